Background: an optimization exercise with open tools, aiming at small area. Do not read the settings as production practice. In this exercise RTL edits were held to simulation tests only and were not proved equivalent to the original. The runs stand in the order in which they began. Some may have run side by side, so a run need not build on the results above it, and the first need not be the original design. Some runs may be left out. An edit can pass the tests and still lose a function that they never use. No activity file was given, so power comes from the tool's default toggle rates.

$ cat config.mk
export PLATFORM = sky130hd
export DESIGN_NAME = xbee_rx
export DESIGN_NICKNAME = xbee_rx
export VERILOG_FILES = /design/flow/design.v
export SDC_FILE = /design/flow/constraint.sdc
export NUM_CORES = 4
export LEC_CHECK = 0
export CAP_MARGIN = 35
export CORE_MARGIN = 2
export CORE_UTILIZATION = 15
export PLACE_DENSITY = 0.3
export SLEW_MARGIN = 20
$ cat run.sh
#!/bin/bash
# synth_recipe.tcl (not shown) runs the flow's synth.tcl, then flattens the netlist and writes it again
# the make line also repeats each setting of config.mk as NAME=value (left out here)
make -C /OpenROAD-flow-scripts/flow DESIGN_CONFIG=/design/flow/config.mk WORK_HOME=/design/flow/orfs CLKGATE_MAP_FILE= SYNTH_SCRIPT=/design/flow/synth_recipe.tcl finish
$ cat design.v
module xbee_rx (
    input  wire        clk,
    input  wire        rst,             
    input  wire        in_valid,
    output wire        in_ready,
    input  wire [7:0]  in_op,           
    input  wire [7:0]  in_arg,          
    output reg         out_valid,
    input  wire        out_ready,
    output reg  [1:0]  out_kind,        
    output reg  [3:0]  out_code,        
    output wire [63:0] out_src64,
    output wire [15:0] out_src16,
    output wire [7:0]  out_options,
    output wire [15:0] out_length,
    output wire [7:0]  out_checksum,
    output reg  [8:0]  out_data_len,
    input  wire [7:0]  rd_addr,
    output wire [7:0]  rd_data
);
    localparam OP_CONNECT    = 8'h01;
    localparam OP_STOP       = 8'h02;
    localparam OP_RX_BYTE    = 8'h04;
    localparam OP_RX_ERROR   = 8'h05;
    localparam OP_RX_TIMEOUT = 8'h06;
    localparam DELIM     = 8'h7E;
    localparam TYPE_RX   = 8'h90;
    localparam RX_FIXED  = 11;
    localparam DATA_CAP  = 256;
    localparam BODY_CAP  = RX_FIXED + DATA_CAP;    
    localparam K_STATUS = 2'd0;
    localparam K_FRAME  = 2'd1;
    localparam K_DROP   = 2'd2;
    localparam K_ERROR  = 2'd3;
    localparam E_OK           = 4'd0;
    localparam E_CONNECTION   = 4'd1;
    localparam E_ALREADY      = 4'd2;
    localparam E_TRANSPORT_RD = 4'd6;
    localparam E_TIMEOUT      = 4'd8;
    localparam E_ZERO_LENGTH  = 4'd9;
    localparam E_CHECKSUM     = 4'd10;
    localparam E_UNKNOWN_TYPE = 4'd11;
    localparam E_SHORT        = 4'd12;
    localparam E_OVERSIZE     = 4'd13;
    localparam S_IDLE  = 3'd0;
    localparam S_DELIM = 3'd1;
    localparam S_LENHI = 3'd2;
    localparam S_LENLO = 3'd3;
    localparam S_TYPE  = 3'd4;
    localparam S_BODY  = 3'd5;
    localparam S_CKSUM = 3'd6;
    reg [2:0]  rx_state;
    reg [15:0] rx_len;
    reg [7:0]  rx_type;
    reg [7:0]  rx_sum;
    reg [15:0] rx_count;
    reg [7:0]  rx_ck;
    reg [7:0]  body [0:BODY_CAP-1];
    wire       take = in_valid & in_ready;
    wire [7:0] b    = in_arg;
    assign in_ready = ~out_valid;
    wire [7:0]  sum_all   = rx_sum + b;
    wire [15:0] n_payload = rx_len - 16'd12;       
    reg [3:0] dec_code;
    always @* begin
        if (sum_all != 8'hFF)
            dec_code = E_CHECKSUM;
        else if (rx_type != TYPE_RX)
            dec_code = E_UNKNOWN_TYPE;
        else if (rx_len < 16'd12)
            dec_code = E_SHORT;
        else if (rx_len > 16'd12 + DATA_CAP)
            dec_code = E_OVERSIZE;
        else
            dec_code = E_OK;
    end
    reg [8:0] zlen;
    reg       zfound;
    integer   i;
    always @* begin
        zlen   = n_payload[8:0];
        zfound = 1'b0;
        for (i = 0; i < DATA_CAP; i = i + 1) begin
            if (!zfound && i < n_payload && body[RX_FIXED + i] == 8'h00) begin
                zlen   = i;
                zfound = 1'b1;
            end
        end
    end
    always @(posedge clk) begin
        if (rst) begin
            rx_state  <= S_IDLE;
            rx_len    <= 16'd0;
            rx_type   <= 8'd0;
            rx_sum    <= 8'd0;
            rx_count  <= 16'd0;
            rx_ck     <= 8'd0;
            out_valid <= 1'b0;
            out_kind  <= K_STATUS;
            out_code  <= E_OK;
            out_data_len <= 9'd0;
        end else begin
            if (out_valid && out_ready)
                out_valid <= 1'b0;
            if (take) begin
                case (in_op)
                OP_CONNECT: begin
                    out_valid <= 1'b1;
                    out_kind  <= K_STATUS;
                    if (rx_state != S_IDLE)
                        out_code <= E_ALREADY;
                    else if (!in_arg[0])
                        out_code <= E_CONNECTION;
                    else begin
                        out_code <= E_OK;
                        rx_state <= S_DELIM;
                        rx_len   <= 16'd0;
                        rx_type  <= 8'd0;
                        rx_sum   <= 8'd0;
                        rx_count <= 16'd0;
                    end
                end
                OP_STOP: begin
                    out_valid <= 1'b1;
                    out_kind  <= K_STATUS;
                    out_code  <= E_OK;
                    rx_state  <= S_IDLE;
                end
                OP_RX_ERROR: begin
                    if (rx_state != S_IDLE) begin
                        out_valid <= 1'b1;
                        out_kind  <= K_ERROR;
                        out_code  <= E_TRANSPORT_RD;
                        rx_state  <= S_DELIM;
                    end
                end
                OP_RX_TIMEOUT: begin
                    if (rx_state != S_IDLE && rx_state != S_DELIM) begin
                        out_valid <= 1'b1;
                        out_kind  <= K_ERROR;
                        out_code  <= E_TIMEOUT;
                        rx_state  <= S_DELIM;
                    end
                end
                OP_RX_BYTE: begin
                    case (rx_state)
                    S_DELIM: begin
                        if (b == DELIM)
                            rx_state <= S_LENHI;
                    end
                    S_LENHI: begin
                        rx_len   <= {b, 8'h00};
                        rx_state <= S_LENLO;
                    end
                    S_LENLO: begin
                        rx_len   <= {rx_len[15:8], b};
                        rx_state <= S_TYPE;
                    end
                    S_TYPE: begin
                        rx_type  <= b;
                        rx_sum   <= b;
                        rx_count <= 16'd0;
                        if (rx_len == 16'd0) begin
                            out_valid <= 1'b1;
                            out_kind  <= K_DROP;
                            out_code  <= E_ZERO_LENGTH;
                            rx_state  <= S_DELIM;
                        end else if (rx_len == 16'd1)
                            rx_state <= S_CKSUM;
                        else
                            rx_state <= S_BODY;
                    end
                    S_BODY: begin
                        rx_count <= rx_count + 16'd1;
                        rx_sum   <= rx_sum + b;
                        if (rx_count + 16'd1 == rx_len - 16'd1)
                            rx_state <= S_CKSUM;
                    end
                    S_CKSUM: begin
                        rx_ck     <= b;
                        out_valid <= 1'b1;
                        out_code  <= dec_code;
                        out_kind  <= (dec_code == E_OK) ? K_FRAME : K_DROP;
                        out_data_len <= zlen;
                        rx_state  <= S_DELIM;
                    end
                    default: ;    
                    endcase
                end
                default: ;        
                endcase
            end
        end
    end
    integer j;
    always @(posedge clk) begin
        for (j = 0; j < BODY_CAP; j = j + 1)
            if (take && in_op == OP_RX_BYTE && rx_state == S_BODY && rx_count == j)
                body[j] <= b;
    end
    assign out_src64    = {body[0], body[1], body[2], body[3],
                           body[4], body[5], body[6], body[7]};
    assign out_src16    = {body[8], body[9]};
    assign out_options  = body[10];
    assign out_length   = rx_len;
    assign out_checksum = rx_ck;
    assign rd_data      = body[RX_FIXED + rd_addr];
endmodule
$ cat constraint.sdc
create_clock -name core_clock -period 14.0 [get_ports {clk}]
set_input_delay 2.8000 -clock core_clock [delete_from_list [all_inputs] [get_ports {clk}]]
set_output_delay 2.8000 -clock core_clock [all_outputs]
set_load 0.01 [all_outputs]
==> results of run 1 <==
## placed cells by master (no fill, tap or decap), types with 71 or more instances in the layout
cell type        synthesis  routed
nor4_1                 524     445
edfxtp_1              2136    2136
dfxtp_1                 75      75
or4_1                   82      82
clkbuf_16                0     303
o21ai_0                214     201
a22o_1                 197     196
diode_2                  0     238
nor2_2                   0     116
nor3_1                 125     115
nor4_2                   3      77
nand2_1                501     462
buf_4                   11     996
a21oi_1                219     215
a222oi_1                87      87
nand3_1                188     178
nand4_1                181     181
nor2_1                 883     709
clkdlybuf4s50_1          0     154
a31oi_1                 71      71
a221oi_1               182     146
a22oi_1                551     534
## layer usage
layer  global-route usage  vias up  wire length (um)
li1                     -    34140                 -
met1               0.4795    54270            528500
met2               0.5595     8158            543300
met3               0.1162     1814            117500
met4               0.2659       84            109300
met5                    0        -               842
## synthesized netlist by cell type, drive strengths merged (15+ instances only)
master      n
o32ai      23
a21o       28
nor2b      39
nand2     501
a21boi     18
a31oi      71
o221ai     16
or2        32
o2111ai    36
nand3     190
nand2b     49
ha         21
a211oi     49
nor3      131
a22o      197
a22oi     551
o211ai     41
nor4      531
buf        54
and3       39
o31ai      20
a221oi    182
a32oi      16
edfxtp   2136
or3        28
or4        82
o21bai     18
clkbuf    231
dfxtp      75
xnor2      40
a222oi     87
nor2      883
o22ai      69
nand4     181
mux2i      15
a41oi      38
inv        52
o21ai     225
a2111oi    21
a21oi     219
o21a       18
nor3b      17
and2       29
## through the flow
step / instances / hold WS, ns / power [mW] / area [um2] / utilization
after global routing: 17770 / 0.4738 / 16.24 / 131700 / 0.2039
after global placement: 16930 / 0.4423 / 8.047 / 117900 / 0.1825
after CTS: 17670 / 0.4552 / 16.05 / 131100 / 0.2030
after detailed placement: 17130 / 0.4495 / 8.050 / 121300 / 0.1878
after floorplan: 7485 / 0.4279 / 7.475 / 97280 / -
final: 17950 / 0.4534 / 16.01 / 132100 / 0.2046
## state kept, by name, indices dropped and copies added (netlist names), 4 cells and up
register	cells
rx_sum	8
out_data_len	9
rx_len	16
out_code	4
rx_type	8
body	2136
rx_ck	8
rx_count	16
## final timing paths
| kind | start | depth (start not counted) | slack [ns] | to |
|---|---|---|---|---|
| setup reg to reg | rx_len[4] | 21 | 4.86 | out_data_len[2] |
| hold / removal | rx_type[5] | 2 | 0.45 | rx_type[5] |
| setup / recovery | rd_addr[1] | 20 | 0.03 | rd_data[0] |
| hold reg to reg | rx_type[5] | 2 | 0.45 | rx_type[5] |
## what timing repair did
item | CTS | global route
gates resized for setup | 1 | 1
cloned | 0 | 0
setup endpoints to repair | 1 | 1
hold endpoints to repair | 0 | 0
hold buffers | 0 | 0
## cell families (layout without fill, tap and decap cells)
group,Yosys count,after routing
other,0,238
DFF,2211,2211
muxes,16,16
AOI/OAI and AO/OA,2068,2068
adders and majority gates,22,22
xor gates and xnor gates,54,54
and+or+nand+nor,2777,2777
buffers and inverters,337,1947
## worst min-delay path, stage by stage (launching register included)
cell	delay (ns)
dfxtp_1	0.31
nand2_1	0.05
a21oi_1	0.05
## layout make-up
type                            instances  area, um2
Multi-Input combinational cell       4937      32510
Antenna cell                          238      595.6
Sequential cell                      2211      65640
Timing Repair Buffer                 1353      12610
Inverter                               52      195.2
Clock buffer                          353       7747
Clock inverter                        189       2054
Fill cell                           69500     513800
Tap cell                             8613      10780
## power by group through the flow
stage / clock network [mW] / registers, mW / logic, mW
CTS: 8.14 / 7.25 / 0.664
floorplan: 0 / 7.39 / 0.0857
global route: 8.34 / 7.25 / 0.655
global placement: 0 / 7.39 / 0.658
detailed placement: 0 / 7.39 / 0.662
finish: 8.08 / 7.25 / 0.683
==> impl_results.md, run 1 <==
- Status: complete, no violations
- Post-synthesis xor/xnor area fraction: 0.004862
- Clk Tree Root Cell: clkbuf_16
- CTS max path bufs: 4
- Dpl hpwl: about 1100 mm
- Count of final max-slew check failures: 0
- RSZ-0062 raised after global routing: false
- Die W: slightly above 800 um
- Max-Cap Viols: 0
- Family with the most delay on the worst path: simple AND/OR/NAND/NOR gates
- Floorplan Core Area: 645900 um2
- Adder-Cell Fraction of Synth Area: 0.002907
- IO buf count: about 160
- Min-Delay Path Class: reg2reg
- Yosys cell types: 106
- Post-synthesis average cell area: approximately 13 um2
- Arr. time, crit path: approximately 11 ns
- Cells after synthesis: 7485
- Final Skew: roughly 0.098 ns
- CTS H-tree lvls: 5
- Critical Path RT: roughly 11 ns
- I/O pins: 165
- Setup CP Type: in2out
- Detailed-route wire length: about 1300 mm
- Synthesized area: slightly below 100000 um2
- Worst Max-Slew Pin Slew: around 1.3 ns
- Iter 0 DRT Violations: approximately 19000
- Maximum vdd drop: approximately 97 uV
- TritonCTS clock tree: done
- CP Max Fanout: 20
- Slew HR: 0.1291
- PnR worst setup slack: 0.03494 ns
- Number of global-route vias before repair: roughly 86000
- Cell-internal power: 11.87 mW
- Compound-Gate Fraction of Synth Area: 0.1589
- Fin crit share: 0.9975
- DRC: 0
- Simple-gate share of the synthesized area: 0.1430
- Final antenna-violating net count: 0
- Cts bufs inserted: approximately 300
- GR Overflow Total: 0
- Detailed-route via count: approximately 98000
- Worst skew pair latency: ~1.1 ns
- Setup TNS: 0 ns
- Ratio of cells with drive above 1 in the final layout: 0.2332
- Startpoint types: input pin
- Post-synthesis mux area share: 0.001659
- GRT Total Usage: 0.3822
- First-pass GRT wire length: approximately 1500 mm
- Largest family of logic cells by synthesized area: compound AO/OA/AOI/OAI gates
- Slowest cell delay on critical path: 0.84 ns
- Final Hold Viols: 0
- Crit end category: output port
- Crit path top cell by count: buf_4
- DRT Pass-1 Iters: 10
- # clock sinks: around 2200
- Combinational fraction of design power: 0.043
- Largest net degree at the start of global routing: 70
- Share of synthesized registers carrying an async set or reset: 0
- Initial core utilization: 0.1506
- Routability cong.: about 1.1
- Nets@finish: roughly 8900
- Sw Pwr: ~4.1 mW
- Leading area contributor after synthesis: edfxtp_1
- Part of the power in the clock network: 0.505
- Top-area cell type share of the netlist area: 0.6593
- Seq/Total Area, Yosys: 0.6748
- Fmax: between 0.07 and 0.08 GHz
- Sw frac: 0.2587
- Synth-to-layout area growth: 35.82%
- Die area: 655000 um2
- Post-synth EDFFs: 2136
- Setup violations, final: 0
- Synth area leaders: edfxtp_1 (66%), a22oi_1 (4.3%), nor2_1 (3.4%), nor4_1 (3.4%), nand2_1 (1.9%)
- Min Tclk post-route: approximately 14 ns
- Routed vias/inst: 5.487
- CP max stage cell: a221oi_1
- DP Worst Slack: -0.1418 ns
- Buf+Inv Stages, Crit Path: 7
- Worst-path clk slew: approximately 0.050 ns
- Share of power burned in registers: 0.453
- Cells along the critical path: clkdlybuf4s50_1 -> or2_2 -> a21oi_2 -> xnor2_1 -> nor2b_1 -> nand2_1 -> buf_12 -> nor2_1 -> buf_4 -> a22o_1 -> a221oi_1 -> buf_4 -> nand4_1 -> nor4_4 -> buf_4 -> nand2_1 -> nor3_1 -> nand4_1 -> buf_4 -> clkdlybuf4s50_1
- PwrDens: around 120 nW/um2
- Rows: 295
- Post-DR wirelength/cell: 72.41 um
- Synth warnings: 2
- Leakage Power: roughly 41 nW
- Synth Register Bits: 2211
- Setup bufs post-CTS: 0
- Die height: 809.3 um
- Initial antenna violation count: approximately 410
- Prevailing post-synth register cell: edfxtp_1
==> inputs of run 2 (changes only) <==
--- a/design.v
+++ b/design.v
@@ -28,5 +28,4 @@
     localparam RX_FIXED  = 11;
     localparam DATA_CAP  = 256;
-    localparam BODY_CAP  = RX_FIXED + DATA_CAP;    
     localparam K_STATUS = 2'd0;
     localparam K_FRAME  = 2'd1;
@@ -52,19 +51,25 @@
     reg [2:0]  rx_state;
     reg [15:0] rx_len;
-    reg [7:0]  rx_type;
+    reg        rx_type_ok;      
     reg [7:0]  rx_sum;
-    reg [15:0] rx_count;
+    reg [15:0] rx_cnt;          
     reg [7:0]  rx_ck;
-    reg [7:0]  body [0:BODY_CAP-1];
+    reg        rx_zero;         
+    reg [7:0]  hdr [0:RX_FIXED-1];
+    reg [8*DATA_CAP-1:0] pay;    
     wire       take = in_valid & in_ready;
     wire [7:0] b    = in_arg;
+    wire       rxb  = take & (in_op == OP_RX_BYTE);
     assign in_ready = ~out_valid;
-    wire [7:0]  sum_all   = rx_sum + b;
-    wire [15:0] n_payload = rx_len - 16'd12;       
+    wire body_b   = rxb & (rx_state == S_BODY);
+    wire in_hdr   = rx_cnt < 16'd13;
+    wire hdr_sh   = body_b & in_hdr;
+    wire pay_sh   = body_b & ~in_hdr & ~rx_zero & (b != 8'h00);
+    wire [7:0] sum_all = rx_sum + b;
     reg [3:0] dec_code;
     always @* begin
         if (sum_all != 8'hFF)
             dec_code = E_CHECKSUM;
-        else if (rx_type != TYPE_RX)
+        else if (!rx_type_ok)
             dec_code = E_UNKNOWN_TYPE;
         else if (rx_len < 16'd12)
@@ -75,29 +80,8 @@
             dec_code = E_OK;
     end
-    reg [8:0] zlen;
-    reg       zfound;
-    integer   i;
-    always @* begin
-        zlen   = n_payload[8:0];
-        zfound = 1'b0;
-        for (i = 0; i < DATA_CAP; i = i + 1) begin
-            if (!zfound && i < n_payload && body[RX_FIXED + i] == 8'h00) begin
-                zlen   = i;
-                zfound = 1'b1;
-            end
-        end
-    end
     always @(posedge clk) begin
         if (rst) begin
             rx_state  <= S_IDLE;
-            rx_len    <= 16'd0;
-            rx_type   <= 8'd0;
-            rx_sum    <= 8'd0;
-            rx_count  <= 16'd0;
-            rx_ck     <= 8'd0;
             out_valid <= 1'b0;
-            out_kind  <= K_STATUS;
-            out_code  <= E_OK;
-            out_data_len <= 9'd0;
         end else begin
             if (out_valid && out_ready)
@@ -115,8 +99,4 @@
                         out_code <= E_OK;
                         rx_state <= S_DELIM;
-                        rx_len   <= 16'd0;
-                        rx_type  <= 8'd0;
-                        rx_sum   <= 8'd0;
-                        rx_count <= 16'd0;
                     end
                 end
@@ -150,15 +130,10 @@
                     end
                     S_LENHI: begin
-                        rx_len   <= {b, 8'h00};
                         rx_state <= S_LENLO;
                     end
                     S_LENLO: begin
-                        rx_len   <= {rx_len[15:8], b};
                         rx_state <= S_TYPE;
                     end
                     S_TYPE: begin
-                        rx_type  <= b;
-                        rx_sum   <= b;
-                        rx_count <= 16'd0;
                         if (rx_len == 16'd0) begin
                             out_valid <= 1'b1;
@@ -172,15 +147,11 @@
                     end
                     S_BODY: begin
-                        rx_count <= rx_count + 16'd1;
-                        rx_sum   <= rx_sum + b;
-                        if (rx_count + 16'd1 == rx_len - 16'd1)
+                        if (rx_cnt == rx_len)
                             rx_state <= S_CKSUM;
                     end
                     S_CKSUM: begin
-                        rx_ck     <= b;
                         out_valid <= 1'b1;
                         out_code  <= dec_code;
                         out_kind  <= (dec_code == E_OK) ? K_FRAME : K_DROP;
-                        out_data_len <= zlen;
                         rx_state  <= S_DELIM;
                     end
@@ -193,16 +164,115 @@
         end
     end
+    always @(posedge clk) begin
+        if (rxb) begin
+            if (rx_state == S_LENHI)
+                rx_len[15:8] <= b;
+            if (rx_state == S_LENLO)
+                rx_len[7:0] <= b;
+            if (rx_state == S_TYPE) begin
+                rx_type_ok   <= (b == TYPE_RX);
+                rx_sum       <= b;
+                rx_cnt       <= 16'd2;
+                rx_zero      <= 1'b0;
+                out_data_len <= 9'd0;
+            end
+            if (rx_state == S_BODY) begin
+                rx_sum <= rx_sum + b;
+                rx_cnt <= rx_cnt + 16'd1;
+                if (!in_hdr && b == 8'h00)
+                    rx_zero <= 1'b1;
+            end
+            if (rx_state == S_CKSUM)
+                rx_ck <= b;
+        end
+        if (pay_sh)
+            out_data_len <= out_data_len + 9'd1;
+    end
     integer j;
     always @(posedge clk) begin
-        for (j = 0; j < BODY_CAP; j = j + 1)
-            if (take && in_op == OP_RX_BYTE && rx_state == S_BODY && rx_count == j)
-                body[j] <= b;
-    end
-    assign out_src64    = {body[0], body[1], body[2], body[3],
-                           body[4], body[5], body[6], body[7]};
-    assign out_src16    = {body[8], body[9]};
-    assign out_options  = body[10];
+        if (hdr_sh) begin
+            hdr[0] <= b;
+            for (j = 1; j < RX_FIXED; j = j + 1)
+                hdr[j] <= hdr[j-1];
+        end
+    end
+    wire [7:0]   addr = out_valid ? rd_addr : out_data_len[7:0];
+    wire         keep = ~(rxb & (rx_state == S_TYPE));    
+    wire [7:0]   wb   = b & {8{pay_sh}};
+    wire [15:0]  hi_n, lo_n;
+    wire [255:0] sel;
+    xrx_predec u_phi (.a(addr[7:4]), .y_n(hi_n));
+    xrx_predec u_plo (.a(addr[3:0]), .y_n(lo_n));
+    genvar gp, gb, gt;
+    generate
+        for (gp = 0; gp < DATA_CAP; gp = gp + 1) begin : g_byte
+            wire [7:0] d;
+            xrx_nor2 u_s (.a(hi_n[gp/16]), .b(lo_n[gp%16]), .y(sel[gp]));
+            for (gb = 0; gb < 8; gb = gb + 1) begin : g_d
+                xrx_ao22 u_d (.a0(pay[8*gp+gb]), .s0(keep),
+                              .a1(wb[gb]), .s1(sel[gp]), .y(d[gb]));
+            end
+            always @(posedge clk)
+                pay[8*gp +: 8] <= d;
+        end
+        for (gb = 0; gb < 8; gb = gb + 1) begin : g_bit
+            wire [85:0] t_n;
+            for (gt = 0; gt < 85; gt = gt + 1) begin : g_t
+                xrx_aoi222 u_t (
+                    .a0(pay[8*(3*gt)+gb]),   .s0(sel[3*gt]),
+                    .a1(pay[8*(3*gt+1)+gb]), .s1(sel[3*gt+1]),
+                    .a2(pay[8*(3*gt+2)+gb]), .s2(sel[3*gt+2]),
+                    .y_n(t_n[gt]));
+            end
+            xrx_nand2 u_last (.a(pay[8*255+gb]), .b(sel[255]), .y(t_n[85]));
+            xrx_nand_all #(.N(86)) u_or (.a_n(t_n), .y(rd_data[gb]));
+        end
+    endgenerate
+    assign out_src64    = {hdr[10], hdr[9], hdr[8], hdr[7],
+                           hdr[6], hdr[5], hdr[4], hdr[3]};
+    assign out_src16    = {hdr[2], hdr[1]};
+    assign out_options  = hdr[0];
     assign out_length   = rx_len;
     assign out_checksum = rx_ck;
-    assign rd_data      = body[RX_FIXED + rd_addr];
-endmodule
+endmodule
+module xrx_ao22 (
+    input  wire a0, s0, a1, s1,
+    output wire y
+);
+    assign y = (a0 & s0) | (a1 & s1);
+endmodule
+module xrx_aoi222 (
+    input  wire a0, s0, a1, s1, a2, s2,
+    output wire y_n
+);
+    assign y_n = ~((a0 & s0) | (a1 & s1) | (a2 & s2));
+endmodule
+module xrx_nand2 (
+    input  wire a, b,
+    output wire y
+);
+    assign y = ~(a & b);
+endmodule
+module xrx_nor2 (
+    input  wire a, b,
+    output wire y
+);
+    assign y = ~(a | b);
+endmodule
+module xrx_predec (
+    input  wire [3:0]  a,
+    output wire [15:0] y_n
+);
+    genvar k;
+    generate
+        for (k = 0; k < 16; k = k + 1) begin : g_k
+            assign y_n[k] = ~(a == k);
+        end
+    endgenerate
+endmodule
+module xrx_nand_all #(parameter N = 2) (
+    input  wire [N-1:0] a_n,
+    output wire         y
+);
+    assign y = ~&a_n;
+endmodule
--- a/config.mk
+++ b/config.mk
@@ -6,7 +6,10 @@
 export NUM_CORES = 4
 export LEC_CHECK = 0
-export CAP_MARGIN = 35
+export CAP_MARGIN = 0
 export CORE_MARGIN = 2
-export CORE_UTILIZATION = 15
-export PLACE_DENSITY = 0.3
-export SLEW_MARGIN = 20
+export CORE_UTILIZATION = 60
+export CTS_CLUSTER_DIAMETER = 100
+export CTS_CLUSTER_SIZE = 30
+export PLACE_DENSITY = 0.7
+export SLEW_MARGIN = 0
+export SYNTH_HIERARCHICAL = 1
==> impl_results.md, run 2 <==
- Routed vias/inst: 7.273 (+33%)
- Startpoint types: input pin
- Cts bufs inserted: 83 (-72%)
- Iter 0 DRT Violations: 9736 (-49%)
- Largest net degree at the start of global routing: 271 (+290%)
- Share of synthesized registers carrying an async set or reset: 0 (unchanged)
- Min Tclk post-route: 11.39 ns (-2.570 ns)
- Slowest cell delay on critical path: 1.19 ns (+0.35 ns)
- Synth warnings: 8 (+6)
- Detailed-route wire length: 209.6 mm (-84%)
- Cells along the critical path: clkdlybuf4s50_1 -> mux2_2 -> or4b_1 -> nor2_1 -> a222oi_1 -> nand4_1 -> nor4_1 -> nand4_1 -> or4_1 -> clkdlybuf4s50_1
- Synth Register Bits: 2205 (-0.27%)
- Worst skew pair latency: 0.72 ns (-0.37 ns)
- Final Hold Viols: 0 (unchanged)
- Post-synthesis average cell area: 13.04 um2 (+0.30%)
- First-pass GRT wire length: 319.1 mm (-79%)
- Worst Max-Slew Pin Slew: 1.378 ns (+0.07209 ns)
- Initial antenna violation count: 2 (-99.5%)
- Final Skew: 0.02241 ns (-0.07561 ns)
- Leading area contributor after synthesis: dfxtp_1
- Setup TNS: 0 ns (unchanged)
- Worst Hold End: hdr[4][0]
- Reg-to-reg endpoint: pay[1874]
- Top-area cell type share of the netlist area: 0.5460 (-0.1134)
- Commonest cells post-synth: dfxtp_1 (2052), a22o_1 (2048), a222oi_1 (680), nor2_1 (293), nand4_1 (192)
- Routability cong.: 0.8440 (-20%)
- I/O pins: 165 (unchanged)
- Register area: 45670 um2 (-30%)
- Reg with most FFs: pay
- DRC: 0 (unchanged)
- TritonCTS clock tree: done
- Yosys cell types: 58 (-45%)
- Synth area leaders: dfxtp_1 (55%), a22o_1 (24%), a222oi_1 (9.0%), edfxtp_1 (6.1%), nand4_1 (1.6%)
- Cells after synthesis: 5772 (-23%)
- GRT Total Usage: 0.3129 (-0.06932)
- Post-synth EDFFs: 153 (-93%)
- Combined area of the multi-input logic cells: 29540 um2 (-9.1%)
- Post-DR wirelength/cell: 26.66 um (-63%)
- Slew HR: 0.07258 (-0.05653)
- Worst-path clk slew: 0.11 ns (+0.06 ns)
- Fin crit share: 0.8139 (-0.1836)
- Status: complete, no violations
- Seq/Total Area, Yosys: 0.6070 (-0.06773)
- GR Overflow Total: 0 (unchanged)
- Ratio of cells with drive above 1 in the final layout: 0.05879 (-0.1744)
- Detailed-route via count: 57190 (-42%)
- Count of final max-slew check failures: 0 (unchanged)
- Crit end category: output port
- Arr. time, crit path: 8.59 ns (-2.58 ns)
- Highest-count cells in the layout ignoring fill and taps: dfxtp_1 (2052), a22o_1 (2048), a222oi_1 (680)
- Prevailing post-synth register cell: dfxtp_1
- Critical Path RT: 11.20 ns (about the same)
- Number of global-route vias before repair: 51550 (-40%)
- Synth-to-layout area growth: 10.16%
- Min-Delay Path Class: reg2reg
- Largest regs: pay (2048), hdr (88)
- DRT Pass-1 Iters: 13 (+3)
- Setup CP Type: in2out
- Die area: 128300 um2 (-80%)
- CP Max Fanout: 16 (-20%)
- Worst r2r path cells: 8 (-62%)
- CP max stage cell: nor4_1
- CTS Hold Buffers Added: 0 (unchanged)
- Nets@finish: 6252 (-30%)
- Clk Tree Root Cell: clkbuf_16
- Max-Cap Viols: 0 (unchanged)
- Floorplan Core Area: 124100 um2 (-81%)
- Dpl hpwl: 125.5 mm (-89%)
- CTS H-tree lvls: 3 (-2)
- Fill cells: 9437 (-86%)
- Reg-to-Reg Start: out_valid
- Hold Path Depth: 0 (-2)
- Fin util: 0.6678 (+0.4633)
- Die W: 358.1 um (-56%)
- RSZ-0062 raised after global routing: false
- # clock sinks: 2205 (-0.27%)
- Most common cell after layout, fill and taps aside: dfxtp_1
- Fmax: 0.08776 GHz (+23%)
- CTS max path bufs: 3 (-1)
- Setup bufs post-CTS: 0 (unchanged)
- Initial core utilization: 0.6062 (+0.4556)
- Hold path startpoint: hdr[3][0]
- Top-count cell post-synth: dfxtp_1
- Die height: 358.1 um (-56%)
- R2r setup slk: 9.33 ns (+4.47 ns)
- Setup violations, final: 0 (unchanged)
- Max reg flops: 2048 (-4.1%)
- Rows: 129 (-56%)
- IO buf count: 164 (unchanged)
- Synthesized area: 75240 um2 (-23%)
- Final antenna-violating net count: 0 (unchanged)
- Gates resized, CTS repair: 0 (-1)
==> run 2: cell types whose count changed after synthesis, moves of 182 or more <==
cell      change
a222oi_1    +593
edfxtp_1   -1983
a22oi_1     -551
dfxtp_1    +1977
a221oi_1    -182
o21ai_0     -198
nand2_1     -461
nor2_1      -590
clkbuf_1    -214
nor4_1      -483
a21oi_1     -207
a22o_1     +1851
==> run 2: area by class of cell <==
cell class | instances | share of cell area
Timing Repair Buffer | 377 | 0.04030
Tap cell | 1637 | 0.02471
Clock buffer | 96 | 0.02693
Clock inverter | 2 | 0.0002415
Multi-Input combinational cell | 3538 | 0.3563
Sequential cell | 2205 | 0.5510
Inverter | 8 | 0.0004227
Antenna cell | 1 | 0.00003019
==> run 2: how the worst max path moves through the flow <==
stage	to	cells after the start	from	slack, ns
after global routing	rd_data[7]	10	rd_addr[3]	2.52
after detailed placement	rd_data[7]	10	rd_addr[3]	2.81
final	rd_data[6]	10	rd_addr[3]	2.61
after global placement	rd_data[7]	10	rd_addr[3]	2.78
after CTS	rd_data[7]	10	rd_addr[3]	2.78
after floorplan	out_data_len[0]	7	in_op[0]	2.81
==> run 2: worst max-delay path, delay by kind of cell <==
kind	cells	cell delay (ns)
and+or+nand+nor	6	3.85
buffers and inverters	2	1.02
AOI/OAI and AO/OA	1	0.48
muxes	1	0.41
==> run 2: kinds of logic (layout without fill, tap and decap cells) <==
group                      count (synthesis)  count (layout)  share of synthesized area
AOI/OAI and AO/OA                       2776            2776                     0.3330
xor gates and xnor gates                  45              45                   0.005238
adders and majority gates                 11              11                   0.001929
buffers and inverters                     29             483                   0.001829
DFF                                     2205            2205                     0.6070
muxes                                     16              16                   0.002345
other                                      0               1                          0
and+or+nand+nor                          690             690                    0.04862
==> run 2: per-module statistics from Yosys (local to each module, per instance), excerpt <==
| module | flops+latches | copies in the design | cells | cell area (um2) |
|---|---|---|---|---|
| xbee_rx | 2205 | 1 | 2508 | 47680 |
| xrx_aoi222 | 0 | 680 | 1 | 10.01 |
| xrx_nor2 | 0 | 256 | 1 | 3.754 |
| xrx_predec | 0 | 2 | 20 | 186.4 |
| xrx_nand2 | 0 | 8 | 1 | 3.754 |
| xrx_ao22 | 0 | 2048 | 1 | 8.758 |
==> run 2: routing by layer <==
layer	up-vias	share of wire	routed length, um	track usage
li1	26030	-	-	-
met1	28840	0.46	95570	0.4707
met2	2053	0.45	93800	0.4726
met3	268	0.071	14930	0.04555
met4	0	0.025	5328	0.07992
met5	-	0	0	0
==> run 2: stage by stage <==
step	setup slack (ns)	hold slack [ns]	cells	cell area, um2
4_1_cts	2.782	0.4521	7863	82880
3_5_place_dp	2.805	0.4312	7765	80630
3_3_place_gp	2.784	0.4281	7765	80630
6_report	2.605	0.4535	7864	82890
5_1_grt	2.525	0.4671	7863	82890
2_1_floorplan	2.810	0.4553	5772	75260
Power of run 2 is not shown: the default activity estimate is doubtful for this run.
==> inputs of run 3 (changes only) <==
--- a/config.mk
+++ b/config.mk
@@ -9,6 +9,6 @@
 export CORE_MARGIN = 2
 export CORE_UTILIZATION = 60
-export CTS_CLUSTER_DIAMETER = 100
-export CTS_CLUSTER_SIZE = 30
+export CTS_CLUSTER_DIAMETER = 80
+export CTS_CLUSTER_SIZE = 24
 export PLACE_DENSITY = 0.7
 export SLEW_MARGIN = 0
==> impl_results.md, run 3 <==
- Status: complete, no violations
- First-pass GRT wire length: 320.7 mm (+0.50%)
- Rows: 129 (unchanged)
- Cells along the critical path: clkdlybuf4s50_1 -> mux2_2 -> or4b_1 -> nor2_1 -> a222oi_1 -> nand4_1 -> nor4_1 -> nand4_1 -> or4_1 -> clkdlybuf4s50_1
- Setup CP Type: in2out
- Setup violations, final: 0 (unchanged)
- Floorplan Core Area: 124100 um2 (unchanged)
- Min Tclk post-route: 11.51 ns (+0.1162 ns)
- CTS Hold Buffers Added: 0 (unchanged)
- Most common cell after layout, fill and taps aside: dfxtp_1
- Setup TNS: 0 ns (unchanged)
- Reg with most FFs: pay
- Detailed-route via count: 57390 (+0.34%)
- # diodes: 0 (-1)
- Prevailing post-synth register cell: dfxtp_1
- Initial core utilization: 0.6062 (unchanged)
- GR Overflow Total: 0 (unchanged)
- Final Skew: 0.01915 ns (-0.003262 ns)
- GRT Total Usage: 0.3145 (+0.001629)
- Startpoint types: input pin
- Top-count cell post-synth: dfxtp_1
- Worst-path clk slew: 0.09 ns (-0.02 ns)
- Initial antenna violation count: 4 (+2)
- Slowest cell delay on critical path: 1.19 ns (about the same)
- Max-Cap Viols: 0 (unchanged)
- Setup bufs post-CTS: 0 (unchanged)
- Gates resized, CTS repair: 0 (unchanged)
- Leading area contributor after synthesis: dfxtp_1
- Dpl hpwl: 125.5 mm (unchanged)
- Nets@finish: 6272 (+0.32%)
- IO buf count: 164 (unchanged)
- DRC: 0 (unchanged)
- CTS max path bufs: 3 (unchanged)
- Family with the most delay on the worst path: simple AND/OR/NAND/NOR gates
- Slew HR: 0.07516 (+0.002579)
- Cts bufs inserted: 103 (+24%)
- Cells after synthesis: 5772 (unchanged)
- Critical Path RT: 11.20 ns (about the same)
- Top-area cell type share of the netlist area: 0.5460 (unchanged)
- Fin crit share: 0.8222 (+0.008302)
- RSZ-0062 raised after global routing: false
- Arr. time, crit path: 8.71 ns (+0.12 ns)
- Highest-count cells in the layout ignoring fill and taps: dfxtp_1 (2052), a22o_1 (2048), a222oi_1 (680)
- Commonest cells post-synth: dfxtp_1 (2052), a22o_1 (2048), a222oi_1 (680), nor2_1 (293), nand4_1 (192)
- Worst Max-Slew Pin Slew: 1.375 ns (-0.003833 ns)
- CP max stage cell: nor4_1
- Routability cong.: 0.8440 (unchanged)
- Count of final max-slew check failures: 0 (unchanged)
- Seq/Total Area, Yosys: 0.6070 (unchanged)
- DRT Pass-1 Iters: 13 (unchanged)
- Clk Tree Root Cell: clkbuf_16
- Worst skew pair latency: 0.76 ns (+0.04 ns)
- Post-synthesis average cell area: 13.04 um2 (unchanged)
- Max reg flops: 2048 (unchanged)
- TritonCTS clock tree: done
- Share of synthesized registers carrying an async set or reset: 0 (unchanged)
- Synth-to-layout area growth: 11.02%
- # clock sinks: 2205 (unchanged)
- Buf+Inv Stages, Crit Path: 2 (unchanged)
- Ratio of cells with drive above 1 in the final layout: 0.06311 (+0.004323)
- Synth Register Bits: 2205 (unchanged)
- Yosys cell types: 58 (unchanged)
- Routed vias/inst: 7.268 (about the same)
- Fmax: 0.08687 GHz (-1.0%)
- Synth warnings: 8 (unchanged)
- Largest regs: pay (2048), hdr (88)
- Post-DR wirelength/cell: 26.63 um (about the same)
- Synth area leaders: dfxtp_1 (55%), a22o_1 (24%), a222oi_1 (9.0%), edfxtp_1 (6.1%), nand4_1 (1.6%)
- Final antenna-violating net count: 0 (unchanged)
- Largest net degree at the start of global routing: 271 (unchanged)
- Detailed-route wire length: 210.3 mm (+0.31%)
- Final Hold Viols: 0 (unchanged)
- Post-synth EDFFs: 153 (unchanged)
- Min-Delay Path Class: reg2reg
- Die W: 358.1 um (unchanged)
- Synthesized area: 75240 um2 (unchanged)
- CTS H-tree lvls: 3 (unchanged)
- CP Max Fanout: 16 (unchanged)
- Die height: 358.1 um (unchanged)
- Number of global-route vias before repair: 51860 (+0.60%)
- Die area: 128300 um2 (unchanged)
- I/O pins: 165 (unchanged)
- Crit end category: output port
- Iter 0 DRT Violations: 9489 (-2.5%)
run 3: cells by family after synthesis:
kind of cell / Yosys count / share of synthesized area
AO/OA/AOI/OAI: 2776 / 0.3330
flip-flops: 2205 / 0.6070
AND/OR/NAND/NOR: 690 / 0.04862
XOR/XNOR: 45 / 0.005238
buffers and inverters: 29 / 0.001829
multiplexers: 16 / 0.002345
adder cells (fa/ha/maj): 11 / 0.001929
run 3: worst register-to-register path, cell delays in order (launching register included):
cell      delay, ns
dfxtp_1        0.67
and2b_1        0.32
nand2_4        0.15
clkinv_4       0.10
nand2_8        0.56
buf_12         0.69
buf_4          0.97
buf_4          0.89
a22o_1         0.36
run 3: metal layers:
metal | GRT usage | wire (um) | up-vias
met5 | 0 | 26 | -
met4 | 0.07958 | 5486 | 4
met3 | 0.04514 | 15440 | 291
met2 | 0.4762 | 94130 | 2104
met1 | 0.4728 | 95190 | 28900
li1 | - | - | 26090
run 3: cell type report:
class,instances,area [um2]
Inverter,8,35.03
Fill cell,9345,40590
Timing Repair Buffer,377,3341
Clock buffer,122,2775
Clock inverter,9,122.6
Tap cell,1637,2048
Multi-Input combinational cell,3538,29540
Sequential cell,2205,45670
run 3: metrics by stage:
stage	utilization	std cells	hold slack, ns	setup WS, ns	area (um2)
after global routing	0.6730	7896	0.4624	2.562	83530
final	0.6730	7896	0.4489	2.489	83530
after global placement	0.6496	7765	0.4281	2.784	80630
after CTS	0.6730	7896	0.4509	2.780	83530
after detailed placement	0.6496	7765	0.4312	2.805	80630
after floorplan	-	5772	0.4553	2.810	75260
run 3: path summary, 6_finish.rpt:
path	endpoint	slack, ns	cells past startpoint	startpoint
setup / recovery	rd_data[7]	2.49	10	rd_addr[3]
hold / removal	hdr[1][2]	0.45	0	hdr[0][2]
setup reg to reg	pay[1874]	9.26	8	out_valid
hold reg to reg	hdr[1][2]	0.45	0	hdr[0][2]
run 3: Yosys stat by module, one instance, submodules excluded, excerpt:
module	cell area, um2	cells	flops+latches
xrx_predec	186.4	20	0
xrx_aoi222	10.01	1	0
xrx_nand2	3.754	1	0
xrx_nor2	3.754	1	0
xbee_rx	47680	2508	2205
xrx_ao22	8.758	1	0
Power of run 3 is not shown: the default activity estimate is doubtful for this run.
==> inputs of run 4 (changes only) <==
==> flow/run.sh (new file) <==
#!/bin/bash
set -euo pipefail
export BUFFER_PORTS_ARGS="-buffer_cell sky130_fd_sc_hd__buf_1"
bash standard.sh > standard.log 2>&1
==> standard.sh (new file) <==
#!/bin/bash
# synth_recipe.tcl (not shown) runs the flow's synth.tcl, then flattens the netlist and writes it again
# the make line also repeats each setting of config.mk as NAME=value (left out here)
make -C /OpenROAD-flow-scripts/flow DESIGN_CONFIG=/design/flow/config.mk WORK_HOME=/design/flow/orfs CLKGATE_MAP_FILE= SYNTH_SCRIPT=/design/flow/synth_recipe.tcl "${@:-finish}"
--- a/config.mk
+++ b/config.mk
@@ -9,6 +9,7 @@
 export CORE_MARGIN = 2
 export CORE_UTILIZATION = 60
-export CTS_CLUSTER_DIAMETER = 80
-export CTS_CLUSTER_SIZE = 24
+export CTS_CLUSTER_DIAMETER = 100
+export CTS_CLUSTER_SIZE = 30
+export GPL_TIMING_DRIVEN = 0
 export PLACE_DENSITY = 0.7
 export SLEW_MARGIN = 0
removed: run.sh
==> impl_results.md, run 4 <==
- Synth Register Bits: 2205 (unchanged)
- RSZ-0062 raised after global routing: false
- Crit end category: output port
- Max reg flops: 2048 (unchanged)
- Ratio of cells with drive above 1 in the final layout: 0.03625 (-0.02686)
- PnR worst setup slack: 2.830 ns (+0.3412 ns)
- Post-DR wirelength/cell: 26.32 um (-1.2%)
- Top-count cell post-synth: dfxtp_1
- Worst-path clk slew: 0.11 ns (+0.02 ns)
- CTS Hold Buffers Added: 0 (unchanged)
- Max-Cap Viols: 1 (+1)
- Floorplan Core Area: 124100 um2 (unchanged)
- Routability cong.: 0.8050 (-4.6%)
- Commonest cells post-synth: dfxtp_1 (2052), a22o_1 (2048), a222oi_1 (680), nor2_1 (293), nand4_1 (192)
- Cts bufs inserted: 83 (-19%)
- First-pass GRT wire length: 312.0 mm (-2.7%)
- Prevailing post-synth register cell: dfxtp_1
- Fmax: 0.08953 GHz (+3.1%)
- Cells along the critical path: buf_1 -> mux2_2 -> clkbuf_1 -> nand4b_1 -> nor2_1 -> a222oi_1 -> nand4_1 -> nor4_1 -> nand4_1 -> or4_1 -> buf_1
- Final antenna-violating net count: 0 (unchanged)
- Largest net degree at the start of global routing: 169 (-38%)
- Synth area leaders: dfxtp_1 (55%), a22o_1 (24%), a222oi_1 (9.0%), edfxtp_1 (6.1%), nand4_1 (1.6%)
- Min-Delay Path Class: reg2reg
- Worst r2r path cells: 11 (+3)
- Slew HR: -0.05899 (-0.1341)
- Nets@finish: 6121 (-2.4%)
- Fin area: 81730 um2 (-2.2%)
- Clk Tree Root Cell: clkbuf_16
- Die area: 128300 um2 (unchanged)
- CP Max Fanout: 16 (unchanged)
- Arr. time, crit path: 8.37 ns (-0.34 ns)
- Detailed-route wire length: 203.7 mm (-3.1%)
- TritonCTS clock tree: done
- Initial core utilization: 0.6062 (unchanged)
- Setup violations, final: 0 (unchanged)
- Hold path startpoint: hdr[6][4]
- Synth-to-layout area growth: 8.627%
- Number of global-route vias before repair: 51270 (-1.1%)
- Critical Path RT: 11.20 ns (about the same)
- Combined area of the multi-input logic cells: 29560 um2 (about the same)
- CTS H-tree lvls: 3 (unchanged)
- Most common cell after layout, fill and taps aside: dfxtp_1
- Startpoint types: input pin
- Area of placed instances: 79480 um2 (-1.4%)
- Cells after synthesis: 5772 (unchanged)
- DRC: 0 (unchanged)
- Die W: 358.1 um (unchanged)
- Fin util: 0.6585 (-0.01449)
- Largest regs: pay (2048), hdr (88)
- Final Skew: 0.02904 ns (+0.009885 ns)
- CP max stage cell: nor4_1
- Iter 0 DRT Violations: 9180 (-3.3%)
- Count of final max-slew check failures: 2 (+2)
- Reg-to-Reg Start: out_valid
- Yosys cell types: 58 (unchanged)
- Leading area contributor after synthesis: dfxtp_1
- Buf+Inv Stages, Crit Path: 3 (+1)
- I/O pins: 165 (unchanged)
- CP startpoint: rd_addr[4]
- Slowest cell delay on critical path: 1.30 ns (+0.11 ns)
- Setup bufs post-CTS: 0 (unchanged)
- Post-synth EDFFs: 153 (unchanged)
- Critical path depth in cells: 11 (+1)
- # clock sinks: 2205 (unchanged)
- Synthesized area: 75240 um2 (unchanged)
- Family with the most delay on the worst path: simple AND/OR/NAND/NOR gates
- Top-area cell type share of the netlist area: 0.5460 (unchanged)
- Register area: 45670 um2 (unchanged)
- Hold Path Depth: 0 (unchanged)
- Worst Max-Slew Pin Slew: 1.574 ns (+0.1994 ns)
- Dpl hpwl: 125.9 mm (+0.39%)
- Initial antenna violation count: 5 (+1)
- Detailed-route via count: 56740 (-1.1%)
- Fill cells: 9425 (+0.86%)
- Reg with most FFs: pay
- Highest-count cells in the layout ignoring fill and taps: dfxtp_1 (2052), a22o_1 (2048), a222oi_1 (680)
- Setup CP Type: in2out
- DRT Pass-1 Iters: 11 (-2)
- GRT Total Usage: 0.3041 (-0.01049)
- Fin cells: 7737 (-2.0%)
- Share of synthesized registers carrying an async set or reset: 0 (unchanged)
- Final Hold Viols: 0 (unchanged)
- Worst skew pair latency: 0.73 ns (-0.03 ns)
- Routed vias/inst: 7.333 (+0.90%)
- Rows: 129 (unchanged)
- Synth warnings: 8 (unchanged)
- Die height: 358.1 um (unchanged)
- DP Worst Slack: 3.016 ns (+0.2107 ns)
- Placed Cells: 7633 (-1.7%)
- Post-synthesis average cell area: 13.04 um2 (unchanged)
- CTS max path bufs: 3 (unchanged)
- Gates resized, CTS repair: 0 (unchanged)
- Status: complete, but fails checks
- Layout check failures: capacitance limit, slew limit
- Min Tclk post-route: 11.17 ns (-0.3412 ns)
- GR Overflow Total: 0 (unchanged)
- Fin crit share: 0.7978 (-0.02437)
- IO buf count: 163 (-0.61%)
- Seq/Total Area, Yosys: 0.6070 (unchanged)
[run 4: area by class of cell]
class	count	share of cell area
Sequential cell	2205	0.5588
Multi-Input combinational cell	3538	0.3617
Clock buffer	94	0.02644
Timing Repair Buffer	225	0.02527
Tap cell	1637	0.02506
Buffer	21	0.001255
Clock inverter	6	0.0009185
Inverter	8	0.0004286
Antenna cell	3	0.00009185
[run 4: worst reg2reg max path, cell delays in order, from the launching register on]
cell	delay (ns)
dfxtp_1	0.34
clkbuf_1	0.49
and2b_1	0.34
nand2_4	0.16
clkinv_4	0.10
nand2_8	0.31
buf_16	0.40
buf_16	0.42
buf_16	0.45
buf_16	0.56
buf_16	0.54
a22o_1	0.44
[run 4: cells by family after synthesis]
family	Yosys count	synth area share
XOR/XNOR	45	0.005238
AO/OA/AOI/OAI	2776	0.3330
AND/OR/NAND/NOR	690	0.04862
flip-flops	2205	0.6070
adder cells (fa/ha/maj)	11	0.001929
multiplexers	16	0.002345
buffers and inverters	29	0.001829
[run 4: through the flow]
stage / hold slack, ns / TNS (ns)
3_5_place_dp: 0.4310 / 0
3_3_place_gp: 0.4268 / -7.186
6_report: 0.4511 / 0
4_1_cts: 0.4570 / 0
2_1_floorplan: 0.4553 / 0
5_1_grt: 0.4608 / 0
[run 4: worst paths after layout]
path | end | slack (ns)
worst max-delay path | rd_data[4] | 2.83
worst min-delay path | hdr[7][4] | 0.45
worst max register to register | pay[743] | 9.39
worst min register to register | hdr[7][4] | 0.45
[run 4: metal layers]
| layer | share of wire | up-vias | GRT usage |
|---|---|---|---|
| met5 | 0.000064 | - | 0 |
| li1 | - | 25780 | - |
| met4 | 0.025 | 2 | 0.07573 |
| met3 | 0.066 | 281 | 0.04051 |
| met2 | 0.45 | 1902 | 0.4597 |
| met1 | 0.46 | 28770 | 0.4601 |
[run 4: modules after synthesis, one instance, submodules excluded, a selection]
module / cells inside / copies in the design / area (um2) / flip-flops and latches
xrx_aoi222: 1 / 680 / 10.01 / 0
xbee_rx: 2508 / 1 / 47680 / 2205
xrx_nand2: 1 / 8 / 3.754 / 0
xrx_ao22: 1 / 2048 / 8.758 / 0
xrx_nor2: 1 / 256 / 3.754 / 0
xrx_predec: 20 / 2 / 186.4 / 0
Power of run 4 is not shown: the default activity estimate is doubtful for this run.
==> inputs of run 5 (changes only) <==
--- a/config.mk
+++ b/config.mk
@@ -6,5 +6,5 @@
 export NUM_CORES = 4
 export LEC_CHECK = 0
-export CAP_MARGIN = 0
+export CAP_MARGIN = 15
 export CORE_MARGIN = 2
 export CORE_UTILIZATION = 60
@@ -13,4 +13,4 @@
 export GPL_TIMING_DRIVEN = 0
 export PLACE_DENSITY = 0.7
-export SLEW_MARGIN = 0
+export SLEW_MARGIN = 15
 export SYNTH_HIERARCHICAL = 1
==> impl_results.md, run 5 <==
- Post-synth EDFFs: 153 (unchanged)
- Synth Register Bits: 2205 (unchanged)
- Synthesized area: 75240 um2 (unchanged)
- Prevailing post-synth register cell: dfxtp_1
- Iter 0 DRT Violations: 9120 (-0.65%)
- Placed Cells: 7654 (+0.28%)
- Commonest cells post-synth: dfxtp_1 (2052), a22o_1 (2048), a222oi_1 (680), nor2_1 (293), nand4_1 (192)
- Die area: 128300 um2 (unchanged)
- Initial core utilization: 0.6062 (unchanged)
- PnR worst setup slack: 3.372 ns (+0.5413 ns)
- Fin crit share: 0.7592 (-0.03867)
- Setup CP Type: in2out
- Post-DR wirelength/cell: 26.20 um (-0.45%)
- Rows: 129 (unchanged)
- I/O pins: 165 (unchanged)
- Met3 WL post-DR: 13.80 mm (+3.1%)
- Met2 wire len: 91.17 mm (+0.57%)
- GRT Total Usage: 0.3033 (-0.0007345)
- Fmax: 0.09409 GHz (+5.1%)
- # diodes: 0 (-3)
- RSZ-0062 raised after global routing: false
- Highest-count cells in the layout ignoring fill and taps: dfxtp_1 (2052), a22o_1 (2048), a222oi_1 (680)
- Ratio of cells with drive above 1 in the final layout: 0.04297 (+0.006720)
- # clock sinks: 2205 (unchanged)
- Worst Max-Slew Pin Slew: 1.283 ns (-0.2909 ns)
- Min Tclk post-route: 10.63 ns (-0.5413 ns)
- Synth-to-layout area growth: 9.196%
- Routability cong.: 0.8050 (unchanged)
- Startpoint types: input pin
- Gates resized, CTS repair: 0 (unchanged)
- Final Skew: 0.02898 ns (-0.00005260 ns)
- Combined area of the multi-input logic cells: 29660 um2 (+0.33%)
- Top-count cell post-synth: dfxtp_1
- Critical Path RT: 11.20 ns (about the same)
- Arr. time, crit path: 7.83 ns (-0.54 ns)
- Cts bufs inserted: 83 (unchanged)
- Floorplan Core Area: 124100 um2 (unchanged)
- Fin cells: 7758 (+0.27%)
- Reg with most FFs: pay
- Worst hold slack: 0.4504 ns (-0.0007040 ns)
- Share of synthesized registers carrying an async set or reset: 0 (unchanged)
- Seq/Total Area, Yosys: 0.6070 (unchanged)
- Dpl hpwl: 126.5 mm (+0.45%)
- CP Max Fanout: 16 (unchanged)
- Setup violations, final: 0 (unchanged)
- Largest net degree at the start of global routing: 148 (-12%)
- Min-Delay Path Class: reg2reg
- Die height: 358.1 um (unchanged)
- Count of final max-slew check failures: 0 (-2)
- Initial antenna violation count: 6 (+1)
- Slew HR: 0.1367 (+0.1957)
- Register area: 45670 um2 (unchanged)
- Nets@finish: 6147 (+0.42%)
- Worst-path clk slew: 0.11 ns (about the same)
- Die W: 358.1 um (unchanged)
- Number of global-route vias before repair: 50870 (-0.78%)
- Post-synthesis average cell area: 13.04 um2 (unchanged)
- CTS max path bufs: 3 (unchanged)
- IO buf count: 163 (unchanged)
- Cells after synthesis: 5772 (unchanged)
- DRT Pass-1 Iters: 13 (+2)
- Most common cell after layout, fill and taps aside: dfxtp_1
- Fin util: 0.6619 (+0.003448)
- Fill cells: 9321 (-1.1%)
- DRC: 0 (unchanged)
- Setup bufs post-CTS: 0 (unchanged)
- DP Worst Slack: 3.508 ns (+0.4922 ns)
- Detailed-route via count: 56760 (+0.044%)
- Worst skew pair latency: 0.72 ns (about the same)
- CTS H-tree lvls: 3 (unchanged)
- GR Overflow Total: 0 (unchanged)
- Final Hold Viols: 0 (unchanged)
- Max reg flops: 2048 (unchanged)
- Clk Tree Root Cell: clkbuf_16
- Top-area cell type share of the netlist area: 0.5460 (unchanged)
- Synth area leaders: dfxtp_1 (55%), a22o_1 (24%), a222oi_1 (9.0%), edfxtp_1 (6.1%), nand4_1 (1.6%)
- Status: complete, no violations
- TritonCTS clock tree: done
- Yosys cell types: 58 (unchanged)
- Routed vias/inst: 7.316 (-0.23%)
- First-pass GRT wire length: 310.6 mm (-0.44%)
- Detailed-route wire length: 203.3 mm (-0.18%)
- Top Metal Used: met5
- Met1 WL: 93.49 mm (-1.1%)
- Leading area contributor after synthesis: dfxtp_1
- Crit end category: output port
- Synth warnings: 8 (unchanged)
- CTS Hold Buffers Added: 0 (unchanged)
- Final antenna-violating net count: 0 (unchanged)
- Max-Cap Viols: 0 (-1)
- Largest regs: pay (2048), hdr (88)
run 5: cell families after synthesis:
group                    Yosys count  share of synthesized area
flip-flops                      2205                     0.6070
buffers and inverters             29                   0.001829
AO/OA/AOI/OAI                   2776                     0.3330
AND/OR/NAND/NOR                  690                    0.04862
XOR/XNOR                          45                   0.005238
adder cells (fa/ha/maj)           11                   0.001929
multiplexers                      16                   0.002345
run 5: layout make-up:
class / instances / area share
clock inverters: 2 / 0.0003046
flip-flops and latches: 2205 / 0.5559
clock buffers: 96 / 0.02703
inverters: 8 / 0.0004264
multi-input cells: 3538 / 0.3610
plain buffers: 21 / 0.001249
repair buffers: 251 / 0.02912
well taps: 1637 / 0.02493
run 5: critical path, cell delays in order:
cell and delay (ns):
buf_1 0.07, mux2_2 0.32, clkbuf_1 0.31, nand4_1 0.68, buf_6 0.30, nor2_1 0.27
a222oi_1 0.60, nand4_1 0.30, nor4_1 1.12, nand4_1 0.18, or4_1 0.57, buf_1 0.28
run 5: path summary, 6_finish.rpt:
kind              start    endpoint  slack, ns  depth (start not counted)
max          rd_addr[0]  rd_data[4]       3.37                         12
max reg2reg   out_valid    pay[723]       9.20                         11
min           hdr[5][3]   hdr[6][3]       0.45                          0
min reg2reg   hdr[5][3]   hdr[6][3]       0.45                          0
run 5: routing by layer:
metal | up-vias | track usage
met5 | - | 0
met4 | 2 | 0.06979
met3 | 231 | 0.03898
met2 | 2024 | 0.4595
met1 | 28650 | 0.4615
li1 | 25850 | -
run 5: modules after synthesis, one instance, submodules excluded, a selection:
module / copies in the design / area (um2)
xbee_rx: 1 / 47680
xrx_ao22: 2048 / 8.758
xrx_aoi222: 680 / 10.01
xrx_nand2: 8 / 3.754
xrx_nor2: 256 / 3.754
xrx_predec: 2 / 186.4
run 5: through the flow:
stage                     setup TNS [ns]  instance area, um2
after global placement            -7.186               77920
final                                  0               82160
after global routing                   0               82160
after CTS                              0               82080
after detailed placement               0               79840
after floorplan                        0               75260
Power of run 5 is not shown: the default activity estimate is doubtful for this run.
==> inputs of run 6 (changes only) <==
--- a/config.mk
+++ b/config.mk
@@ -6,5 +6,5 @@
 export NUM_CORES = 4
 export LEC_CHECK = 0
-export CAP_MARGIN = 15
+export CAP_MARGIN = 8
 export CORE_MARGIN = 2
 export CORE_UTILIZATION = 60
@@ -13,4 +13,4 @@
 export GPL_TIMING_DRIVEN = 0
 export PLACE_DENSITY = 0.7
-export SLEW_MARGIN = 15
+export SLEW_MARGIN = 8
 export SYNTH_HIERARCHICAL = 1
==> impl_results.md, run 6 <==
- Die W: 358.1 um (unchanged)
- Cells after synthesis: 5772 (unchanged)
- Final Hold Viols: 0 (unchanged)
- Top-count cell post-synth: dfxtp_1
- Setup violations, final: 0 (unchanged)
- DRC: 0 (unchanged)
- CP Max Fanout: 16 (unchanged)
- Startpoint types: input pin
- Critical Path RT: 11.20 ns (about the same)
- Fin cells: 7749 (-0.12%)
- First-pass GRT wire length: 310.4 mm (about the same)
- DRT Pass-1 Iters: 14 (+1)
- Detailed-route wire length: 203.1 mm (about the same)
- Iter 0 DRT Violations: 9077 (-0.47%)
- Placed Cells: 7648 (-0.078%)
- Worst skew pair latency: 0.72 ns (about the same)
- Floorplan Core Area: 124100 um2 (unchanged)
- Synth warnings: 8 (unchanged)
- CTS H-tree lvls: 3 (unchanged)
- Initial core utilization: 0.6062 (unchanged)
- Fmax: 0.09355 GHz (-0.57%)
- CTS max path bufs: 3 (unchanged)
- Min-Delay Path Class: reg2reg
- GRT Total Usage: 0.3028 (-0.0004719)
- Setup CP Type: in2out
- Synthesized area: 75240 um2 (unchanged)
- Number of global-route vias before repair: 50820 (-0.085%)
- Nets@finish: 6137 (-0.16%)
- DP Worst Slack: 3.261 ns (-0.2476 ns)
- Post-DR wirelength/cell: 26.22 um (about the same)
- Routed vias/inst: 7.309 (about the same)
- TritonCTS clock tree: done
- CP max stage cell: nand4b_1
- Synth area leaders: dfxtp_1 (55%), a22o_1 (24%), a222oi_1 (9.0%), edfxtp_1 (6.1%), nand4_1 (1.6%)
- Count of final max-slew check failures: 0 (unchanged)
- Worst-path clk slew: 0.11 ns (about the same)
- Post-synthesis average cell area: 13.04 um2 (unchanged)
- Top-area cell type share of the netlist area: 0.5460 (unchanged)
- PnR worst setup slack: 3.310 ns (-0.06129 ns)
- Share of synthesized registers carrying an async set or reset: 0 (unchanged)
- Dpl hpwl: 126.6 mm (+0.11%)
- Seq/Total Area, Yosys: 0.6070 (unchanged)
- Max-Cap Viols: 0 (unchanged)
- Die height: 358.1 um (unchanged)
- Post-synth EDFFs: 153 (unchanged)
- IO buf count: 163 (unchanged)
- Largest net degree at the start of global routing: 158 (+6.8%)
- CTS Hold Buffers Added: 0 (unchanged)
- RSZ-0062 raised after global routing: false
- Worst Max-Slew Pin Slew: 1.351 ns (+0.06827 ns)
- Fill cells: 9423 (+1.1%)
- Die area: 128300 um2 (unchanged)
- Slew HR: 0.09078 (-0.04593)
- Largest regs: pay (2048), hdr (88)
- Yosys cell types: 58 (unchanged)
- Fin crit share: 0.7636 (+0.004378)
- Ratio of cells with drive above 1 in the final layout: 0.03878 (-0.004184)
- Initial antenna violation count: 5 (-1)
- Clk Tree Root Cell: clkbuf_16
- Prevailing post-synth register cell: dfxtp_1
- Combined area of the multi-input logic cells: 29590 um2 (-0.24%)
- Reg with most FFs: pay
- Area of placed instances: 79780 um2 (about the same)
- # clock sinks: 2205 (unchanged)
- I/O pins: 165 (unchanged)
- Setup bufs post-CTS: 0 (unchanged)
- Arr. time, crit path: 7.89 ns (+0.06 ns)
- Leading area contributor after synthesis: dfxtp_1
- GR Overflow Total: 0 (unchanged)
- Cts bufs inserted: 83 (unchanged)
- Commonest cells post-synth: dfxtp_1 (2052), a22o_1 (2048), a222oi_1 (680), nor2_1 (293), nand4_1 (192)
- Synth-to-layout area growth: 9.041%
- Fin area: 82040 um2 (-0.14%)
- Status: complete, no violations
- Register area: 45670 um2 (unchanged)
- Max reg flops: 2048 (unchanged)
- Rows: 129 (unchanged)
- Final antenna-violating net count: 0 (unchanged)
- Routability cong.: 0.8050 (unchanged)
- Detailed-route via count: 56640 (-0.21%)
- Highest-count cells in the layout ignoring fill and taps: dfxtp_1 (2052), a22o_1 (2048), a222oi_1 (680)
- Synth Register Bits: 2205 (unchanged)
- Most common cell after layout, fill and taps aside: dfxtp_1
- Slowest cell delay on critical path: 0.94 ns (-0.18 ns)
- Gates resized, CTS repair: 0 (unchanged)
- Cells along the critical path: buf_1 -> mux2_2 -> clkbuf_1 -> nand4b_1 -> nor2_1 -> a222oi_1 -> nand4_1 -> nor4_2 -> nand4_1 -> or4_1 -> buf_1
- Crit end category: output port
- Final Skew: 0.02215 ns (-0.006828 ns)
- Min Tclk post-route: 10.69 ns (+0.06129 ns)
==> run 6: changes by cell type in the layout (fill, tap and decap cells not counted), moves of 2 or more <==
| cell | delta |
|---|---|
| buf_12 | -3 |
| buf_16 | +3 |
| buf_2 | -2 |
| buf_4 | -5 |
| buf_6 | -8 |
| buf_8 | +5 |
| nand4bb_4 | -2 |
| nor2_1 | +12 |
| nor2_2 | -12 |
==> run 6: area by class of cell <==
cell class | instances | share of cell area
Antenna cell | 1 | 0.00003050
Buffer | 21 | 0.001251
Clock buffer | 95 | 0.02690
Clock inverter | 3 | 0.0003660
Inverter | 8 | 0.0004270
Multi-Input combinational cell | 3538 | 0.3607
Sequential cell | 2205 | 0.5567
Tap cell | 1637 | 0.02496
Timing Repair Buffer | 241 | 0.02867
==> run 6: metal layers <==
| metal | GRT usage | share of wire |
|---|---|---|
| met5 | 0 | 0.00021 |
| met4 | 0.07305 | 0.024 |
| met1 | 0.4602 | 0.46 |
| met2 | 0.4579 | 0.45 |
| met3 | 0.03888 | 0.070 |
==> run 6: modules after synthesis, one instance, submodules excluded, a selection <==
module / times used / cells / flops+latches / cell area, um2
xbee_rx: 1 / 2508 / 2205 / 47680
xrx_predec: 2 / 20 / 0 / 186.4
xrx_aoi222: 680 / 1 / 0 / 10.01
xrx_ao22: 2048 / 1 / 0 / 8.758
xrx_nand2: 8 / 1 / 0 / 3.754
xrx_nor2: 256 / 1 / 0 / 3.754
==> run 6: critical path: cells and delay by family <==
family | cells | cell delay [ns]
and+or+nand+nor | 6 | 3.56
muxes | 1 | 0.36
buffers and inverters | 3 | 0.53
AOI/OAI and AO/OA | 1 | 0.58
==> run 6: cells by family (layout without fill, tap and decap cells) <==
family	Yosys count	in the layout	share of synthesized area
muxes	16	16	0.002345
adders and majority gates	11	11	0.001929
buffers and inverters	29	368	0.001829
DFF	2205	2205	0.6070
AOI/OAI and AO/OA	2776	2776	0.3330
xor gates and xnor gates	45	45	0.005238
other	0	1	0
and+or+nand+nor	690	690	0.04862
==> run 6: worst paths after layout <==
path | end | slack [ns] | depth (start not counted) | from
worst max register to register | pay[737] | 9.43 | 10 | out_valid
worst min-delay path | hdr[2][2] | 0.45 | 0 | hdr[1][2]
worst max-delay path | rd_data[7] | 3.31 | 11 | rd_addr[4]
worst min register to register | hdr[2][2] | 0.45 | 0 | hdr[1][2]
==> run 6: stage by stage <==
stage            util  TNS [ns]  hold WS [ns]
6_report       0.6610         0        0.4512
4_1_cts        0.6608         0        0.4539
5_1_grt        0.6610         0        0.4607
2_1_floorplan       -         0        0.4553
3_5_place_dp   0.6428         0        0.4310
3_3_place_gp   0.6278    -7.186        0.4268
Power of run 6 is not shown: the default activity estimate is doubtful for this run.
==> inputs of run 7 (changes only) <==
--- a/config.mk
+++ b/config.mk
@@ -8,9 +8,9 @@
 export CAP_MARGIN = 8
 export CORE_MARGIN = 2
-export CORE_UTILIZATION = 60
+export CORE_UTILIZATION = 75
 export CTS_CLUSTER_DIAMETER = 100
 export CTS_CLUSTER_SIZE = 30
 export GPL_TIMING_DRIVEN = 0
-export PLACE_DENSITY = 0.7
+export PLACE_DENSITY = 0.85
 export SLEW_MARGIN = 8
 export SYNTH_HIERARCHICAL = 1
==> impl_results.md, run 7 <==
- TritonCTS clock tree: done
- Worst-path clk slew: 0.12 ns (about the same)
- Routability cong.: 0.8506 (+5.7%)
- Hold Path Depth: 0 (unchanged)
- Floorplan Core Area: 99710 um2 (-20%)
- Die area: 102900 um2 (-20%)
- Share of synthesized registers carrying an async set or reset: 0 (unchanged)
- Top-area cell type share of the netlist area: 0.5460 (unchanged)
- Fmax: 0.09091 GHz (-2.8%)
- Worst r2r path cells: 6 (-4)
- Number of global-route vias before repair: 53630 (+5.5%)
- RSZ-0062 raised after global routing: false
- Synth-to-layout area growth: 8.125%
- Setup CP Type: in2out
- Cells after synthesis: 5772 (unchanged)
- Yosys cell types: 58 (unchanged)
- DP Worst Slack: 3.098 ns (-0.1629 ns)
- Slew HR: 0.05321 (-0.03756)
- I/O pins: 165 (unchanged)
- DRT Pass-1 Iters: 14 (unchanged)
- Highest-count cells in the layout ignoring fill and taps: dfxtp_1 (2052), a22o_1 (2048), a222oi_1 (680)
- Critical Path RT: 11.20 ns (about the same)
- Top-count cell post-synth: dfxtp_1
- First-pass GRT wire length: 311.7 mm (+0.42%)
- Fin area: 81360 um2 (-0.84%)
- Initial antenna violation count: 4 (-1)
- CP Max Fanout: 16 (unchanged)
- Clk Tree Root Cell: clkbuf_16
- Largest regs: pay (2048), hdr (88)
- Iter 0 DRT Violations: 10130 (+12%)
- Synth warnings: 8 (unchanged)
- Cells along the critical path: buf_1 -> mux2_2 -> clkbuf_1 -> nand4b_1 -> nor2_1 -> a222oi_1 -> nand4_1 -> nor4_1 -> nand4_1 -> or4_1 -> buf_1
- Commonest cells post-synth: dfxtp_1 (2052), a22o_1 (2048), a222oi_1 (680), nor2_1 (293), nand4_1 (192)
- Combined area of the multi-input logic cells: 29580 um2 (about the same)
- Fin crit share: 0.7857 (+0.02214)
- R2r setup slk: 9.45 ns (+0.02 ns)
- GR Overflow Total: 0 (unchanged)
- Hold path startpoint: hdr[2][0]
- IO buf count: 163 (unchanged)
- Fin cells: 7399 (-4.5%)
- Synth area leaders: dfxtp_1 (55%), a22o_1 (24%), a222oi_1 (9.0%), edfxtp_1 (6.1%), nand4_1 (1.6%)
- Worst skew pair latency: 0.73 ns (about the same)
- Min Tclk post-route: 11.00 ns (+0.3099 ns)
- CTS max path bufs: 3 (unchanged)
- Rows: 116 (-10%)
- Count of final max-slew check failures: 0 (unchanged)
- Max-Cap Viols: 0 (unchanged)
- Reg-to-reg endpoint: pay[1336]
- Final antenna-violating net count: 0 (unchanged)
- Synth Register Bits: 2205 (unchanged)
- Dpl hpwl: 124.5 mm (-1.7%)
- Detailed-route via count: 58420 (+3.1%)
- Final Skew: 0.04852 ns (+0.02636 ns)
- Startpoint types: input pin
- Post-synthesis average cell area: 13.04 um2 (unchanged)
- Synthesized area: 75240 um2 (unchanged)
- CTS H-tree lvls: 3 (unchanged)
- Die height: 320.7 um (-10%)
- Prevailing post-synth register cell: dfxtp_1
- Reg-to-Reg Start: out_valid
- Placed Cells: 7295 (-4.6%)
- Slowest cell delay on critical path: 1.14 ns (+0.20 ns)
- # clock sinks: 2205 (unchanged)
- Largest net degree at the start of global routing: 166 (+5.1%)
- Ratio of cells with drive above 1 in the final layout: 0.03657 (-0.002213)
- DRC: 0 (unchanged)
- Register area: 45670 um2 (unchanged)
- Gates resized, CTS repair: 0 (unchanged)
- Min-Delay Path Class: reg2reg
- Initial core utilization: 0.7546 (+0.1484)
- Worst Hold End: hdr[3][0]
- Nets@finish: 6125 (-0.20%)
- GRT Total Usage: 0.3752 (+0.07239)
- Leading area contributor after synthesis: dfxtp_1
- Setup violations, final: 0 (unchanged)
- Routed vias/inst: 7.896 (+8.0%)
- Final Hold Viols: 0 (unchanged)
- Setup bufs post-CTS: 0 (unchanged)
- Reg with most FFs: pay
- Crit end category: output port
- Seq/Total Area, Yosys: 0.6070 (unchanged)
- CTS Hold Buffers Added: 0 (unchanged)
- Post-synth EDFFs: 153 (unchanged)
- Die W: 320.7 um (-10%)
- PnR worst setup slack: 3.000 ns (-0.3099 ns)
- Post-DR wirelength/cell: 27.39 um (+4.5%)
- Detailed-route wire length: 202.7 mm (-0.23%)
- Most common cell after layout, fill and taps aside: dfxtp_1
- Area of placed instances: 79060 um2 (-0.90%)
- Setup TNS: 0 ns (unchanged)
- Fill cells: 5793 (-39%)
- CP max stage cell: nor4_1
- Arr. time, crit path: 8.20 ns (+0.31 ns)
- Cts bufs inserted: 83 (unchanged)
- Worst Max-Slew Pin Slew: 1.407 ns (+0.05583 ns)
- Status: complete, no violations
- Max reg flops: 2048 (unchanged)
==> run 7: cell counts after synthesis <==
No cell type changed its count.
==> run 7: layout make-up <==
class                   instances  share of cell area
multi-input cells            3538              0.3636
clock inverters                 2           0.0003076
plain buffers                  21            0.001261
clock buffers                  95             0.02713
inverters                       8           0.0004306
well taps                    1298             0.01996
repair buffers                229             0.02578
diodes                          3          0.00009228
flip-flops and latches       2205              0.5614
==> run 7: kinds of logic after synthesis <==
group / count (synthesis) / synth area share
compound gates: 2776 / 0.3330
xor+xnor: 45 / 0.005238
fa+ha+maj: 11 / 0.001929
buf+inv: 29 / 0.001829
flops: 2205 / 0.6070
mux: 16 / 0.002345
simple gates: 690 / 0.04862
==> run 7: how the worst max path moves through the flow <==
stage / startpoint / endpoint / depth (start not counted) / slack (ns)
global placement: in_op[0] / out_data_len[7] / 7 / -0.42
floorplan: in_op[0] / out_data_len[0] / 7 / 2.81
detailed placement: rd_addr[6] / rd_data[3] / 11 / 3.10
global route: rd_addr[4] / rd_data[3] / 11 / 3.03
finish: rd_addr[4] / rd_data[3] / 11 / 3.00
CTS: rd_addr[6] / rd_data[3] / 11 / 3.08
==> run 7: metrics by stage <==
stage / hold slack (ns) / util
after floorplan: 0.4553 / -
after global placement: 0.4263 / 0.7772
after detailed placement: 0.4318 / 0.7929
after CTS: 0.4529 / 0.8153
after global routing: 0.4524 / 0.8158
final: 0.4353 / 0.8159
==> run 7: worst max-delay path: cells and delay by family <==
family                 cells  cell delay (ns)
AOI/OAI and AO/OA          1             0.57
muxes                      1             0.35
buffers and inverters      3             0.51
and+or+nand+nor            6             3.91
==> run 7: per-layer routing <==
metal / wire length [um] / GRT usage / vias to the layer above
met5: 55 / 0 / -
met4: 8869 / 0.1487 / 8
met3: 18570 / 0.05948 / 490
met2: 92390 / 0.5814 / 2920
met1: 82790 / 0.5301 / 29190
li1: - / - / 25810
==> run 7: Yosys stat by module, one instance, submodules excluded, excerpt <==
module	cells inside	flip-flops and latches
xbee_rx	2508	2205
xrx_ao22	1	0
xrx_aoi222	1	0
xrx_nand2	1	0
xrx_nor2	1	0
xrx_predec	20	0
Power of run 7 is not shown: the default activity estimate is doubtful for this run.
==> inputs of run 8 (changes only) <==
--- a/config.mk
+++ b/config.mk
@@ -8,9 +8,9 @@
 export CAP_MARGIN = 8
 export CORE_MARGIN = 2
-export CORE_UTILIZATION = 75
+export CORE_UTILIZATION = 70
 export CTS_CLUSTER_DIAMETER = 100
-export CTS_CLUSTER_SIZE = 30
+export CTS_CLUSTER_SIZE = 33
 export GPL_TIMING_DRIVEN = 0
-export PLACE_DENSITY = 0.85
+export PLACE_DENSITY = 0.8
 export SLEW_MARGIN = 8
 export SYNTH_HIERARCHICAL = 1
==> impl_results.md, run 8 <==
- Reg-to-Reg Start: out_valid
- Leading area contributor after synthesis: dfxtp_1
- Post-DR wirelength/cell: 26.68 um (-2.6%)
- Top-count cell post-synth: dfxtp_1
- Crit end category: output port
- Min Tclk post-route: 11.46 ns (+0.4599 ns)
- Floorplan Core Area: 106900 um2 (+7.2%)
- RSZ-0062 raised after global routing: false
- Setup bufs post-CTS: 0 (unchanged)
- Hold Path Depth: 0 (unchanged)
- DRT Pass-1 Iters: 13 (-1)
- Iter 0 DRT Violations: 9715 (-4.1%)
- Ratio of cells with drive above 1 in the final layout: 0.03465 (-0.001917)
- Worst r2r path cells: 10 (+4)
- Status: complete, but fails checks
- Hold path startpoint: hdr[0][2]
- GRT Total Usage: 0.3442 (-0.03104)
- Rows: 120 (+3.4%)
- Synth area leaders: dfxtp_1 (55%), a22o_1 (24%), a222oi_1 (9.0%), edfxtp_1 (6.1%), nand4_1 (1.6%)
- Final Skew: 0.02672 ns (-0.02180 ns)
- Post-synth EDFFs: 153 (unchanged)
- Register area: 45670 um2 (unchanged)
- I/O pins: 165 (unchanged)
- Arr. time, crit path: 8.66 ns (+0.46 ns)
- CTS H-tree lvls: 3 (unchanged)
- Slowest cell delay on critical path: 1.32 ns (+0.18 ns)
- CTS max path bufs: 3 (unchanged)
- Placed Cells: 7400 (+1.4%)
- Cells along the critical path: buf_1 -> mux2_2 -> clkbuf_1 -> nand4bb_1 -> nor2_1 -> a222oi_1 -> nand4_1 -> nor4_1 -> nand4_1 -> or4_1 -> buf_1
- Seq/Total Area, Yosys: 0.6070 (unchanged)
- Yosys cell types: 58 (unchanged)
- Dpl hpwl: 123.9 mm (-0.54%)
- Synth-to-layout area growth: 8.057% (about the same)
- Worst skew pair latency: 0.73 ns (about the same)
- Min-Delay Path Class: reg2reg
- GR Overflow Total: 0 (unchanged)
- Fill cells: 7039 (+22%)
- Fmax: 0.08726 GHz (-4.0%)
- Prevailing post-synth register cell: dfxtp_1
- CP Max Fanout: 16 (unchanged)
- # clock sinks: 2205 (unchanged)
- Synth Register Bits: 2205 (unchanged)
- IO buf count: 163 (unchanged)
- Family with the most delay on the worst path: simple AND/OR/NAND/NOR gates
- Max reg flops: 2048 (unchanged)
- Buf+Inv Stages, Crit Path: 3 (unchanged)
- Reg-to-reg endpoint: pay[1926]
- Synthesized area: 75240 um2 (unchanged)
- Number of global-route vias before repair: 51440 (-4.1%)
- Die W: 331.9 um (+3.5%)
- Setup TNS: 0 ns (unchanged)
- Setup violations, final: 0 (unchanged)
- Die area: 110100 um2 (+7.1%)
- CP max stage cell: nor4_1
- Largest net degree at the start of global routing: 160 (-3.6%)
- Cts bufs inserted: 76 (-8.4%)
- Setup CP Type: in2out
- Count of final max-slew check failures: 2 (+2)
- TritonCTS clock tree: done
- Worst-path clk slew: 0.12 ns (about the same)
- Initial core utilization: 0.7038 (-0.05077)
- Startpoint types: input pin
- Share of synthesized registers carrying an async set or reset: 0 (unchanged)
- Layout check failures: capacitance limit, slew limit
- Synth warnings: 8 (unchanged)
- Most common cell after layout, fill and taps aside: dfxtp_1
- Fin crit share: 0.8185 (+0.03285)
- Worst Max-Slew Pin Slew: 1.546 ns (+0.1390 ns)
- Detailed-route wire length: 200.0 mm (-1.3%)
- Highest-count cells in the layout ignoring fill and taps: dfxtp_1 (2052), a22o_1 (2048), a222oi_1 (680)
- CTS Hold Buffers Added: 0 (unchanged)
- DRC: 0 (unchanged)
- Gates resized, CTS repair: 0 (unchanged)
- Initial antenna violation count: 4 (unchanged)
- Detailed-route via count: 57310 (-1.9%)
- Top-area cell type share of the netlist area: 0.5460 (unchanged)
- Fin cells: 7496 (+1.3%)
- Critical Path RT: 11.20 ns (about the same)
- Routed vias/inst: 7.646 (-3.2%)
- First-pass GRT wire length: 307.3 mm (-1.4%)
- Largest regs: pay (2048), hdr (88)
- Final Hold Viols: 0 (unchanged)
- Cells after synthesis: 5772 (unchanged)
- Final antenna-violating net count: 0 (unchanged)
- Worst Hold End: hdr[1][2]
- Die height: 331.9 um (+3.5%)
- Nets@finish: 6117 (-0.13%)
- Combined area of the multi-input logic cells: 29560 um2 (about the same)
- Reg with most FFs: pay
- Clk Tree Root Cell: clkbuf_16
- Slew HR: -0.04030 (-0.09351)
- Post-synthesis average cell area: 13.04 um2 (unchanged)
- Commonest cells post-synth: dfxtp_1 (2052), a22o_1 (2048), a222oi_1 (680), nor2_1 (293), nand4_1 (192)
- R2r setup slk: 9.52 ns (+0.07 ns)
- Routability cong.: 0.8237 (-3.2%)
- Max-Cap Viols: 1 (+1)
-- run 8: cell count changes in the layout (fill, tap and decap cells not counted), moves of 2 or more --
cell       delta
buf_12        -2
buf_16        +4
buf_6         -3
clkbuf_16     -8
nor4_1        +5
nor4_2        -5
-- run 8: cells by family (layout without fill, tap and decap cells) --
logic type	count (synthesis)	count (layout)	synth area share
adder cells (fa/ha/maj)	11	11	0.001929
AO/OA/AOI/OAI	2776	2776	0.3330
flip-flops	2205	2205	0.6070
XOR/XNOR	45	45	0.005238
other	0	4	0
multiplexers	16	16	0.002345
AND/OR/NAND/NOR	690	690	0.04862
buffers and inverters	29	346	0.001829
-- run 8: final cells by class --
type / instances / area share
clock inverter: 2 / 0.0002154
inverter: 8 / 0.0004309
tap: 1403 / 0.02159
multi-input combinational: 3538 / 0.3636
buffer: 21 / 0.001262
antenna: 4 / 0.0001231
clock buffer: 87 / 0.02468
timing repair buffer: 228 / 0.02636
sequential: 2205 / 0.5618
-- run 8: worst max-delay path by stage --
stage	from	endpoint	slack, ns	cells after the start
finish	rd_addr[4]	rd_data[1]	2.54	11
global route	rd_addr[6]	rd_data[7]	2.65	11
CTS	rd_addr[6]	rd_data[7]	2.73	11
detailed placement	rd_addr[4]	rd_data[7]	2.73	11
global placement	in_op[0]	out_data_len[0]	-0.57	7
floorplan	in_op[0]	out_data_len[0]	2.81	7
-- run 8: stage by stage --
stage	setup slack (ns)	util	hold WS, ns	area (um2)
final	2.540	0.7605	0.4481	81300
after global placement	-0.5724	0.7261	0.4268	77630
after CTS	2.729	0.7601	0.4537	81250
after floorplan	2.810	-	0.4553	75260
after global routing	2.653	0.7605	0.4689	81290
after detailed placement	2.734	0.7411	0.4310	79230
-- run 8: Yosys stat by module (local to each module, per instance), a selection --
module      cells  area (um2)
xbee_rx      2508       47680
xrx_predec     20       186.4
xrx_aoi222      1       10.01
xrx_ao22        1       8.758
xrx_nand2       1       3.754
xrx_nor2        1       3.754
-- run 8: metal layers --
metal  global-route usage  part of all wire  vias up
met5                    0           0.00013        -
met4               0.1168             0.036        4
met3              0.04169             0.082      344
met2               0.5172              0.45     2388
met1               0.5171              0.43    28780
li1                     -                 -    25800
Power of run 8 is not shown: the default activity estimate is doubtful for this run.
==> inputs of run 9 (changes only) <==
==> config.mk (replaced) <==
export PLATFORM = sky130hd
export DESIGN_NAME = xbee_rx
export DESIGN_NICKNAME = xbee_rx
export VERILOG_FILES = /design/flow/design.v
export SDC_FILE = /design/flow/constraint.sdc
export NUM_CORES = 4
export LEC_CHECK = 0
export CAP_MARGIN = 12
export CORE_MARGIN = 2
export CORE_UTILIZATION = 80
export CTS_CLUSTER_DIAMETER = 100
export CTS_CLUSTER_SIZE = 30
export GPL_TIMING_DRIVEN = 0
export PLACE_DENSITY = 0.88
export SLEW_MARGIN = 12
export SYNTH_HIERARCHICAL = 1
==> impl_results.md, run 9 <==
- Max-Cap Viols: 0 (-1)
- Dpl hpwl: 131.1 mm (+5.8%)
- CTS H-tree lvls: 3 (unchanged)
- Worst-path clk slew: 0.11 ns (about the same)
- Number of global-route vias before repair: 56550 (+9.9%)
- GR Overflow Total: 0 (unchanged)
- Rows: 112 (-6.7%)
- Share of synthesized registers carrying an async set or reset: 0 (unchanged)
- Worst hold slack: 0.4525 ns (+0.004361 ns)
- TritonCTS clock tree: done
- Floorplan Core Area: 93330 um2 (-13%)
- Top-area cell type share of the netlist area: 0.5460 (unchanged)
- Synth warnings: 8 (unchanged)
- Setup CP Type: in2out
- Critical Path RT: 11.20 ns (about the same)
- Die height: 310.7 um (-6.4%)
- DRT Pass-1 Iters: 15 (+2)
- # clock sinks: 2205 (unchanged)
- Prevailing post-synth register cell: dfxtp_1
- Yosys cell types: 58 (unchanged)
- Worst skew pair latency: 0.73 ns (about the same)
- Startpoint types: input pin
- Post-synthesis average cell area: 13.04 um2 (unchanged)
- Most common cell after layout, fill and taps aside: dfxtp_1
- Top-count cell post-synth: dfxtp_1
- CTS Hold Buffers Added: 0 (unchanged)
- Largest net degree at the start of global routing: 159 (-0.63%)
- Status: complete, no violations
- Count of final max-slew check failures: 0 (-2)
- Ratio of cells with drive above 1 in the final layout: 0.03719 (+0.002542)
- Synth Register Bits: 2205 (unchanged)
- Setup bufs post-CTS: 0 (unchanged)
- Synth area leaders: dfxtp_1 (55%), a22o_1 (24%), a222oi_1 (9.0%), edfxtp_1 (6.1%), nand4_1 (1.6%)
- Leading area contributor after synthesis: dfxtp_1
- Detailed-route via count: 60770 (+6.0%)
- Iter 0 DRT Violations: 12060 (+24%)
- DRC: 0 (unchanged)
- Routability cong.: 0.8886 (+7.9%)
- Initial core utilization: 0.8062 (+0.1024)
- Clk Tree Root Cell: clkbuf_16
- Synthesized area: 75240 um2 (unchanged)
- Fin crit share: 0.8178 (about the same)
- Slew HR: 0.1162 (+0.1565)
- GRT Total Usage: 0.4242 (+0.08002)
- Placed Cells: 7256 (-1.9%)
- Fmax: 0.08734 GHz (about the same)
- Crit end category: output port
- Setup violations, final: 0 (unchanged)
- CTS max path bufs: 3 (unchanged)
- Gates resized, CTS repair: 0 (unchanged)
- I/O pins: 165 (unchanged)
- Commonest cells post-synth: dfxtp_1 (2052), a22o_1 (2048), a222oi_1 (680), nor2_1 (293), nand4_1 (192)
- Arr. time, crit path: 8.65 ns (about the same)
- Post-DR wirelength/cell: 29.43 um (+10%)
- Cells after synthesis: 5772 (unchanged)
- Min Tclk post-route: 11.45 ns (-0.01019 ns)
- Die area: 96520 um2 (-12%)
- Final Skew: 0.03957 ns (+0.01285 ns)
- Seq/Total Area, Yosys: 0.6070 (unchanged)
- Post-synth EDFFs: 153 (unchanged)
- First-pass GRT wire length: 331.3 mm (+7.8%)
- Routed vias/inst: 8.256 (+8.0%)
- IO buf count: 163 (unchanged)
- Nets@finish: 6130 (+0.21%)
- Final antenna-violating net count: 0 (unchanged)
- Reg with most FFs: pay
- Final Hold Viols: 0 (unchanged)
- Initial antenna violation count: 9 (+5)
- RSZ-0062 raised after global routing: false
- Synth-to-layout area growth: 8.200%
- Fin cells: 7361 (-1.8%)
- Detailed-route wire length: 216.7 mm (+8.3%)
- Largest regs: pay (2048), hdr (88)
- CP Max Fanout: 16 (unchanged)
- Die W: 310.7 um (-6.4%)
- Highest-count cells in the layout ignoring fill and taps: dfxtp_1 (2052), a22o_1 (2048), a222oi_1 (680)
- Min-Delay Path Class: reg2reg
- Worst Max-Slew Pin Slew: 1.314 ns (-0.2326 ns)
- Cts bufs inserted: 83 (+9.2%)
- Max reg flops: 2048 (unchanged)
[run 9: metal layers]
layer	vias to the layer above	GRT usage	wire (um)
met2	4221	0.6461	97540
met1	29850	0.5828	81470
li1	25860	-	-
met5	-	0	87
met4	14	0.2187	12770
met3	827	0.07938	24810
[run 9: modules after synthesis (local to each module, per instance), a selection]
module	copies in the design	cells inside	cell area (um2)	flops+latches
xbee_rx	1	2508	47680	2205
xrx_predec	2	20	186.4	0
xrx_aoi222	680	1	10.01	0
xrx_ao22	2048	1	8.758	0
xrx_nand2	8	1	3.754	0
xrx_nor2	256	1	3.754	0
[run 9: area by class of cell]
| cell class | count | area [um2] |
|---|---|---|
| fillers | 4498 | 11920 |
| multi-input cells | 3538 | 29540 |
| clock buffers | 95 | 2207 |
| inverters | 8 | 35.03 |
| repair buffers | 234 | 2250 |
| plain buffers | 21 | 102.6 |
| diodes | 4 | 10.01 |
| well taps | 1254 | 1569 |
| clock inverters | 2 | 25.02 |
| flip-flops and latches | 2205 | 45670 |
[run 9: worst max-delay path, cell delays in order]
cell,delay [ns]
buf_1,0.09
mux2_2,0.37
clkbuf_1,0.24
nand4b_1,0.92
nor2_1,0.56
a222oi_1,0.73
nand4_1,0.36
nor4_1,1.03
nand4_1,0.57
or4_1,0.78
buf_1,0.18
[run 9: through the flow]
step / instance area, um2 / setup WS (ns) / utilization / TNS (ns)
floorplan: 75260 / 2.810 / - / 0
global placement: 77440 / -0.4369 / 0.8297 / -3.929
detailed placement: 79110 / 3.179 / 0.8476 / 0
CTS: 81340 / 2.970 / 0.8715 / 0
global route: 81400 / 2.541 / 0.8722 / 0
finish: 81410 / 2.551 / 0.8723 / 0
[run 9: cell families (layout without fill, tap and decap cells)]
logic type / Yosys count / count (layout) / share of synthesized area
compound gates: 2776 / 2776 / 0.3330
other cells: 0 / 4 / 0
mux: 16 / 16 / 0.002345
buf+inv: 29 / 360 / 0.001829
simple gates: 690 / 690 / 0.04862
fa+ha+maj: 11 / 11 / 0.001929
flops: 2205 / 2205 / 0.6070
xor+xnor: 45 / 45 / 0.005238
[run 9: worst paths after layout]
path | start | end | slack [ns] | cells after the start
worst min-delay path | hdr[4][5] | hdr[5][5] | 0.45 | 0
worst max-delay path | rd_addr[4] | rd_data[4] | 2.55 | 11
worst max register to register | out_valid | pay[1425] | 9.41 | 6
worst min register to register | hdr[4][5] | hdr[5][5] | 0.45 | 0
Power of run 9 is not shown: the default activity estimate is doubtful for this run.
==> inputs of run 10 (changes only) <==
--- a/design.v
+++ b/design.v
@@ -50,9 +50,9 @@
     localparam S_CKSUM = 3'd6;
     reg [2:0]  rx_state;
-    reg [15:0] rx_len;
+    reg [15:0] rx_rem;          
     reg        rx_type_ok;      
     reg [7:0]  rx_sum;
-    reg [15:0] rx_cnt;          
-    reg [7:0]  rx_ck;
+    reg [8:0]  rx_n;            
+    reg        rx_big;          
     reg        rx_zero;         
     reg [7:0]  hdr [0:RX_FIXED-1];
@@ -63,5 +63,5 @@
     assign in_ready = ~out_valid;
     wire body_b   = rxb & (rx_state == S_BODY);
-    wire in_hdr   = rx_cnt < 16'd13;
+    wire in_hdr   = rx_n < 9'd12;
     wire hdr_sh   = body_b & in_hdr;
     wire pay_sh   = body_b & ~in_hdr & ~rx_zero & (b != 8'h00);
@@ -73,8 +73,8 @@
         else if (!rx_type_ok)
             dec_code = E_UNKNOWN_TYPE;
-        else if (rx_len < 16'd12)
+        else if (rx_big)
+            dec_code = E_OVERSIZE;
+        else if (rx_n < 9'd12)
             dec_code = E_SHORT;
-        else if (rx_len > 16'd12 + DATA_CAP)
-            dec_code = E_OVERSIZE;
         else
             dec_code = E_OK;
@@ -136,10 +136,10 @@
                     end
                     S_TYPE: begin
-                        if (rx_len == 16'd0) begin
+                        if (rx_rem == 16'd0) begin
                             out_valid <= 1'b1;
                             out_kind  <= K_DROP;
                             out_code  <= E_ZERO_LENGTH;
                             rx_state  <= S_DELIM;
-                        end else if (rx_len == 16'd1)
+                        end else if (rx_rem == 16'd1)
                             rx_state <= S_CKSUM;
                         else
@@ -147,5 +147,5 @@
                     end
                     S_BODY: begin
-                        if (rx_cnt == rx_len)
+                        if (rx_rem == 16'd2)
                             rx_state <= S_CKSUM;
                     end
@@ -167,11 +167,12 @@
         if (rxb) begin
             if (rx_state == S_LENHI)
-                rx_len[15:8] <= b;
+                rx_rem[15:8] <= b;
             if (rx_state == S_LENLO)
-                rx_len[7:0] <= b;
+                rx_rem[7:0] <= b;
             if (rx_state == S_TYPE) begin
                 rx_type_ok   <= (b == TYPE_RX);
                 rx_sum       <= b;
-                rx_cnt       <= 16'd2;
+                rx_n         <= 9'd1;
+                rx_big       <= 1'b0;
                 rx_zero      <= 1'b0;
                 out_data_len <= 9'd0;
@@ -179,10 +180,11 @@
             if (rx_state == S_BODY) begin
                 rx_sum <= rx_sum + b;
-                rx_cnt <= rx_cnt + 16'd1;
+                rx_rem <= rx_rem - 16'd1;
+                rx_n   <= rx_n + 9'd1;
+                if (rx_n == 9'd12 + DATA_CAP)
+                    rx_big <= 1'b1;
                 if (!in_hdr && b == 8'h00)
                     rx_zero <= 1'b1;
             end
-            if (rx_state == S_CKSUM)
-                rx_ck <= b;
         end
         if (pay_sh)
@@ -233,6 +235,6 @@
     assign out_src16    = {hdr[2], hdr[1]};
     assign out_options  = hdr[0];
-    assign out_length   = rx_len;
-    assign out_checksum = rx_ck;
+    assign out_length   = {7'd0, rx_n};
+    assign out_checksum = ~rx_sum;
 endmodule
 module xrx_ao22 (
--- a/config.mk
+++ b/config.mk
@@ -6,11 +6,11 @@
 export NUM_CORES = 4
 export LEC_CHECK = 0
-export CAP_MARGIN = 12
+export CAP_MARGIN = 8
 export CORE_MARGIN = 2
-export CORE_UTILIZATION = 80
+export CORE_UTILIZATION = 75
 export CTS_CLUSTER_DIAMETER = 100
 export CTS_CLUSTER_SIZE = 30
 export GPL_TIMING_DRIVEN = 0
-export PLACE_DENSITY = 0.88
-export SLEW_MARGIN = 12
+export PLACE_DENSITY = 0.85
+export SLEW_MARGIN = 8
 export SYNTH_HIERARCHICAL = 1
==> impl_results.md, run 10 <==
- Highest-count cells in the layout ignoring fill and taps: dfxtp_1 (2052), a22o_1 (2048), a222oi_1 (680)
- CTS Hold Buffers Added: 0 (unchanged)
- Arr. time, crit path: 8.29 ns (-0.36 ns)
- Post-DR wirelength/cell: 27.33 um (-7.1%)
- CTS max path bufs: 3 (unchanged)
- Setup bufs post-CTS: 0 (unchanged)
- Synthesized area: 74940 um2 (-0.40%)
- Nets@finish: 6165 (+0.57%)
- Worst skew pair latency: 0.72 ns (about the same)
- Max reg flops: 2048 (unchanged)
- Routed vias/inst: 7.919 (-4.1%)
- Die area: 102500 um2 (+6.2%)
- Iter 0 DRT Violations: 10360 (-14%)
- DRC: 0 (unchanged)
- Worst Max-Slew Pin Slew: 1.408 ns (+0.09485 ns)
- Share of synthesized registers carrying an async set or reset: 0 (unchanged)
- Crit end category: output port
- Number of global-route vias before repair: 53650 (-5.1%)
- Prevailing post-synth register cell: dfxtp_1
- Cells along the critical path: buf_1 -> mux2_2 -> clkbuf_1 -> nand4_1 -> nor2_1 -> a222oi_1 -> nand4_1 -> nor4_1 -> nand4_1 -> or4_1 -> buf_1
- Synth area leaders: dfxtp_1 (55%), a22o_1 (24%), a222oi_1 (9.1%), edfxtp_1 (5.6%), nand4_1 (1.6%)
- Setup violations, final: 0 (unchanged)
- PnR worst setup slack: 2.905 ns (+0.3546 ns)
- Dpl hpwl: 126.9 mm (-3.1%)
- CP Max Fanout: 16 (unchanged)
- Leading area contributor after synthesis: dfxtp_1
- Top-count cell post-synth: dfxtp_1
- Cells after synthesis: 5796 (+0.42%)
- Detailed-route via count: 58810 (-3.2%)
- Initial core utilization: 0.7593 (-0.04694)
- Max-Cap Viols: 0 (unchanged)
- Setup TNS: 0 ns (unchanged)
- RSZ-0062 raised after global routing: false
- Met3 WL post-DR: 19.37 mm (-22%)
- Met1 WL: 83.28 mm (+2.2%)
- Critical Path RT: 11.20 ns (about the same)
- Fin crit share: 0.7925 (-0.02533)
- Count of final max-slew check failures: 0 (unchanged)
- CP max stage cell: nor4_1
- Crit path top cell by count: nand4_1
- Slowest cell delay on critical path: 1.16 ns (+0.13 ns)
- Rows: 115 (+2.7%)
- Min Tclk post-route: 11.09 ns (-0.3546 ns)
- Synth Register Bits: 2191 (-0.63%)
- Top-area cell type share of the netlist area: 0.5481 (+0.002169)
- TritonCTS clock tree: done
- Post-synthesis average cell area: 12.93 um2 (-0.81%)
- Seq/Total Area, Yosys: 0.6038 (-0.003198)
- Largest regs: pay (2048), hdr (88), rx_rem (16)
- Yosys cell types: 62 (+6.9%)
- Min-Delay Path Class: reg2reg
- Final antenna-violating net count: 0 (unchanged)
- First-pass GRT wire length: 313.4 mm (-5.4%)
- Reg with most FFs: pay
- Synth warnings: 8 (unchanged)
- Final Hold Viols: 0 (unchanged)
- Fmax: 0.09013 GHz (+3.2%)
- Cts bufs inserted: 83 (unchanged)
- Final Skew: 0.04049 ns (+0.0009173 ns)
- GRT Total Usage: 0.3775 (-0.04671)
- DRT Pass-1 Iters: 13 (-2)
- Commonest cells post-synth: dfxtp_1 (2052), a22o_1 (2048), a222oi_1 (680), nor2_1 (299), nand4_1 (187)
- Startpoint types: input pin
- # clock sinks: 2191 (-0.63%)
- Die W: 320.1 um (+3.0%)
- Gates resized, CTS repair: 0 (unchanged)
- Routability cong.: 0.8556 (-3.7%)
- Clk Tree Root Cell: clkbuf_16
- DP Worst Slack: 3.357 ns (+0.1780 ns)
- Post-synth EDFFs: 139 (-9.2%)
- Die height: 320.1 um (+3.0%)
- GR Overflow Total: 0 (unchanged)
- Ratio of cells with drive above 1 in the final layout: 0.03651 (-0.0006890)
- Slew HR: 0.05239 (-0.06381)
- Detailed-route wire length: 203.0 mm (-6.3%)
- Worst-path clk slew: 0.11 ns (about the same)
- Largest net degree at the start of global routing: 85 (-47%)
- Most common cell after layout, fill and taps aside: dfxtp_1
- Initial antenna violation count: 5 (-4)
- CTS H-tree lvls: 3 (unchanged)
- Status: complete, no violations
- Met2 wire len: 91.55 mm (-6.1%)
- IO buf count: 156 (-4.3%)
- Top Metal Used: met5
- Synth-to-layout area growth: 8.693%
- I/O pins: 165 (unchanged)
- Floorplan Core Area: 98710 um2 (+5.8%)
- Setup CP Type: in2out
## run 10: changes by cell type after synthesis, moves of 7 or more
cell and change:
edfxtp_1 -14, nand2_1 +9, buf_4 +7, nor2_2 -8, inv_1 +14, a21oi_1 +13
## run 10: critical path, delay by kind of cell
| kind | cells | cell delay, ns |
|---|---|---|
| simple gates | 6 | 4.11 |
| buf+inv | 3 | 0.50 |
| compound gates | 1 | 0.52 |
| mux | 1 | 0.35 |
## run 10: metal layers
metal,global-route usage,up-vias
li1,-,25940
met1,0.5489,29270
met2,0.5698,3139
met3,0.05411,463
met4,0.1552,2
met5,0,-
## run 10: layout make-up
class                           instances  area, um2
Sequential cell                      2191      45250
Multi-Input combinational cell       3561      29580
Fill cell                            5526      17250
Timing Repair Buffer                  235       2480
Clock buffer                           97       2257
Tap cell                             1287       1610
Buffer                                 29      151.4
Inverter                               21      81.33
Clock inverter                          2      35.03
Antenna cell                            4      10.01
## run 10: worst paths after layout
check,from,endpoint,slack (ns),depth (start not counted)
setup / recovery,rd_addr[4],rd_data[4],2.91,11
hold reg to reg,hdr[9][6],hdr[10][6],0.46,0
hold / removal,hdr[9][6],hdr[10][6],0.46,0
setup reg to reg,out_valid,pay[1387],9.44,6
## run 10: kinds of logic (layout without fill, tap and decap cells)
group,count (synthesis),after routing,share of synthesized area
AO/OA/AOI/OAI,2804,2804,0.3368
flip-flops,2191,2191,0.6038
AND/OR/NAND/NOR,693,693,0.04845
buffers and inverters,50,384,0.003072
XOR/XNOR,34,34,0.003973
adder cells (fa/ha/maj),15,15,0.002604
multiplexers,8,8,0.001202
other,1,11,0.00005004
## run 10: through the flow
step,std cells,hold WS (ns),utilization,instance area (um2)
2_1_floorplan,5802,0.4493,-,74980
3_3_place_gp,7245,0.4264,0.7819,77180
4_1_cts,7423,0.4569,0.8251,81440
3_5_place_dp,7324,0.4294,0.8019,79150
6_report,7427,0.4559,0.8253,81460
5_1_grt,7424,0.4634,0.8252,81450
## run 10: Yosys stat by module (local to each module, per instance), excerpt
module,cell area (um2),flip-flops and latches,copies in the design
xrx_nand2,3.754,0,8
xrx_ao22,8.758,0,2048
xrx_predec,186.4,0,2
xrx_aoi222,10.01,0,680
xrx_nor2,3.754,0,256
xbee_rx,47390,2191,1
Power of run 10 is not shown: the default activity estimate is doubtful for this run.

[separate check: timing with driven ports]
How much do the figures lean on ideal ports? The routed layouts below were timed once more, with nothing changed but the port constraints. Step 1 assumes that a clkbuf_16 drives the clock port and a buf_2 every other input. Step 2 also shifts input and output timing later by t, the mid clock arrival at the registers, as if the neighbouring blocks saw the same clock. a / b / c = no drivers / after step 1 / after step 2; a / b = the first two.
| run | shift t [ns] | setup slack, ns | worst setup path after step 2 | latest minus earliest clock arrival (ns) | cell pins on the clock port's net |
|---|---|---|---|---|---|
| run 1 | 1.164 | 0.035 / 0.006 / 0.006 | input to output | 0.108 / 0.108 | 1 |
| run 2 | 0.800 | 2.605 / 2.582 / 2.582 | input to output | 0.030 / 0.029 | 1 |
| run 3 | 0.815 | 2.489 / 2.466 / 2.466 | input to output | 0.029 / 0.030 | 1 |
| run 4 | 0.792 | 2.830 / 2.795 / 2.795 | input to output | 0.029 / 0.030 | 1 |
| run 5 | 0.776 | 3.372 / 3.326 / 3.326 | input to output | 0.033 / 0.033 | 1 |
| run 6 | 0.784 | 3.310 / 3.275 / 3.275 | input to output | 0.026 / 0.027 | 1 |
| run 7 | 0.787 | 3.000 / 2.959 / 2.959 | input to output | 0.048 / 0.048 | 1 |
| run 8 | 0.791 | 2.540 / 2.486 / 2.486 | input to output | 0.032 / 0.032 | 1 |
| run 9 | 0.791 | 2.551 / 2.513 / 2.513 | input to output | 0.042 / 0.042 | 1 |
| run 10 | 0.778 | 2.905 / 2.867 / 2.867 | input to output | 0.042 / 0.042 | 1 |
For run 8, which loses most, drivers alone change the setup slack by -0.054 ns; drivers and shift together by -0.054 ns.
